Background: an optimization exercise with open tools, aiming at small area, a short achievable clock period and few clock cycles per item. Do not read the settings as production practice. In this exercise RTL edits were held to simulation tests only and were not proved equivalent to the original. The runs stand in the order in which they began. Some may have run side by side, so a run need not build on the results above it, and the first need not be the original design. The series may have gaps, and a smaller design here may also do less where the tests do not look. Power figures rest on the tool's default switching activity, not on a simulated workload.

[config.mk]
export PLATFORM = sky130hd
export DESIGN_NAME = pwse
export DESIGN_NICKNAME = pwse
export VERILOG_FILES = /design/flow/design.v
export SDC_FILE = /design/flow/constraint.sdc
export NUM_CORES = 4
export LEC_CHECK = 0
export CAP_MARGIN = 20
export CORE_MARGIN = 2
export CORE_UTILIZATION = 40
export SLEW_MARGIN = 20
[run.sh]
#!/bin/bash
# synth_recipe.tcl (not shown) runs the flow's synth.tcl, then flattens the netlist and writes it again
# the make line also repeats each setting of config.mk as NAME=value (left out here)
make -C /OpenROAD-flow-scripts/flow DESIGN_CONFIG=/design/flow/config.mk WORK_HOME=/design/flow/orfs CLKGATE_MAP_FILE= SYNTH_SCRIPT=/design/flow/synth_recipe.tcl finish
[design.v]
module pwse_sha256 (
    input  wire         clk,
    input  wire         load,
    input  wire [511:0] block,    
    output reg          run,
    output wire [255:0] digest    
);
    localparam [255:0] IV = {
        32'h6a09e667, 32'hbb67ae85, 32'h3c6ef372, 32'ha54ff53a,
        32'h510e527f, 32'h9b05688c, 32'h1f83d9ab, 32'h5be0cd19
    };
    reg [31:0] a, b, c, d, e, f, g, h;
    reg [31:0] w [0:15];
    reg [5:0]  rnd;
    function [31:0] rotr(input [31:0] x, input integer n);
        rotr = (x >> n) | (x << (32 - n));
    endfunction
    reg [31:0] k;
    always @(*) begin
        case (rnd)
            6'd0:  k = 32'h428a2f98; 6'd1:  k = 32'h71374491;
            6'd2:  k = 32'hb5c0fbcf; 6'd3:  k = 32'he9b5dba5;
            6'd4:  k = 32'h3956c25b; 6'd5:  k = 32'h59f111f1;
            6'd6:  k = 32'h923f82a4; 6'd7:  k = 32'hab1c5ed5;
            6'd8:  k = 32'hd807aa98; 6'd9:  k = 32'h12835b01;
            6'd10: k = 32'h243185be; 6'd11: k = 32'h550c7dc3;
            6'd12: k = 32'h72be5d74; 6'd13: k = 32'h80deb1fe;
            6'd14: k = 32'h9bdc06a7; 6'd15: k = 32'hc19bf174;
            6'd16: k = 32'he49b69c1; 6'd17: k = 32'hefbe4786;
            6'd18: k = 32'h0fc19dc6; 6'd19: k = 32'h240ca1cc;
            6'd20: k = 32'h2de92c6f; 6'd21: k = 32'h4a7484aa;
            6'd22: k = 32'h5cb0a9dc; 6'd23: k = 32'h76f988da;
            6'd24: k = 32'h983e5152; 6'd25: k = 32'ha831c66d;
            6'd26: k = 32'hb00327c8; 6'd27: k = 32'hbf597fc7;
            6'd28: k = 32'hc6e00bf3; 6'd29: k = 32'hd5a79147;
            6'd30: k = 32'h06ca6351; 6'd31: k = 32'h14292967;
            6'd32: k = 32'h27b70a85; 6'd33: k = 32'h2e1b2138;
            6'd34: k = 32'h4d2c6dfc; 6'd35: k = 32'h53380d13;
            6'd36: k = 32'h650a7354; 6'd37: k = 32'h766a0abb;
            6'd38: k = 32'h81c2c92e; 6'd39: k = 32'h92722c85;
            6'd40: k = 32'ha2bfe8a1; 6'd41: k = 32'ha81a664b;
            6'd42: k = 32'hc24b8b70; 6'd43: k = 32'hc76c51a3;
            6'd44: k = 32'hd192e819; 6'd45: k = 32'hd6990624;
            6'd46: k = 32'hf40e3585; 6'd47: k = 32'h106aa070;
            6'd48: k = 32'h19a4c116; 6'd49: k = 32'h1e376c08;
            6'd50: k = 32'h2748774c; 6'd51: k = 32'h34b0bcb5;
            6'd52: k = 32'h391c0cb3; 6'd53: k = 32'h4ed8aa4a;
            6'd54: k = 32'h5b9cca4f; 6'd55: k = 32'h682e6ff3;
            6'd56: k = 32'h748f82ee; 6'd57: k = 32'h78a5636f;
            6'd58: k = 32'h84c87814; 6'd59: k = 32'h8cc70208;
            6'd60: k = 32'h90befffa; 6'd61: k = 32'ha4506ceb;
            6'd62: k = 32'hbef9a3f7; default: k = 32'hc67178f2;
        endcase
    end
    wire [31:0] s1  = rotr(e, 6) ^ rotr(e, 11) ^ rotr(e, 25);
    wire [31:0] ch  = (e & f) ^ (~e & g);
    wire [31:0] t1  = h + s1 + ch + k + w[0];
    wire [31:0] s0  = rotr(a, 2) ^ rotr(a, 13) ^ rotr(a, 22);
    wire [31:0] maj = (a & b) ^ (a & c) ^ (b & c);
    wire [31:0] t2  = s0 + maj;
    wire [31:0] ws0  = rotr(w[1], 7) ^ rotr(w[1], 18) ^ (w[1] >> 3);
    wire [31:0] ws1  = rotr(w[14], 17) ^ rotr(w[14], 19) ^ (w[14] >> 10);
    wire [31:0] wnew = w[0] + ws0 + w[9] + ws1;
    integer i;
    always @(posedge clk) begin
        if (load) begin
            {a, b, c, d, e, f, g, h} <= IV;
            for (i = 0; i < 16; i = i + 1)
                w[i] <= block[511 - 32*i -: 32];
            rnd <= 6'd0;
            run <= 1'b1;
        end else if (run) begin
            h <= g;
            g <= f;
            f <= e;
            e <= d + t1;
            d <= c;
            c <= b;
            b <= a;
            a <= t1 + t2;
            for (i = 0; i < 15; i = i + 1)
                w[i] <= w[i+1];
            w[15] <= wnew;
            rnd <= rnd + 6'd1;
            if (rnd == 6'd63)
                run <= 1'b0;
        end
    end
    assign digest = {IV[255:224] + a, IV[223:192] + b, IV[191:160] + c, IV[159:128] + d,
                     IV[127:96]  + e, IV[95:64]   + f, IV[63:32]   + g, IV[31:0]    + h};
endmodule
module pwse (
    input  wire        clk,
    input  wire        rst_n,
    input  wire        bus_sel,
    input  wire        bus_we,
    input  wire [7:0]  bus_addr,
    input  wire [3:0]  bus_be,
    input  wire [31:0] bus_wdata,
    output reg  [31:0] bus_rdata,
    output wire        bus_err,
    output wire        irq
);
    localparam [31:0] ID_VAL  = 32'h50575345;
    localparam [31:0] CFG_VAL = 32'h20100120;
    localparam [7:0] OP_NOP       = 8'h00;
    localparam [7:0] OP_SRST      = 8'h01;
    localparam [7:0] OP_ABORT     = 8'h02;
    localparam [7:0] OP_SEEDCLR   = 8'h10;
    localparam [7:0] OP_SEEDB     = 8'h11;
    localparam [7:0] OP_SETTGT    = 8'h20;
    localparam [7:0] OP_SETTGTDEF = 8'h21;
    localparam [7:0] OP_SEARCH    = 8'h30;
    localparam [7:0] OP_VERIFY    = 8'h31;
    localparam [1:0] MODE_IDLE   = 2'd0;
    localparam [1:0] MODE_SEARCH = 2'd1;
    localparam [1:0] MODE_VERIFY = 2'd2;
    localparam [1:0] PH_START = 2'd0;    
    localparam [1:0] PH_HASH1 = 2'd1;    
    localparam [1:0] PH_HASH2 = 2'd2;    
    localparam [255:0] IV = {
        32'h6a09e667, 32'hbb67ae85, 32'h3c6ef372, 32'ha54ff53a,
        32'h510e527f, 32'h9b05688c, 32'h1f83d9ab, 32'h5be0cd19
    };
    reg [1:0]   mode;
    reg [6:1]   status;           
    reg [6:1]   irq_en;
    reg [3:0]   err_code;
    reg [7:0]   err_exp;
    reg [8:0]   err_act;
    reg [63:0]  nonce;
    reg [7:0]   target;
    reg [7:0]   seed_cnt;
    reg [255:0] seed;             
    reg [63:0]  iters;
    reg [63:0]  res_nonce;
    reg [7:0]   res_tgt;
    reg [8:0]   res_lzc;
    reg [255:0] res_digest;       
    reg [1:0]   phase;
    reg [63:0]  cand;
    wire busy = (mode != MODE_IDLE);
    wire acc_ok = (bus_addr[1:0] == 2'b00) && (bus_be == 4'hF);
    assign bus_err = bus_sel && !acc_ok;
    wire rd = bus_sel && acc_ok && !bus_we;
    wire wr = bus_sel && acc_ok && bus_we;
    wire [31:0] wd = bus_wdata;
    wire [7:0] opc  = wd[7:0];
    wire [7:0] imm8 = wd[15:8];
    wire fmt_n_ok = (wd[31:8] == 24'd0);
    wire fmt_i_ok = (wd[31:16] == 16'd0);
    wire cmd_wr   = wr && (bus_addr == 8'h08);
    wire is_nop       = (opc == OP_NOP)       && fmt_n_ok;
    wire is_srst      = (opc == OP_SRST)      && fmt_n_ok;
    wire is_abort     = (opc == OP_ABORT)     && fmt_n_ok;
    wire is_seedclr   = (opc == OP_SEEDCLR)   && fmt_n_ok;
    wire is_seedb     = (opc == OP_SEEDB)     && fmt_i_ok;
    wire is_settgt    = (opc == OP_SETTGT)    && fmt_i_ok;
    wire is_settgtdef = (opc == OP_SETTGTDEF) && fmt_n_ok;
    wire is_search    = (opc == OP_SEARCH)    && fmt_n_ok;
    wire is_verify    = (opc == OP_VERIFY)    && fmt_n_ok;
    wire is_legal = is_nop | is_srst | is_abort | is_seedclr | is_seedb |
                    is_settgt | is_settgtdef | is_search | is_verify;
    wire do_srst  = cmd_wr && is_srst;
    wire do_abort = cmd_wr && is_abort && busy;
    wire [63:0] cand_next = (mode == MODE_SEARCH) ? nonce + 64'd1 : nonce;
    function [31:0] bswap(input [31:0] x);
        bswap = {x[7:0], x[15:8], x[23:16], x[31:24]};
    endfunction
    wire [511:0] block1 = {
        bswap(seed[31:0]),    bswap(seed[63:32]),   bswap(seed[95:64]),   bswap(seed[127:96]),
        bswap(seed[159:128]), bswap(seed[191:160]), bswap(seed[223:192]), bswap(seed[255:224]),
        bswap(cand_next[31:0]), bswap(cand_next[63:32]),
        32'h80000000, 32'h0, 32'h0, 32'h0, 32'h0, 32'h00000140
    };
    wire         sha_run;
    wire [255:0] sha_digest;
    wire [511:0] block2 = {
        sha_digest,
        32'h80000000, 32'h0, 32'h0, 32'h0, 32'h0, 32'h0, 32'h0, 32'h00000100
    };
    wire start1 = busy && (phase == PH_START);
    wire start2 = busy && (phase == PH_HASH1) && !sha_run;
    wire finish = busy && (phase == PH_HASH2) && !sha_run;
    pwse_sha256 u_sha (
        .clk    (clk),
        .load   (start1 | start2),
        .block  (start1 ? block1 : block2),
        .run    (sha_run),
        .digest (sha_digest)
    );
    reg [8:0] lzc;
    integer j;
    always @(*) begin
        lzc = 9'd256;
        for (j = 0; j < 256; j = j + 1)
            if (sha_digest[j])
                lzc = 9'd255 - j[8:0];
    end
    wire meets = (lzc >= {1'b0, target});
    wire [255:0] digest_le;
    genvar gw;
    generate
        for (gw = 0; gw < 8; gw = gw + 1) begin : g_dle
            assign digest_le[32*gw +: 32] = bswap(sha_digest[255 - 32*gw -: 32]);
        end
    endgenerate
    always @(posedge clk) begin
        if (!rst_n || do_srst) begin
            mode       <= MODE_IDLE;
            status     <= 6'd0;
            irq_en     <= 6'd0;
            err_code   <= 4'd0;
            err_exp    <= 8'd0;
            err_act    <= 9'd0;
            nonce      <= 64'd0;
            target     <= 8'd16;
            seed_cnt   <= 8'd0;
            seed       <= 256'd0;
            iters      <= 64'd0;
            res_nonce  <= 64'd0;
            res_tgt    <= 8'd0;
            res_lzc    <= 9'd0;
            res_digest <= 256'd0;
            phase      <= PH_START;
        end else begin
            if (wr) begin
                case (bus_addr)
                    8'h08: begin
                        if (is_nop || is_abort) begin
                        end else if (busy) begin
                            status[5] <= 1'b1;
                        end else if (!is_legal) begin
                            status[2] <= 1'b1;
                            err_code  <= 4'd4;
                            err_exp   <= 8'd0;
                            err_act   <= {1'b0, opc};
                        end else if (is_seedclr) begin
                            seed     <= 256'd0;
                            seed_cnt <= 8'd0;
                        end else if (is_seedb) begin
                            if (seed_cnt < 8'd32)
                                seed[8*seed_cnt[4:0] +: 8] <= imm8;
                            if (seed_cnt != 8'd255)
                                seed_cnt <= seed_cnt + 8'd1;
                        end else if (is_settgt) begin
                            target <= imm8;
                            if (imm8 == 8'd0) begin
                                status[2] <= 1'b1;
                                err_code  <= 4'd2;
                                err_exp   <= 8'd1;
                                err_act   <= 9'd0;
                            end
                        end else if (is_settgtdef) begin
                            target <= 8'd16;
                        end else if (is_search || is_verify) begin
                            status[1] <= 1'b0;
                            status[2] <= 1'b0;
                            status[3] <= 1'b0;
                            status[4] <= 1'b0;
                            status[6] <= 1'b0;
                            err_code  <= 4'd0;
                            err_exp   <= 8'd0;
                            err_act   <= 9'd0;
                            iters     <= 64'd0;
                            if (target == 8'd0) begin
                                status[2] <= 1'b1;
                                err_code  <= 4'd2;
                                err_exp   <= 8'd1;
                                err_act   <= 9'd0;
                            end else if (seed_cnt != 8'd32) begin
                                status[2] <= 1'b1;
                                err_code  <= 4'd1;
                                err_exp   <= 8'd32;
                                err_act   <= {1'b0, seed_cnt};
                            end else begin
                                mode  <= is_search ? MODE_SEARCH : MODE_VERIFY;
                                phase <= PH_START;
                            end
                        end
                    end
                    8'h0C: begin
                        if (wd[1]) status[1] <= 1'b0;
                        if (wd[2]) status[2] <= 1'b0;
                        if (wd[3]) status[3] <= 1'b0;
                        if (wd[4]) status[4] <= 1'b0;
                        if (wd[5]) status[5] <= 1'b0;
                        if (wd[6]) status[6] <= 1'b0;
                    end
                    8'h10: irq_en <= wd[6:1];
                    8'h18: if (busy) status[5] <= 1'b1; else nonce[31:0]  <= wd;
                    8'h1C: if (busy) status[5] <= 1'b1; else nonce[63:32] <= wd;
                    default: ;
                endcase
            end
            if (busy) begin
                if (do_abort) begin
                    mode      <= MODE_IDLE;
                    status[6] <= 1'b1;
                end else if (start1) begin
                    cand  <= cand_next;
                    phase <= PH_HASH1;
                end else if (start2) begin
                    phase <= PH_HASH2;
                end else if (finish) begin
                    phase <= PH_START;
                    if (mode == MODE_SEARCH) begin
                        nonce <= cand;
                        iters <= iters + 64'd1;
                        if (cand == 64'h8000_0000_0000_0000)
                            status[4] <= 1'b1;
                    end else begin
                        iters <= 64'd1;
                    end
                    if (meets) begin
                        res_nonce  <= cand;
                        res_tgt    <= target;
                        res_lzc    <= lzc;
                        res_digest <= digest_le;
                        status[1]  <= 1'b1;
                        if (mode == MODE_SEARCH && $signed(cand) > $signed(64'd500000))
                            status[3] <= 1'b1;
                        mode <= MODE_IDLE;
                    end else if (mode == MODE_VERIFY) begin
                        status[2] <= 1'b1;
                        err_code  <= 4'd3;
                        err_exp   <= target;
                        err_act   <= lzc;
                        mode      <= MODE_IDLE;
                    end
                end
            end
        end
    end
    always @(*) begin
        bus_rdata = 32'd0;
        if (rd) begin
            case (bus_addr)
                8'h00: bus_rdata = ID_VAL;
                8'h04: bus_rdata = CFG_VAL;
                8'h0C: bus_rdata = {25'd0, status, busy};
                8'h10: bus_rdata = {25'd0, irq_en, 1'b0};
                8'h14: bus_rdata = {7'd0, err_act, err_exp, 4'd0, err_code};
                8'h18: bus_rdata = nonce[31:0];
                8'h1C: bus_rdata = nonce[63:32];
                8'h20: bus_rdata = {24'd0, target};
                8'h24: bus_rdata = {24'd0, seed_cnt};
                8'h28: bus_rdata = iters[31:0];
                8'h2C: bus_rdata = iters[63:32];
                8'h30: bus_rdata = res_nonce[31:0];
                8'h34: bus_rdata = res_nonce[63:32];
                8'h38: bus_rdata = {7'd0, res_lzc, 8'd0, res_tgt};
                8'h40, 8'h44, 8'h48, 8'h4C, 8'h50, 8'h54, 8'h58, 8'h5C:
                    bus_rdata = seed[32*bus_addr[4:2] +: 32];
                8'h60, 8'h64, 8'h68, 8'h6C, 8'h70, 8'h74, 8'h78, 8'h7C:
                    bus_rdata = res_digest[32*bus_addr[4:2] +: 32];
                default: bus_rdata = 32'd0;
            endcase
        end
    end
    assign irq = |(status & irq_en);
endmodule
[constraint.sdc]
create_clock -name core_clock -period 9.5 [get_ports {clk}]
set_input_delay 1.9000 -clock core_clock [delete_from_list [all_inputs] [get_ports {clk}]]
set_output_delay 1.9000 -clock core_clock [all_outputs]
set_load 0.01 [all_outputs]
==> qor.yml, run 1 <==
grt_pass1_wl_mm: 656
yosysMostFrequentCell: "nor2_1"
wl_met2_mm: 191
place_area_um2: 103000
ys.flop_type: "dfxtp_1"
synthCells: 11200
ys_types: 100
setup_viol_count_final: 0
nNetsFinal: 11400
postRouteAntennaNets: 0
h-tree-depth: 4
skew_ps: 78.1
synth_fa_ha_area_share_pct: 5.90
yosys.area_share.simple_pct: 17.4
arrival_ps: 9860
fin_tns_setup_ps: 0
syn-cell-area_um2: 98400
grt_pass1_vias: 84700
dieHeight_um: 500
core_um2: 245000
crit_fanout: 54
initial_utilization_pct: 40.1
relSlewSlack_pct: 13.5
yosys-top-cells-count: "nor2_1, nand2_1, dfxtp_1"
rows: 182
synth_edf_count: 576
outcome: "complete, no violations"
path_clk_slew_ps: 60
numCtsBuffers: 189
clock_sinks: 1645
cts-root-buf: "clkbuf_16"
syn2layout_area_growth_pct: 11.4
yosysSeqAreaShare_pct: 39.3
reg2reg_depth: 27
vias: 92500
die-area_um2: 250000
port_buffers: 81
fp.dieW_um: 500
slowest_delay_ps: 1110
via_per_inst: 6.43
endpoint_kind: "flip-flop"
synth_comb_area_leader: "compound AO/OA/AOI/OAI gates"
hold_end: "res_digest[220]"
drive_above_1_share_pct: 8.14
synth_area_per_cell_um2: 8.77
cts_resized: 0
pin_count: 82
synth-seq-cells: 1645
drv_slew: 0
route.met3.wl_mm: 57.4
grt_max_degree: 181
min_period_ps: 9140
finalHoldViolCount: 0
min_from: "res_digest[220]"
wl_per_cell_um: 32.7
tightest_slew_ps: 1290
grt_util_all_layers_pct: 36.4
fill_cells: 23800
routed.top_layer: "met5"
r2r_end: "res_digest[243]"
synth_top_area_share_pct: 21.7
antenna_found_initial: 47
syn_nets: 11600
synth_compound_area_share_pct: 19.5
hold_path_class: "reg -> reg"
drtIter0Drc: 14900
min_path_cells: 2
cap_viol_max_count: 0
synth.area.mux_share_pct: 6.85
cts_hold_buf: 0
worstSetupPathType: "reg -> reg"
synthXorXnorAreaFrac_pct: 6.14
ys_warn_count: 3
drt_wl_total_mm: 470
wl_met1_mm: 190
cp-start-kind: "flip-flop"
cpMostUsedCell: "a21o_1"
dr.pass1.iters: 8
fmax_mhz: 109
design_area_um2: 110000
dpl.hpwl_mm: 351
cpMaxStageDelayCell: "a2111oi_0"
required_ps: 10220
drcViolationCount: 0
post_cts_buffers: 0
yosys.area.top_type: "dfxtp_1"
cts_buffer_depth: 3
synth-async-reset-ratio_pct: 0
cts_tree: "done"
rsz0062_at_grt: "no"
ff2ff_setup_slack_ps: 360
fin_crit_sh_pct: 96.2
place_congestion: 1.01
clk_latency_ps: 880
r2r_start: "u_sha.d[15]"
synth.area.top_cells: "dfxtp_1, edfxtp_1, nor2_1, nand2_1, xnor2_1"
grt_overflow_total: 0
-- final cells by class --
type                       instances  area, um^2  share of cell area, %
clock inverter                    90        1120                   1.02
sequential                      1645       38700                   35.3
clock buffer                     268        5420                   4.94
tap                             3220        4030                   3.67
antenna                            9        22.5                 0.0205
multi-input combinational       8315       55100                   50.3
inverter                         415        1560                   1.42
timing repair buffer             415        3660                   3.34
-- worst max-delay path by stage --
stage	startpoint	endpoint	slack (ps)	depth (start not counted)
3_5_place_dp	u_sha.d[15]	res_digest[75]	720	27
6_report	u_sha.d[15]	res_digest[243]	360	27
3_3_place_gp	u_sha.d[15]	res_digest[66]	550	28
2_1_floorplan	mode[1]	u_sha.w[0][0]	100	3
4_1_cts	u_sha.d[15]	res_digest[75]	630	27
5_1_grt	u_sha.d[15]	res_digest[250]	310	27
-- layer usage --
metal	vias up	GRT usage (%)
li1	39800	-
met1	45700	50.0
met2	5924	51.4
met3	1026	10.1
met4	16	19.9
met5	-	0
-- per-stage QoR --
stage | worst slack (ps) | std cells | hold slack, ps | util (%)
final | 360 | 14400 | 452 | 44.7
after global routing | 307 | 14400 | 466 | 44.7
after CTS | 628 | 14400 | 452 | 44.7
after detailed placement | 716 | 14000 | 444 | 42.0
after global placement | 550 | 14000 | 439 | 42.0
after floorplan | 99.3 | 11200 | 432 | -
-- worst max-delay path: cells and delay by family, from the launching register on --
kind / cells / cell delay (ps)
compound gates: 15 / 5380
fa+ha+maj: 1 / 340
buf+inv: 3 / 700
flops: 1 / 460
simple gates: 8 / 2020
-- cell usage in the layout, fill, tap and decap left out, drive strengths merged, types with 74 or more instances in the layout --
cell / n
a21oi: 729
a22oi: 317
clkbuf: 268
inv: 415
dfxtp: 1069
fa: 187
nand3: 175
buf: 337
a31oi: 143
a211oi: 280
clkdlybuf4s50: 78
nor2: 1438
and3: 236
xor2: 254
a22o: 74
o21ai: 587
mux4: 130
nand2: 1304
ha: 164
a21o: 92
o211ai: 133
nor4: 78
xnor2: 432
nor3: 166
edfxtp: 576
mux2i: 348
-- registers in the layout, indices dropped and copies added (netlist names), 8 cells and up --
signal,cells
nonce,64
err_exp,8
u_sha.g,32
res_nonce,64
u_sha.w,512
u_sha.h,32
u_sha.e,32
u_sha.k,32
target,8
cand,64
u_sha.c,32
err_act,9
res_digest,256
u_sha.f,32
iters,64
seed_cnt,8
res_tgt,8
res_lzc,9
u_sha.b,32
u_sha.d,32
seed,256
u_sha.a,32
-- cell families (layout without fill, tap and decap cells) --
family / count (synthesis) / count (layout)
AND/OR/NAND/NOR: 3855 / 3855
AO/OA/AOI/OAI: 2914 / 2914
flip-flops: 1645 / 1645
buffers and inverters: 1255 / 1188
XOR/XNOR: 687 / 687
multiplexers: 507 / 507
adder cells (fa/ha/maj): 352 / 352
other: 0 / 9
Testbench counts, summed over its fixed seeds: cycles 1,777,501, items 13,535.
Power of run 1 is not shown: the default activity estimate is doubtful for this run.
==> run 2, diff against run 1 <==
--- a/design.v
+++ b/design.v
@@ -1,92 +1,111 @@
-module pwse_sha256 (
-    input  wire         clk,
-    input  wire         load,
-    input  wire [511:0] block,    
-    output reg          run,
-    output wire [255:0] digest    
+module pwse_round (
+    input  wire [255:0] st_in,
+    input  wire [511:0] w_in,
+    input  wire [63:0]  hk_in,    
+    input  wire [31:0]  k_next,   
+    output wire [255:0] st_out,
+    output wire [511:0] w_out,
+    output wire [63:0]  hk_out    
 );
-    localparam [255:0] IV = {
-        32'h6a09e667, 32'hbb67ae85, 32'h3c6ef372, 32'ha54ff53a,
-        32'h510e527f, 32'h9b05688c, 32'h1f83d9ab, 32'h5be0cd19
-    };
-    reg [31:0] a, b, c, d, e, f, g, h;
-    reg [31:0] w [0:15];
-    reg [5:0]  rnd;
     function [31:0] rotr(input [31:0] x, input integer n);
         rotr = (x >> n) | (x << (32 - n));
     endfunction
-    reg [31:0] k;
-    always @(*) begin
-        case (rnd)
-            6'd0:  k = 32'h428a2f98; 6'd1:  k = 32'h71374491;
-            6'd2:  k = 32'hb5c0fbcf; 6'd3:  k = 32'he9b5dba5;
-            6'd4:  k = 32'h3956c25b; 6'd5:  k = 32'h59f111f1;
-            6'd6:  k = 32'h923f82a4; 6'd7:  k = 32'hab1c5ed5;
-            6'd8:  k = 32'hd807aa98; 6'd9:  k = 32'h12835b01;
-            6'd10: k = 32'h243185be; 6'd11: k = 32'h550c7dc3;
-            6'd12: k = 32'h72be5d74; 6'd13: k = 32'h80deb1fe;
-            6'd14: k = 32'h9bdc06a7; 6'd15: k = 32'hc19bf174;
-            6'd16: k = 32'he49b69c1; 6'd17: k = 32'hefbe4786;
-            6'd18: k = 32'h0fc19dc6; 6'd19: k = 32'h240ca1cc;
-            6'd20: k = 32'h2de92c6f; 6'd21: k = 32'h4a7484aa;
-            6'd22: k = 32'h5cb0a9dc; 6'd23: k = 32'h76f988da;
-            6'd24: k = 32'h983e5152; 6'd25: k = 32'ha831c66d;
-            6'd26: k = 32'hb00327c8; 6'd27: k = 32'hbf597fc7;
-            6'd28: k = 32'hc6e00bf3; 6'd29: k = 32'hd5a79147;
-            6'd30: k = 32'h06ca6351; 6'd31: k = 32'h14292967;
-            6'd32: k = 32'h27b70a85; 6'd33: k = 32'h2e1b2138;
-            6'd34: k = 32'h4d2c6dfc; 6'd35: k = 32'h53380d13;
-            6'd36: k = 32'h650a7354; 6'd37: k = 32'h766a0abb;
-            6'd38: k = 32'h81c2c92e; 6'd39: k = 32'h92722c85;
-            6'd40: k = 32'ha2bfe8a1; 6'd41: k = 32'ha81a664b;
-            6'd42: k = 32'hc24b8b70; 6'd43: k = 32'hc76c51a3;
-            6'd44: k = 32'hd192e819; 6'd45: k = 32'hd6990624;
-            6'd46: k = 32'hf40e3585; 6'd47: k = 32'h106aa070;
-            6'd48: k = 32'h19a4c116; 6'd49: k = 32'h1e376c08;
-            6'd50: k = 32'h2748774c; 6'd51: k = 32'h34b0bcb5;
-            6'd52: k = 32'h391c0cb3; 6'd53: k = 32'h4ed8aa4a;
-            6'd54: k = 32'h5b9cca4f; 6'd55: k = 32'h682e6ff3;
-            6'd56: k = 32'h748f82ee; 6'd57: k = 32'h78a5636f;
-            6'd58: k = 32'h84c87814; 6'd59: k = 32'h8cc70208;
-            6'd60: k = 32'h90befffa; 6'd61: k = 32'ha4506ceb;
-            6'd62: k = 32'hbef9a3f7; default: k = 32'hc67178f2;
-        endcase
-    end
+    wire [31:0] a = st_in[255:224];
+    wire [31:0] b = st_in[223:192];
+    wire [31:0] c = st_in[191:160];
+    wire [31:0] d = st_in[159:128];
+    wire [31:0] e = st_in[127:96];
+    wire [31:0] f = st_in[95:64];
+    wire [31:0] g = st_in[63:32];
+    wire [31:0] h = st_in[31:0];
+    wire [31:0] w0  = w_in[511:480];
+    wire [31:0] w1  = w_in[479:448];
+    wire [31:0] w9  = w_in[223:192];
+    wire [31:0] w14 = w_in[63:32];
+    function [63:0] csa(input [31:0] x, input [31:0] y, input [31:0] z);
+        csa = {x ^ y ^ z, ((x & y) | (x & z) | (y & z)) << 1};
+    endfunction
+    function [31:0] add32(input [31:0] x, input [31:0] y);
+        reg [31:0] gg, pp, g2, p2;
+        integer lvl, i;
+        begin
+            gg = x & y;
+            pp = x ^ y;
+            for (lvl = 1; lvl < 32; lvl = lvl * 2) begin
+                g2 = gg; p2 = pp;
+                for (i = lvl; i < 32; i = i + 1) begin
+                    g2[i] = gg[i] | (pp[i] & gg[i-lvl]);
+                    p2[i] = pp[i] & pp[i-lvl];
+                end
+                gg = g2; pp = p2;
+            end
+            add32 = (x ^ y) ^ {gg[30:0], 1'b0};
+        end
+    endfunction
     wire [31:0] s1  = rotr(e, 6) ^ rotr(e, 11) ^ rotr(e, 25);
     wire [31:0] ch  = (e & f) ^ (~e & g);
-    wire [31:0] t1  = h + s1 + ch + k + w[0];
     wire [31:0] s0  = rotr(a, 2) ^ rotr(a, 13) ^ rotr(a, 22);
     wire [31:0] maj = (a & b) ^ (a & c) ^ (b & c);
-    wire [31:0] t2  = s0 + maj;
-    wire [31:0] ws0  = rotr(w[1], 7) ^ rotr(w[1], 18) ^ (w[1] >> 3);
-    wire [31:0] ws1  = rotr(w[14], 17) ^ rotr(w[14], 19) ^ (w[14] >> 10);
-    wire [31:0] wnew = w[0] + ws0 + w[9] + ws1;
-    integer i;
-    always @(posedge clk) begin
-        if (load) begin
-            {a, b, c, d, e, f, g, h} <= IV;
-            for (i = 0; i < 16; i = i + 1)
-                w[i] <= block[511 - 32*i -: 32];
-            rnd <= 6'd0;
-            run <= 1'b1;
-        end else if (run) begin
-            h <= g;
-            g <= f;
-            f <= e;
-            e <= d + t1;
-            d <= c;
-            c <= b;
-            b <= a;
-            a <= t1 + t2;
-            for (i = 0; i < 15; i = i + 1)
-                w[i] <= w[i+1];
-            w[15] <= wnew;
-            rnd <= rnd + 6'd1;
-            if (rnd == 6'd63)
-                run <= 1'b0;
+    wire [63:0] xa = csa(hk_in[63:32], hk_in[31:0], ch);
+    wire [63:0] xb = csa(s1, s0, maj);
+    wire [63:0] xc = csa(xa[63:32], xa[31:0], xb[63:32]);
+    wire [63:0] xd = csa(xc[63:32], xc[31:0], xb[31:0]);
+    wire [31:0] an = add32(xd[63:32], xd[31:0]);
+    wire [63:0] xe = csa(xa[63:32], xa[31:0], s1);
+    wire [63:0] xf = csa(xe[63:32], xe[31:0], d);
+    wire [31:0] en = add32(xf[63:32], xf[31:0]);
+    assign hk_out = csa(g, w1, k_next);
+    wire [31:0] ws0  = rotr(w1, 7) ^ rotr(w1, 18) ^ (w1 >> 3);
+    wire [31:0] ws1  = rotr(w14, 17) ^ rotr(w14, 19) ^ (w14 >> 10);
+    wire [63:0] y1   = csa(w0, w9, ws0);
+    wire [63:0] y2   = csa(y1[63:32], y1[31:0], ws1);
+    wire [31:0] wnew = y2[63:32] + y2[31:0];
+    assign st_out = {an, a, b, c, en, e, f, g};
+    assign w_out  = {w_in[479:0], wnew};
+endmodule
+module pwse_k (
+    input  wire [5:0]  t,
+    output wire [31:0] k
+);
+    localparam [2047:0] KT = {
+        32'hc67178f2, 32'hbef9a3f7, 32'ha4506ceb, 32'h90befffa,
+        32'h8cc70208, 32'h84c87814, 32'h78a5636f, 32'h748f82ee,
+        32'h682e6ff3, 32'h5b9cca4f, 32'h4ed8aa4a, 32'h391c0cb3,
+        32'h34b0bcb5, 32'h2748774c, 32'h1e376c08, 32'h19a4c116,
+        32'h106aa070, 32'hf40e3585, 32'hd6990624, 32'hd192e819,
+        32'hc76c51a3, 32'hc24b8b70, 32'ha81a664b, 32'ha2bfe8a1,
+        32'h92722c85, 32'h81c2c92e, 32'h766a0abb, 32'h650a7354,
+        32'h53380d13, 32'h4d2c6dfc, 32'h2e1b2138, 32'h27b70a85,
+        32'h14292967, 32'h06ca6351, 32'hd5a79147, 32'hc6e00bf3,
+        32'hbf597fc7, 32'hb00327c8, 32'ha831c66d, 32'h983e5152,
+        32'h76f988da, 32'h5cb0a9dc, 32'h4a7484aa, 32'h2de92c6f,
+        32'h240ca1cc, 32'h0fc19dc6, 32'hefbe4786, 32'he49b69c1,
+        32'hc19bf174, 32'h9bdc06a7, 32'h80deb1fe, 32'h72be5d74,
+        32'h550c7dc3, 32'h243185be, 32'h12835b01, 32'hd807aa98,
+        32'hab1c5ed5, 32'h923f82a4, 32'h59f111f1, 32'h3956c25b,
+        32'he9b5dba5, 32'hb5c0fbcf, 32'h71374491, 32'h428a2f98
+    };
+    assign k = KT[32*t +: 32];
+endmodule
+module pwse_add32 (
+    input  wire [31:0] x,
+    input  wire [31:0] y,
+    output wire [31:0] s
+);
+    reg [31:0] gg, pp, g2, p2;
+    integer lvl, i;
+    always @(*) begin
+        gg = x & y;
+        pp = x ^ y;
+        for (lvl = 1; lvl < 32; lvl = lvl * 2) begin
+            g2 = gg; p2 = pp;
+            for (i = lvl; i < 32; i = i + 1) begin
+                g2[i] = gg[i] | (pp[i] & gg[i-lvl]);
+                p2[i] = pp[i] & pp[i-lvl];
+            end
+            gg = g2; pp = p2;
         end
     end
-    assign digest = {IV[255:224] + a, IV[223:192] + b, IV[191:160] + c, IV[159:128] + d,
-                     IV[127:96]  + e, IV[95:64]   + f, IV[63:32]   + g, IV[31:0]    + h};
+    assign s = (x ^ y) ^ {gg[30:0], 1'b0};
 endmodule
 module pwse (
@@ -116,11 +135,15 @@
     localparam [1:0] MODE_SEARCH = 2'd1;
     localparam [1:0] MODE_VERIFY = 2'd2;
-    localparam [1:0] PH_START = 2'd0;    
-    localparam [1:0] PH_HASH1 = 2'd1;    
-    localparam [1:0] PH_HASH2 = 2'd2;    
     localparam [255:0] IV = {
         32'h6a09e667, 32'hbb67ae85, 32'h3c6ef372, 32'ha54ff53a,
         32'h510e527f, 32'h9b05688c, 32'h1f83d9ab, 32'h5be0cd19
     };
+    localparam integer P    = 8;
+    localparam integer LP   = 3;             
+    localparam integer PB   = 7 - LP;        
+    localparam [PB-1:0] PASS_H2   = 64 / P;  
+    localparam [PB-1:0] PASS_LAST = 128 / P - 1;
+    localparam [31:0] A1C = 32'h66126eb4;
+    localparam [31:0] E1C = 32'h02d1c909;
     reg [1:0]   mode;
     reg [6:1]   status;           
@@ -138,6 +161,13 @@
     reg [8:0]   res_lzc;
     reg [255:0] res_digest;       
-    reg [1:0]   phase;
-    reg [63:0]  cand;
+    reg [63:0]  inext;            
+    reg         vissued;          
+    reg [P-1:0]    rv;            
+    reg [P*PB-1:0] rp;            
+    reg [P*256-1:0] rs;           
+    reg [P*512-1:0] rw;           
+    reg [P*64-1:0]  rh;           
+    reg         dvalid;           
+    reg [255:0] chk_raw;          
     wire busy = (mode != MODE_IDLE);
     wire acc_ok = (bus_addr[1:0] == 2'b00) && (bus_be == 4'hF);
@@ -164,46 +194,166 @@
     wire do_srst  = cmd_wr && is_srst;
     wire do_abort = cmd_wr && is_abort && busy;
-    wire [63:0] cand_next = (mode == MODE_SEARCH) ? nonce + 64'd1 : nonce;
     function [31:0] bswap(input [31:0] x);
         bswap = {x[7:0], x[15:8], x[23:16], x[31:24]};
     endfunction
+    function [31:0] rotr(input [31:0] x, input integer n);
+        rotr = (x >> n) | (x << (32 - n));
+    endfunction
+    function [63:0] csa(input [31:0] x, input [31:0] y, input [31:0] z);
+        csa = {x ^ y ^ z, ((x & y) | (x & z) | (y & z)) << 1};
+    endfunction
+    wire [63:0] nonce_p1 = nonce + 64'd1;
+    wire [P*256-1:0] ns;          
+    wire [P*512-1:0] nw;          
+    wire [P*64-1:0]  nh;          
+    genvar gi;
+    generate
+        for (gi = 0; gi < P; gi = gi + 1) begin : g_stage
+            wire [PB-1:0] pass = rp[gi*PB +: PB];
+            wire [6:0]  tn = {pass, gi[LP-1:0]} + 7'd1;
+            wire [31:0] k_next;
+            wire [255:0] st_r;
+            wire [511:0] w_r;
+            wire [63:0]  h_r;
+            pwse_k u_k (.t(tn[5:0]), .k(k_next));
+            pwse_round u_round (.st_in(rs[gi*256 +: 256]), .w_in(rw[gi*512 +: 512]),
+                                .hk_in(rh[gi*64 +: 64]), .k_next(k_next),
+                                .st_out(st_r), .w_out(w_r), .hk_out(h_r));
+            if (gi == 0) begin : g_ff
+                wire [255:0] r = rs[255:0];
+                wire [31:0] d0 = IV[255:224] + r[255:224];
+                wire [31:0] d1 = IV[223:192] + r[223:192];
+                wire [31:0] d2 = IV[191:160] + r[191:160];
+                wire [31:0] d3 = IV[159:128] + r[159:128];
+                wire [31:0] d4 = IV[127:96]  + r[127:96];
+                wire [31:0] d5 = IV[95:64]   + r[95:64];
+                wire [31:0] d6 = IV[63:32]   + r[63:32];
+                wire [31:0] d7 = IV[31:0]    + r[31:0];
+                wire [31:0] a1 = A1C + r[255:224];
+                wire [31:0] e1 = E1C + r[255:224];
+                wire [31:0] w16;
+                pwse_add32 u_w16 (.x(rotr(d1, 7) ^ rotr(d1, 18) ^ (d1 >> 3)), .y(d0), .s(w16));
+                wire ff = (pass == PASS_H2);
+                assign ns[255:0] = ff ? {a1, IV[255:160], e1, IV[127:32]} : st_r;
+                assign nw[511:0] = ff ? {d1, d2, d3, d4, d5, d6, d7,
+                                     32'h80000000, 32'h0, 32'h0, 32'h0, 32'h0,
+                                     32'h0, 32'h0, 32'h00000100, w16}
+                                  : w_r;
+                assign nh[63:0] = ff ? csa(IV[63:32], d1, 32'h71374491) : h_r;
+            end else begin : g_norm
+                assign ns[gi*256 +: 256] = st_r;
+                assign nw[gi*512 +: 512] = w_r;
+                assign nh[gi*64 +: 64] = h_r;
+            end
+        end
+    endgenerate
+    wire [PB-1:0] tail_pass = rp[(P-1)*PB +: PB];
+    wire tail_fin  = rv[P-1] && (tail_pass == PASS_LAST);
+    wire tail_cont = rv[P-1] && !tail_fin;
+    wire issue     = busy && !tail_cont &&
+                     ((mode == MODE_SEARCH) || !vissued);
     wire [511:0] block1 = {
         bswap(seed[31:0]),    bswap(seed[63:32]),   bswap(seed[95:64]),   bswap(seed[127:96]),
         bswap(seed[159:128]), bswap(seed[191:160]), bswap(seed[223:192]), bswap(seed[255:224]),
-        bswap(cand_next[31:0]), bswap(cand_next[63:32]),
+        bswap(inext[31:0]), bswap(inext[63:32]),
         32'h80000000, 32'h0, 32'h0, 32'h0, 32'h0, 32'h00000140
     };
-    wire         sha_run;
-    wire [255:0] sha_digest;
-    wire [511:0] block2 = {
-        sha_digest,
-        32'h80000000, 32'h0, 32'h0, 32'h0, 32'h0, 32'h0, 32'h0, 32'h00000100
-    };
-    wire start1 = busy && (phase == PH_START);
-    wire start2 = busy && (phase == PH_HASH1) && !sha_run;
-    wire finish = busy && (phase == PH_HASH2) && !sha_run;
-    pwse_sha256 u_sha (
-        .clk    (clk),
-        .load   (start1 | start2),
-        .block  (start1 ? block1 : block2),
-        .run    (sha_run),
-        .digest (sha_digest)
-    );
-    reg [8:0] lzc;
-    integer j;
+    always @(posedge clk) begin
+        rs[P*256-1:256] <= ns[(P-1)*256-1:0];
+        rw[P*512-1:512] <= nw[(P-1)*512-1:0];
+        rh[P*64-1:64] <= nh[(P-1)*64-1:0];
+        if (tail_cont) begin
+            rs[255:0] <= ns[(P-1)*256 +: 256];
+            rw[511:0] <= nw[(P-1)*512 +: 512];
+            rh[63:0]  <= nh[(P-1)*64 +: 64];
+        end else begin
+            rs[255:0] <= IV;
+            rw[511:0] <= block1;
+            rh[63:0]  <= csa(IV[31:0], block1[511:480], 32'h428a2f98);
+        end
+        chk_raw <= ns[(P-1)*256 +: 256];
+    end
+    wire [255:0] dig;             
+    genvar gd;
+    generate
+        for (gd = 0; gd < 8; gd = gd + 1) begin : g_dig
+            assign dig[255 - 32*gd -: 32] = IV[255 - 32*gd -: 32] + chk_raw[255 - 32*gd -: 32];
+        end
+    endgenerate
+    wire [255:0] lz_z0 = ~dig;
+    wire [127:0] lz_z1;
+    wire [127:0] lz_c1;
+    wire [63:0] lz_z2;
+    wire [127:0] lz_c2;
+    wire [31:0] lz_z3;
+    wire [95:0] lz_c3;
+    wire [15:0] lz_z4;
+    wire [63:0] lz_c4;
+    wire [7:0] lz_z5;
+    wire [39:0] lz_c5;
+    wire [3:0] lz_z6;
+    wire [23:0] lz_c6;
+    wire [1:0] lz_z7;
+    wire [13:0] lz_c7;
+    wire [0:0] lz_z8;
+    wire [7:0] lz_c8;
+    genvar gl;
+    generate
+        for (gl = 0; gl < 128; gl = gl + 1) begin : g_lz1
+            assign lz_z1[gl] = lz_z0[2*gl+1] & lz_z0[2*gl];
+            assign lz_c1[gl] = lz_z0[2*gl+1];
+        end
+        for (gl = 0; gl < 64; gl = gl + 1) begin : g_lz2
+            assign lz_z2[gl] = lz_z1[2*gl+1] & lz_z1[2*gl];
+            assign lz_c2[2*gl +: 2] = lz_z1[2*gl+1] ? {1'b1, lz_c1[1*(2*gl) +: 1]}
+                                               : {1'b0, lz_c1[1*(2*gl+1) +: 1]};
+        end
+        for (gl = 0; gl < 32; gl = gl + 1) begin : g_lz3
+            assign lz_z3[gl] = lz_z2[2*gl+1] & lz_z2[2*gl];
+            assign lz_c3[3*gl +: 3] = lz_z2[2*gl+1] ? {1'b1, lz_c2[2*(2*gl) +: 2]}
+                                               : {1'b0, lz_c2[2*(2*gl+1) +: 2]};
+        end
+        for (gl = 0; gl < 16; gl = gl + 1) begin : g_lz4
+            assign lz_z4[gl] = lz_z3[2*gl+1] & lz_z3[2*gl];
+            assign lz_c4[4*gl +: 4] = lz_z3[2*gl+1] ? {1'b1, lz_c3[3*(2*gl) +: 3]}
+                                               : {1'b0, lz_c3[3*(2*gl+1) +: 3]};
+        end
+        for (gl = 0; gl < 8; gl = gl + 1) begin : g_lz5
+            assign lz_z5[gl] = lz_z4[2*gl+1] & lz_z4[2*gl];
+            assign lz_c5[5*gl +: 5] = lz_z4[2*gl+1] ? {1'b1, lz_c4[4*(2*gl) +: 4]}
+                                               : {1'b0, lz_c4[4*(2*gl+1) +: 4]};
+        end
+        for (gl = 0; gl < 4; gl = gl + 1) begin : g_lz6
+            assign lz_z6[gl] = lz_z5[2*gl+1] & lz_z5[2*gl];
+            assign lz_c6[6*gl +: 6] = lz_z5[2*gl+1] ? {1'b1, lz_c5[5*(2*gl) +: 5]}
+                                               : {1'b0, lz_c5[5*(2*gl+1) +: 5]};
+        end
+        for (gl = 0; gl < 2; gl = gl + 1) begin : g_lz7
+            assign lz_z7[gl] = lz_z6[2*gl+1] & lz_z6[2*gl];
+            assign lz_c7[7*gl +: 7] = lz_z6[2*gl+1] ? {1'b1, lz_c6[6*(2*gl) +: 6]}
+                                               : {1'b0, lz_c6[6*(2*gl+1) +: 6]};
+        end
+        for (gl = 0; gl < 1; gl = gl + 1) begin : g_lz8
+            assign lz_z8[gl] = lz_z7[2*gl+1] & lz_z7[2*gl];
+            assign lz_c8[8*gl +: 8] = lz_z7[2*gl+1] ? {1'b1, lz_c7[7*(2*gl) +: 7]}
+                                               : {1'b0, lz_c7[7*(2*gl+1) +: 7]};
+        end
+    endgenerate
+    wire [8:0] lzc = lz_z8[0] ? 9'd256 : {1'b0, lz_c8};
+    reg [255:0] tmask;
+    integer m;
     always @(*) begin
-        lzc = 9'd256;
-        for (j = 0; j < 256; j = j + 1)
-            if (sha_digest[j])
-                lzc = 9'd255 - j[8:0];
+        for (m = 0; m < 256; m = m + 1)
+            tmask[255 - m] = (m < target);
     end
-    wire meets = (lzc >= {1'b0, target});
+    wire meets = ~|(dig & tmask);
     wire [255:0] digest_le;
     genvar gw;
     generate
         for (gw = 0; gw < 8; gw = gw + 1) begin : g_dle
-            assign digest_le[32*gw +: 32] = bswap(sha_digest[255 - 32*gw -: 32]);
+            assign digest_le[32*gw +: 32] = bswap(dig[255 - 32*gw -: 32]);
         end
     endgenerate
+    wire [63:0] cand = (mode == MODE_SEARCH) ? nonce_p1 : nonce;
     always @(posedge clk) begin
         if (!rst_n || do_srst) begin
@@ -223,6 +373,18 @@
             res_lzc    <= 9'd0;
             res_digest <= 256'd0;
-            phase      <= PH_START;
+            vissued    <= 1'b0;
+            dvalid     <= 1'b0;
+            rv         <= {P{1'b0}};
+            rp         <= {P*PB{1'b0}};
         end else begin
+            rv[P-1:1] <= rv[P-2:0] & {(P-1){busy}};
+            rp[P*PB-1:PB] <= rp[(P-1)*PB-1:0];
+            rv[0]  <= (tail_cont || issue) && busy;
+            rp[PB-1:0] <= tail_cont ? tail_pass + 1'b1 : {PB{1'b0}};
+            dvalid <= tail_fin && busy;
+            if (issue) begin
+                inext   <= inext + 64'd1;
+                vissued <= 1'b1;
+            end
             if (wr) begin
                 case (bus_addr)
@@ -275,6 +437,7 @@
                                 err_act   <= {1'b0, seed_cnt};
                             end else begin
-                                mode  <= is_search ? MODE_SEARCH : MODE_VERIFY;
-                                phase <= PH_START;
+                                mode    <= is_search ? MODE_SEARCH : MODE_VERIFY;
+                                inext   <= is_search ? nonce_p1 : nonce;
+                                vissued <= 1'b0;
                             end
                         end
@@ -298,11 +461,5 @@
                     mode      <= MODE_IDLE;
                     status[6] <= 1'b1;
-                end else if (start1) begin
-                    cand  <= cand_next;
-                    phase <= PH_HASH1;
-                end else if (start2) begin
-                    phase <= PH_HASH2;
-                end else if (finish) begin
-                    phase <= PH_START;
+                end else if (dvalid) begin
                     if (mode == MODE_SEARCH) begin
                         nonce <= cand;
@@ -335,6 +492,6 @@
     always @(*) begin
         bus_rdata = 32'd0;
-        if (rd) begin
-            case (bus_addr)
+        begin
+            case ({bus_addr[7:2], 2'b00})
                 8'h00: bus_rdata = ID_VAL;
                 8'h04: bus_rdata = CFG_VAL;
--- a/config.mk
+++ b/config.mk
@@ -9,3 +9,4 @@
 export CORE_MARGIN = 2
 export CORE_UTILIZATION = 40
+export SETUP_SLACK_MARGIN = 3.5
 export SLEW_MARGIN = 20
==> run 2 against run 1 <==
Against the previous run:
- the layout now fails its checks (max-capacitance violations, max-slew violations)
- sequential share of layout area rose by 5.0 points
- via count rose to 2.8 times the previous value
- clock-buffer cell count rose by 797
- critical path depth fell by 18
- die area rose to 3.3 times the previous value
- cell count rose to 3.0 times the previous value
- first-iteration DRC count rose to 2.6 times the previous value
- largest cell class unchanged
- clock skew rose by 38 ps
- highest routed layer unchanged
- critical path type is now in -> out
- setup slack improved by 2800 ps
- hold slack got worse by 210 ps
- flip-flop and latch count rose by 5913
- area after synthesis rose to 3.3 times the previous value
==> qor.yml, run 2 <==
fin_tns_setup_ps: 0  # unchanged
arrival_ps: 4420  # -5440 ps
postRouteAntennaNets: 0  # unchanged
leakagePower_nw: 160
relSlewSlack_pct: -7.25  # -21 points
fp.dieW_um: 909  # +82%
setup_viol_count_final: 0  # unchanged
synth.area.top_cells: "dfxtp_1, fa_1, xnor2_1, inv_1, ha_1"
drcViolationCount: 0  # unchanged
yosysMostFrequentCell: "dfxtp_1"
rsz0062_at_grt: "yes"
required_ps: 7600  # -2620 ps
syn-cell-area_um2: 328000  # +230%
synth_top_area_share_pct: 45.8  # +24 points
place_congestion: 1.13  # +13%
clk_latency_ps: 1310  # +430 ps
initial_utilization_pct: 40.1  # about the same
synth_edf_count: 64  # -89%
synthCells: 31300  # +180%
ys_warn_count: 3  # unchanged
cts-root-buf: "clkbuf_16"
ys.flop_type: "dfxtp_1"
hold_path_class: "reg -> reg"
clock_sinks: 7558  # +360%
reg2reg_depth: 18  # -33%
cts_tree: "done"
pin_count: 82  # unchanged
tightest_slew_ps: 1590  # +303 ps
worstSetupPathType: "in -> out"
fmax_mhz: 158  # +45%
min_path_cells: 0  # -2
fill_cells: 76900  # +220%
whs_ps: 246  # -206 ps
yosys.area.top_type: "dfxtp_1"
grt_pass1_vias: 236000  # +180%
synth-seq-cells: 7558  # +360%
finalHoldViolCount: 0  # unchanged
yosys-top-cells-count: "dfxtp_1, inv_1, xnor2_1"
wl_per_cell_um: 43.8  # +34%
syn_nets: 34400  # +200%
cts_buffer_depth: 4  # +1
synth_area_per_cell_um2: 10.5  # +19%
syn2layout_area_growth_pct: 15.5
largestRegisters: "rw x4096, rs x1824, rh x504"
grt_pass1_wl_mm: 2410  # +270%
path_clk_slew_ps: 70  # about the same
ys_types: 110  # +10%
cap_viol_max_count: 2  # +2
dpl.hpwl_mm: 1590  # +350%
port_buffers: 81  # unchanged
rows: 332  # +82%
irDropWorstVdd_v: 0.000223
check.faults: "max-capacitance violations, max-slew violations"
layout_commonest_cell: "dfxtp_1"
drt_wl_total_mm: 1920  # +310%
grt_util_all_layers_pct: 45.0  # +8.7 points
skew_ps: 117  # +38.4 ps
nNetsFinal: 35000  # +210%
drv_slew: 7  # +7
layout_common_cells: "dfxtp_1, inv_1, xnor2_1"
numCtsBuffers: 791  # +320%
top_register: "rw"
core_um2: 817000  # +230%
via_per_inst: 5.82  # -9.5%
largest_reg_flops: 4096  # +700%
h-tree-depth: 6  # +2
vias: 255000  # +180%
drive_above_1_share_pct: 10.6  # +2.4 points
pwr_density_cell_nw_per_um2: 184
min_period_ps: 6320  # -2820 ps
grt_max_degree: 185  # +2.2%
cts_hold_buf: 0  # unchanged
crit_fanout: 16  # -70%
antenna_found_initial: 450  # +860%
grt_overflow_total: 0  # unchanged
dr.pass1.iters: 8  # unchanged
yosysSeqAreaShare_pct: 46.4  # +7.1 points
outcome: "complete, but fails checks"
drtIter0Drc: 38600  # +160%
fin_crit_sh_pct: 66.5  # -30 points
endpoint_kind: "output pin"
cp-start-kind: "primary input"
synth-async-reset-ratio_pct: 0  # unchanged
die-area_um2: 826000  # +230%
dieHeight_um: 909  # +82%
run 2: changes by cell type after synthesis, sizes merged, moves of 406 or more:
| cell | delta |
|---|---|
| dfxtp | +6425 |
| edfxtp | -512 |
| fa | +2020 |
| and2 | +411 |
| nand2 | +1026 |
| ha | +710 |
| o21ai | +759 |
| xor2 | +572 |
| nor2 | +406 |
| inv | +3187 |
| xnor2 | +2225 |
run 2: per-layer routing:
layer / global-route usage (%) / part of all wire (%)
met1: 56.8 / 38
met2: 61.4 / 39
met3: 15.3 / 12
met4: 38.4 / 11
met5: 0.0231 / 0.039
run 2: metrics by stage:
stage	total power, W	utilization, %	worst slack [ps]	instance area [um^2]	cells
detailed placement	0.0363	42.1	2020	344000	41800
global route	0.0711	46.2	3260	378000	43500
floorplan	0.0349	-	3500	328000	31300
CTS	0.0696	45.9	3260	375000	43300
finish	0.0697	46.3	3180	379000	43800
global placement	0.0363	42.0	1990	343000	41800
run 2: path summary, 6_finish.rpt:
check	from	slack [ps]	endpoint
worst max-delay path	bus_addr[3]	3180	bus_rdata[30]
worst min-delay path	rw[2456]	250	rw[3000]
worst min register to register	rw[2456]	250	rw[3000]
worst max register to register	rs[206]	3480	rs[511]
run 2: area by class of cell:
cell class / instances / area [um^2] / area share (%)
antenna: 361 / 903 / 0.239
sequential: 7558 / 152000 / 40.3
timing repair buffer: 998 / 8670 / 2.29
multi-input combinational: 19000 / 161000 / 42.5
clock inverter: 414 / 5850 / 1.55
inverter: 3599 / 13500 / 3.58
tap: 10900 / 13600 / 3.59
clock buffer: 1065 / 22600 / 5.97
run 2: worst max-delay path, stage by stage:
cell	delay, ps
buf_16	190
inv_1	90
buf_4	230
nand2_1	160
nor2_2	70
buf_6	180
a222oi_1	970
nand4_1	310
buf_2	260
run 2: cell families (layout without fill, tap and decap cells):
group / after synthesis / after routing / synth area share (%)
AO/OA/AOI/OAI: 4560 / 4560 / 8.90
XOR/XNOR: 3483 / 3483 / 9.31
adder cells (fa/ha/maj): 3090 / 3090 / 16.9
buffers and inverters: 4788 / 6076 / 5.58
flip-flops: 7558 / 7558 / 46.4
multiplexers: 748 / 748 / 2.80
other: 0 / 361 / 0
AND/OR/NAND/NOR: 7068 / 7071 / 10.2
run 2: where the power goes:
part / internal, W / total (W) / switching [W]
clock network: 0.0195 / 0.0340 / 0.0145
registers: 0.0322 / 0.0328 / 0.000586
logic: 0.00108 / 0.00296 / 0.00189
total: 0.0528 / 0.0697 / 0.0169
run 2: timing repair:
action,CTS,global route
setup buffers,84,96
cloned,16,3
setup endpoints to repair,586,505
gates resized for setup,701,452
pin swaps,87,139
Testbench counts for the RTL of run 2, summed over its fixed seeds: cycles 225,047, items 13,535.
==> run 3, diff against run 2 <==
--- a/design.v
+++ b/design.v
@@ -43,4 +43,44 @@
         end
     endfunction
+    function [31:0] add32s(input [31:0] x, input [31:0] y);
+        reg [31:0] gg, pp, g2, p2;
+        integer lvl, i;
+        begin
+            gg = x & y;
+            pp = x ^ y;
+            for (lvl = 0; lvl < 5; lvl = lvl + 1) begin
+                g2 = gg; p2 = pp;
+                for (i = 0; i < 32; i = i + 1) begin
+                    if ((i >> lvl) & 1) begin
+                        g2[i] = gg[i] | (pp[i] & gg[((i >> lvl) << lvl) - 1]);
+                        p2[i] = pp[i] & pp[((i >> lvl) << lvl) - 1];
+                    end
+                end
+                gg = g2; pp = p2;
+            end
+            add32s = (x ^ y) ^ {gg[30:0], 1'b0};
+        end
+    endfunction
+    function [31:0] add32b(input [31:0] x, input [31:0] y);
+        reg [31:0] gg, pp;
+        integer lvl, i;
+        begin
+            gg = x & y;
+            pp = x ^ y;
+            for (lvl = 0; lvl < 5; lvl = lvl + 1)
+                for (i = 0; i < 32; i = i + 1)
+                    if (((i + 1) % (2 << lvl)) == 0) begin
+                        gg[i] = gg[i] | (pp[i] & gg[i - (1 << lvl)]);
+                        pp[i] = pp[i] & pp[i - (1 << lvl)];
+                    end
+            for (lvl = 3; lvl >= 0; lvl = lvl - 1)
+                for (i = 0; i < 32; i = i + 1)
+                    if ((((i + 1) % (2 << lvl)) == (1 << lvl)) && (i >= (3 << lvl) - 1)) begin
+                        gg[i] = gg[i] | (pp[i] & gg[i - (1 << lvl)]);
+                        pp[i] = pp[i] & pp[i - (1 << lvl)];
+                    end
+            add32b = (x ^ y) ^ {gg[30:0], 1'b0};
+        end
+    endfunction
     wire [31:0] s1  = rotr(e, 6) ^ rotr(e, 11) ^ rotr(e, 25);
     wire [31:0] ch  = (e & f) ^ (~e & g);
@@ -51,8 +91,8 @@
     wire [63:0] xc = csa(xa[63:32], xa[31:0], xb[63:32]);
     wire [63:0] xd = csa(xc[63:32], xc[31:0], xb[31:0]);
-    wire [31:0] an = add32(xd[63:32], xd[31:0]);
+    wire [31:0] an = add32s(xd[63:32], xd[31:0]);
     wire [63:0] xe = csa(xa[63:32], xa[31:0], s1);
     wire [63:0] xf = csa(xe[63:32], xe[31:0], d);
-    wire [31:0] en = add32(xf[63:32], xf[31:0]);
+    wire [31:0] en = add32s(xf[63:32], xf[31:0]);
     assign hk_out = csa(g, w1, k_next);
     wire [31:0] ws0  = rotr(w1, 7) ^ rotr(w1, 18) ^ (w1 >> 3);
@@ -60,5 +100,5 @@
     wire [63:0] y1   = csa(w0, w9, ws0);
     wire [63:0] y2   = csa(y1[63:32], y1[31:0], ws1);
-    wire [31:0] wnew = y2[63:32] + y2[31:0];
+    wire [31:0] wnew = add32b(y2[63:32], y2[31:0]);
     assign st_out = {an, a, b, c, en, e, f, g};
     assign w_out  = {w_in[479:0], wnew};
@@ -88,25 +128,4 @@
     assign k = KT[32*t +: 32];
 endmodule
-module pwse_add32 (
-    input  wire [31:0] x,
-    input  wire [31:0] y,
-    output wire [31:0] s
-);
-    reg [31:0] gg, pp, g2, p2;
-    integer lvl, i;
-    always @(*) begin
-        gg = x & y;
-        pp = x ^ y;
-        for (lvl = 1; lvl < 32; lvl = lvl * 2) begin
-            g2 = gg; p2 = pp;
-            for (i = lvl; i < 32; i = i + 1) begin
-                g2[i] = gg[i] | (pp[i] & gg[i-lvl]);
-                p2[i] = pp[i] & pp[i-lvl];
-            end
-            gg = g2; pp = p2;
-        end
-    end
-    assign s = (x ^ y) ^ {gg[30:0], 1'b0};
-endmodule
 module pwse (
     input  wire        clk,
@@ -144,6 +163,4 @@
     localparam [PB-1:0] PASS_H2   = 64 / P;  
     localparam [PB-1:0] PASS_LAST = 128 / P - 1;
-    localparam [31:0] A1C = 32'h66126eb4;
-    localparam [31:0] E1C = 32'h02d1c909;
     reg [1:0]   mode;
     reg [6:1]   status;           
@@ -220,25 +237,11 @@
                                 .hk_in(rh[gi*64 +: 64]), .k_next(k_next),
                                 .st_out(st_r), .w_out(w_r), .hk_out(h_r));
-            if (gi == 0) begin : g_ff
-                wire [255:0] r = rs[255:0];
-                wire [31:0] d0 = IV[255:224] + r[255:224];
-                wire [31:0] d1 = IV[223:192] + r[223:192];
-                wire [31:0] d2 = IV[191:160] + r[191:160];
-                wire [31:0] d3 = IV[159:128] + r[159:128];
-                wire [31:0] d4 = IV[127:96]  + r[127:96];
-                wire [31:0] d5 = IV[95:64]   + r[95:64];
-                wire [31:0] d6 = IV[63:32]   + r[63:32];
-                wire [31:0] d7 = IV[31:0]    + r[31:0];
-                wire [31:0] a1 = A1C + r[255:224];
-                wire [31:0] e1 = E1C + r[255:224];
-                wire [31:0] w16;
-                pwse_add32 u_w16 (.x(rotr(d1, 7) ^ rotr(d1, 18) ^ (d1 >> 3)), .y(d0), .s(w16));
-                wire ff = (pass == PASS_H2);
-                assign ns[255:0] = ff ? {a1, IV[255:160], e1, IV[127:32]} : st_r;
-                assign nw[511:0] = ff ? {d1, d2, d3, d4, d5, d6, d7,
-                                     32'h80000000, 32'h0, 32'h0, 32'h0, 32'h0,
-                                     32'h0, 32'h0, 32'h00000100, w16}
-                                  : w_r;
-                assign nh[63:0] = ff ? csa(IV[63:32], d1, 32'h71374491) : h_r;
+            if (gi == 0) begin : g_h2
+                wire h2s = (pass == PASS_H2);
+                wire [31:0] w3c = w_r[415:384] + (h2s ? IV[127:96] : 32'd0);
+                assign ns[255:0] = st_r;
+                assign nw[511:0] = {w_r[511:416], w3c, w_r[383:256],
+                                    h2s ? 32'd0 : w_r[255:224], w_r[223:0]};
+                assign nh[63:0]  = h_r;
             end else begin : g_norm
                 assign ns[gi*256 +: 256] = st_r;
@@ -251,4 +254,19 @@
     wire tail_fin  = rv[P-1] && (tail_pass == PASS_LAST);
     wire tail_cont = rv[P-1] && !tail_fin;
+    wire tail_h1   = rv[P-1] && (tail_pass == PASS_H2 - 1'b1);   
+    wire [255:0] tail_rs = rs[(P-1)*256 +: 256];
+    wire [255:0] tail_ns = ns[(P-1)*256 +: 256];
+    wire [511:0] block2 = {
+        tail_ns[255:224],
+        IV[223:192] + tail_rs[255:224],
+        IV[191:160] + tail_rs[223:192],
+        IV[159:128] + tail_rs[191:160],
+        tail_ns[127:96],
+        IV[95:64]   + tail_rs[127:96],
+        IV[63:32]   + tail_rs[95:64],
+        IV[31:0]    + tail_rs[63:32],
+        32'h80000000, IV[255:224], 32'h0, 32'h0, 32'h0, 32'h0, 32'h0, 32'h00000100
+    };
+    localparam [31:0] HK2C = 32'h0874e318;
     wire issue     = busy && !tail_cont &&
                      ((mode == MODE_SEARCH) || !vissued);
@@ -263,5 +281,9 @@
         rw[P*512-1:512] <= nw[(P-1)*512-1:0];
         rh[P*64-1:64] <= nh[(P-1)*64-1:0];
-        if (tail_cont) begin
+        if (tail_h1) begin
+            rs[255:0] <= IV;
+            rw[511:0] <= block2;
+            rh[63:0]  <= {tail_ns[255:224], HK2C};
+        end else if (tail_cont) begin
             rs[255:0] <= ns[(P-1)*256 +: 256];
             rw[511:0] <= nw[(P-1)*512 +: 512];
@@ -272,5 +294,5 @@
             rh[63:0]  <= csa(IV[31:0], block1[511:480], 32'h428a2f98);
         end
-        chk_raw <= ns[(P-1)*256 +: 256];
+        chk_raw <= block2[511:256];
     end
     wire [255:0] dig;             
@@ -278,5 +300,9 @@
     generate
         for (gd = 0; gd < 8; gd = gd + 1) begin : g_dig
-            assign dig[255 - 32*gd -: 32] = IV[255 - 32*gd -: 32] + chk_raw[255 - 32*gd -: 32];
+            if (gd == 0 || gd == 4) begin : g_add
+                assign dig[255 - 32*gd -: 32] = IV[255 - 32*gd -: 32] + chk_raw[255 - 32*gd -: 32];
+            end else begin : g_done
+                assign dig[255 - 32*gd -: 32] = chk_raw[255 - 32*gd -: 32];
+            end
         end
     endgenerate
--- a/config.mk
+++ b/config.mk
@@ -6,7 +6,7 @@
 export NUM_CORES = 4
 export LEC_CHECK = 0
-export CAP_MARGIN = 20
+export CAP_MARGIN = 40
 export CORE_MARGIN = 2
 export CORE_UTILIZATION = 40
 export SETUP_SLACK_MARGIN = 3.5
-export SLEW_MARGIN = 20
+export SLEW_MARGIN = 45
==> run 3 against run 2 <==
Against the previous run:
- now clean on timing, DRC and antenna
- setup slack worse by 110 ps
- register-to-register slack lost 220 ps
- largest power group unchanged
- clock power about the same
- largest cell class is now registers
- via count down 6.0%
- critical path type unchanged
- highest routed layer unchanged
- critical path depth up 3
- clock skew increased by 38 ps
==> qor.yml, run 3 <==
outcome: "complete, no violations"
nNetsFinal: 33100  # -5.4%
postRouteAntennaNets: 0  # unchanged
yosys-top-cells-count: "dfxtp_1, inv_1, fa_1"
p_comb_share_pct: 4.9  # +0.6 points
core_um2: 782000  # -4.2%
yosys.area.top_type: "dfxtp_1"
endpoint_kind: "output pin"
synth_comb_area_leader: "adder cells"
cp-start-kind: "primary input"
stdcell_count: 41700  # -4.8%
synth.area.top_cells: "dfxtp_1, fa_1, xnor2_1, inv_1, ha_1"
rows: 325  # -2.1%
power_frac_clock_pct: 48.4  # -0.3 points
leakagePower_nw: 158  # -0.95%
clk_latency_ps: 1290  # -20 ps
synth.area.mux_share_pct: 2.75  # -0.056 points
layout_commonest_cell: "dfxtp_1"
ff2ff_setup_slack_ps: 3260  # -220 ps
ys_types: 99  # -10%
grt_overflow_total: 0  # unchanged
tightest_slew_ps: 1060  # -532 ps
worstSetupPathType: "in -> out"
path_clk_slew_ps: 60  # about the same
skew_ps: 155  # +38.2 ps
layout_common_cells: "dfxtp_1, inv_1, fa_1"
reg2reg_depth: 22  # +4
synth_area_per_cell_um2: 10.8  # +3.5%
place_congestion: 1.13  # -0.20%
fmax_mhz: 156  # -1.7%
synth_top_area_share_pct: 47.6  # +1.8 points
initial_utilization_pct: 40.1  # about the same
arrival_ps: 4530  # +110 ps
top_register: "rw"
intPower_w: 0.0525  # -0.52%
synth_fa_ha_area_share_pct: 18.4  # +1.6 points
cts_tree: "done"
dieHeight_um: 889  # -2.2%
die-area_um2: 791000  # -4.3%
post-place-cells: 39300  # -6.0%
synth-async-reset-ratio_pct: 0  # unchanged
rsz0062_at_grt: "yes"
antenna_found_initial: 497  # +10%
cts_hold_buf: 0  # unchanged
cap_viol_max_count: 0  # -2
r2r_end: "rw[2591]"
relSlewSlack_pct: 29.3  # +37 points
fin_crit_sh_pct: 67.7  # +1.2 points
yosys.area_share.simple_pct: 7.77  # -2.4 points
p_sw_w: 0.0174  # +2.9%
synthCells: 29000  # -7.5%
clock_sinks: 7526  # -0.42%
drt_wl_total_mm: 2010  # +4.5%
crit_fanout: 6  # -10
grt_pass1_wl_mm: 2490  # +3.1%
wl_per_cell_um: 48.1  # +9.7%
vias: 240000  # -6.0%
grt_util_all_layers_pct: 49.5  # +4.4 points
hold_path_class: "reg -> reg"
drtIter0Drc: 34500  # -11%
synth_compound_area_share_pct: 7.75  # -1.1 points
dr.pass1.iters: 9  # +1
synth-seq-cells: 7526  # -0.42%
ys_warn_count: 2  # -1
largestRegisters: "rw x4096, rs x1792, rh x504"
ys.flop_type: "dfxtp_1"
largest_reg_flops: 4096  # unchanged
drcViolationCount: 0  # unchanged
irDropWorstVdd_v: 0.000229  # +2.9%
cts-root-buf: "clkbuf_16"
syn2layout_area_growth_pct: 18.7
switching_share_pct: 24.9  # +0.62 points
via_per_inst: 5.75  # -1.2%
cts_buffer_depth: 4  # unchanged
required_ps: 7600  # about the same
syn-cell-area_um2: 314000  # -4.3%
pin_count: 82  # unchanged
drv_slew: 0  # -7
h-tree-depth: 6  # unchanged
yosysSeqAreaShare_pct: 48.2  # +1.9 points
grt_max_degree: 157  # -15%
min_period_ps: 6430  # +110 ps
crit_start: "bus_addr[6]"
port_buffers: 81  # unchanged
numCtsBuffers: 794  # +0.38%
grt_pass1_vias: 227000  # -3.5%
finalHoldViolCount: 0  # unchanged
syn_nets: 32200  # -6.5%
fp.dieW_um: 889  # -2.2%
synth_edf_count: 64  # unchanged
setup_viol_count_final: 0  # unchanged
fin_tns_setup_ps: 0  # unchanged
drive_above_1_share_pct: 13.9  # +3.4 points
pwr_density_cell_nw_per_um2: 188  # +2.0%
synthXorXnorAreaFrac_pct: 8.36  # -0.96 points
seqPwrFrac_pct: 46.6  # -0.5 points
critical_path.endpoint: "bus_rdata[21]"
yosysMostFrequentCell: "dfxtp_1"
r2r_start: "rw[2506]"
dpl.hpwl_mm: 1670  # +5.2%
[run 3: changes by cell type after synthesis, moves of 100 or more]
cell / delta
o21ai_0: -405
a21oi_1: -286
nand2_1: -519
nand2b_1: -247
and2_1: -342
a31oi_1: +201
nor2_1: -368
fa_1: +160
nand3_1: -100
xnor2_1: -504
clkbuf_1: -107
inv_1: +852
[run 3: worst min-delay path by stage]
stage	slack, ps	to	start	cells after the start
floorplan	310	rw[1056]	rw[512]	0
global placement	310	rw[3259]	rw[2715]	0
detailed placement	310	rw[2514]	rw[1970]	0
CTS	220	rw[3005]	rw[2461]	0
global route	250	rw[4009]	rw[3465]	0
finish	210	rw[3398]	rw[2854]	0
[run 3: timing repair]
action / 4_1_cts / 5_1_grt
gates resized for setup: 851 / 442
setup buffers: 166 / 108
endpoints found under the hold margin: 0 / 0
setup endpoints to repair: 509 / 291
gates cloned: 18 / 5
pin swaps: 133 / 189
[run 3: cell type report]
type	count	area, um^2
Antenna cell	663	1660
Clock buffer	1079	22700
Clock inverter	393	5690
Fill cell	72300	410000
Inverter	4453	17000
Multi-Input combinational cell	15900	149000
Sequential cell	7526	152000
Tap cell	10500	13100
Timing Repair Buffer	1216	11000
[run 3: layer usage]
layer | track usage [%] | vias to the layer above | wire length (um)
met1 | 54.8 | 122000 | 686000
li1 | - | 94700 | -
met3 | 15.6 | 5758 | 204000
met2 | 71.5 | 17300 | 838000
met5 | 0.00601 | - | 1160
met4 | 55.0 | 106 | 276000
[run 3: cells by family (layout without fill, tap and decap cells)]
kind of cell,count (synthesis),in the layout
fa+ha+maj,3205,3205
simple gates,5259,5265
xor+xnor,2992,2992
flops,7526,7526
mux,691,691
compound gates,3747,3747
buf+inv,5533,7141
other cells,0,663
[run 3: per-stage QoR]
step | instance area (um^2) | worst slack (ps) | total power, W | util, % | hold WS [ps]
3_5_place_dp | 334000 | 1770 | 0.0364 | 42.7 | 312
2_1_floorplan | 314000 | 3540 | 0.0346 | - | 310
6_report | 372000 | 3070 | 0.0700 | 47.6 | 210
4_1_cts | 367000 | 3140 | 0.0696 | 46.9 | 223
3_3_place_gp | 331000 | 1620 | 0.0363 | 42.3 | 310
5_1_grt | 371000 | 3110 | 0.0713 | 47.5 | 248
[run 3: critical path, cell delays in order]
cell	delay [ps]
buf_12	90
nor2b_4	230
buf_12	140
nand2_8	50
buf_12	150
buf_4	150
buf_16	130
mux4_2	270
mux2_4	320
o211ai_1	540
nand4_1	310
buf_2	230
[run 3: power groups by stage]
| stage | Sequential (W) | Combinational (W) | Clock, W |
|---|---|---|---|
| CTS | 0.0326 | 0.00323 | 0.0338 |
| global placement | 0.0333 | 0.00304 | 0 |
| finish | 0.0326 | 0.00344 | 0.0339 |
| global route | 0.0326 | 0.00355 | 0.0351 |
| detailed placement | 0.0333 | 0.00307 | 0 |
| floorplan | 0.0330 | 0.00163 | 0 |
Testbench counts for the RTL of run 3, summed over its fixed seeds: cycles 225,047, items 13,535.
==> run 4, diff against run 3 <==
--- a/design.v
+++ b/design.v
@@ -158,6 +158,6 @@
         32'h510e527f, 32'h9b05688c, 32'h1f83d9ab, 32'h5be0cd19
     };
-    localparam integer P    = 8;
-    localparam integer LP   = 3;             
+    localparam integer P    = 16;
+    localparam integer LP   = 4;             
     localparam integer PB   = 7 - LP;        
     localparam [PB-1:0] PASS_H2   = 64 / P;  
@@ -516,30 +516,33 @@
         end
     end
+    reg [31:0] rd_lo, rd_hi;
     always @(*) begin
-        bus_rdata = 32'd0;
-        begin
-            case ({bus_addr[7:2], 2'b00})
-                8'h00: bus_rdata = ID_VAL;
-                8'h04: bus_rdata = CFG_VAL;
-                8'h0C: bus_rdata = {25'd0, status, busy};
-                8'h10: bus_rdata = {25'd0, irq_en, 1'b0};
-                8'h14: bus_rdata = {7'd0, err_act, err_exp, 4'd0, err_code};
-                8'h18: bus_rdata = nonce[31:0];
-                8'h1C: bus_rdata = nonce[63:32];
-                8'h20: bus_rdata = {24'd0, target};
-                8'h24: bus_rdata = {24'd0, seed_cnt};
-                8'h28: bus_rdata = iters[31:0];
-                8'h2C: bus_rdata = iters[63:32];
-                8'h30: bus_rdata = res_nonce[31:0];
-                8'h34: bus_rdata = res_nonce[63:32];
-                8'h38: bus_rdata = {7'd0, res_lzc, 8'd0, res_tgt};
-                8'h40, 8'h44, 8'h48, 8'h4C, 8'h50, 8'h54, 8'h58, 8'h5C:
-                    bus_rdata = seed[32*bus_addr[4:2] +: 32];
-                8'h60, 8'h64, 8'h68, 8'h6C, 8'h70, 8'h74, 8'h78, 8'h7C:
-                    bus_rdata = res_digest[32*bus_addr[4:2] +: 32];
-                default: bus_rdata = 32'd0;
-            endcase
-        end
+        case (bus_addr[4:2])
+            3'd0: rd_lo = ID_VAL;
+            3'd1: rd_lo = CFG_VAL;
+            3'd2: rd_lo = 32'd0;
+            3'd3: rd_lo = {25'd0, status, busy};
+            3'd4: rd_lo = {25'd0, irq_en, 1'b0};
+            3'd5: rd_lo = {7'd0, err_act, err_exp, 4'd0, err_code};
+            3'd6: rd_lo = nonce[31:0];
+            default: rd_lo = nonce[63:32];
+        endcase
+        case (bus_addr[4:2])
+            3'd0: rd_hi = {24'd0, target};
+            3'd1: rd_hi = {24'd0, seed_cnt};
+            3'd2: rd_hi = iters[31:0];
+            3'd3: rd_hi = iters[63:32];
+            3'd4: rd_hi = res_nonce[31:0];
+            3'd5: rd_hi = res_nonce[63:32];
+            3'd6: rd_hi = {7'd0, res_lzc, 8'd0, res_tgt};
+            default: rd_hi = 32'd0;
+        endcase
     end
+    wire [31:0] rd_seed = seed[32*bus_addr[4:2] +: 32];
+    wire [31:0] rd_dig  = res_digest[32*bus_addr[4:2] +: 32];
+    wire [31:0] rd_low  = bus_addr[5] ? rd_hi  : rd_lo;
+    wire [31:0] rd_high = bus_addr[5] ? rd_dig : rd_seed;
+    wire [31:0] rd_any  = bus_addr[6] ? rd_high : rd_low;
+    always @(*) bus_rdata = rd_any & {32{~bus_addr[7]}};
     assign irq = |(status & irq_en);
 endmodule
--- a/config.mk
+++ b/config.mk
@@ -6,7 +6,8 @@
 export NUM_CORES = 4
 export LEC_CHECK = 0
+export ABC_AREA = 1
 export CAP_MARGIN = 40
 export CORE_MARGIN = 2
 export CORE_UTILIZATION = 40
-export SETUP_SLACK_MARGIN = 3.5
+export SETUP_SLACK_MARGIN = 4.0
 export SLEW_MARGIN = 45
==> run 4 against run 3 <==
Against the previous run:
- hold slack improved by 10 ps
- clock-buffer cell count up 947
- area after synthesis increased by 77%
- first-iteration DRC count up 81%
- register-to-register slack gained 600 ps
- sequential share of layout area increased by 2.1 points
==> qor.yml, run 4 <==
outcome: "complete, no violations"
via_per_inst: 5.39  # -6.1%
yosys-top-cells-count: "dfxtp_1, inv_1, fa_1"
dpl.hpwl_mm: 2900  # +73%
syn-cell-area_um2: 557000  # +77%
crit_family: "compound AO/OA/AOI/OAI gates"
ys_warn_count: 2  # unchanged
place_area_um2: 590000  # +77%
tightest_slew_ps: 1050  # -6.97 ps
synthCells: 52200  # +80%
endpoint_kind: "output pin"
yosys.area.top_type: "dfxtp_1"
grt_pass1_vias: 367000  # +62%
cp-start-kind: "primary input"
yosysMostFrequentCell: "dfxtp_1"
dieHeight_mm: 1.18  # +33%
synth-seq-cells: 13900  # +85%
largest_reg_flops: 8192  # +100%
cp_cell_sequence: "buf_16 -> buf_12 -> nand2_8 -> buf_6 -> buf_16 -> a21oi_1 -> o21ai_0 -> nand2_1 -> o31ai_4 -> o21ai_2 -> buf_6 -> a21oi_4 -> buf_6 -> buf_4"
path_buf_inv: 7  # +1
grt_util_all_layers_pct: 47.1  # -2.4 points
synth_area_per_cell_um2: 10.7  # -1.5%
dr.pass1.iters: 8  # -1
finalHoldViolCount: 0  # unchanged
fill_cells: 130000  # +80%
crit_fanout: 8  # +2
ys_types: 63  # -36%
numCtsBuffers: 1503  # +89%
cts_hold_buf: 0  # unchanged
drive_above_1_share_pct: 11.2  # -2.7 points
drv_slew: 0  # unchanged
path_clk_slew_ps: 70  # about the same
cts_tree: "done"
clk_latency_ps: 1460  # +170 ps
port_buffers: 81  # unchanged
core_um2: 1390000  # +77%
pin_count: 82  # unchanged
grt_overflow_total: 0  # unchanged
synth.area.top_cells: "dfxtp_1, fa_1, inv_1, xor2_1, ha_1"
arrival_ps: 4480  # -50 ps
vias: 406000  # +69%
largestRegisters: "rw x8192, rs x3584, rh x1008"
syn_nets: 58600  # +82%
top_register: "rw"
synth_top_area_share_pct: 49.9  # +2.3 points
drt_wl_total_mm: 3390  # +69%
grt_max_degree: 132  # -16%
worstSetupPathType: "in -> out"
nNetsFinal: 60700  # +83%
layout_common_cells: "dfxtp_1, inv_1, fa_1"
initial_utilization_pct: 40.1  # about the same
rsz0062_at_grt: "yes"
drcViolationCount: 0  # unchanged
design_area_um2: 655000  # +76%
setup_viol_count_final: 0  # unchanged
ys.flop_type: "dfxtp_1"
layout_commonest_cell: "dfxtp_1"
wl_per_cell_um: 45.1  # -6.2%
place_congestion: 1.11  # -1.5%
syn2layout_area_growth_pct: 17.7
drtIter0Drc: 62400  # +81%
skew_ps: 177  # +22.2 ps
synth_edf_count: 64  # unchanged
clock_sinks: 13900  # +85%
antenna_found_initial: 938  # +89%
fin_crit_sh_pct: 67.2  # -0.52 points
slowest_delay_ps: 410  # -130 ps
min_period_ps: 6380  # -49.0 ps
cts-root-buf: "clkbuf_16"
grt_pass1_wl_mm: 4150  # +67%
h-tree-depth: 7  # +1
cts_buffer_depth: 6  # +2
cpMaxStageDelayCell: "o31ai_4"
postRouteAntennaNets: 0  # unchanged
rows: 433  # +33%
fp.dieW_mm: 1.18  # +33%
cpMostUsedCell: "buf_6"
hold_path_class: "reg -> reg"
die-area_um2: 1400000  # +77%
cap_viol_max_count: 0  # unchanged
fmax_mhz: 157  # +0.77%
relSlewSlack_pct: 29.8  # +0.54 points
synth-async-reset-ratio_pct: 0  # unchanged
required_ps: 7600  # about the same
yosysSeqAreaShare_pct: 50.3  # +2.0 points
[run 4: logic make-up after synthesis]
group	Yosys count	share of synthesized area (%)
compound gates	5892	6.07
xor+xnor	5480	8.62
mux	121	0.218
flops	13900	50.3
fa+ha+maj	6349	20.6
buf+inv	11700	7.98
simple gates	8684	6.30
[run 4: timing repair]
| item | CTS | global route |
|---|---|---|
| pin swaps | 141 | 187 |
| setup buffers | 147 | 161 |
| cloned | 32 | 3 |
| setup endpoints to repair | 809 | 936 |
| gates resized for setup | 1120 | 726 |
| hold endpoints to repair | 0 | 0 |
[run 4: layout make-up]
class | instances | area, um^2 | share of cell area, %
sequential | 13900 | 281000 | 42.9
multi-input combinational | 26500 | 240000 | 36.6
clock buffer | 2026 | 42700 | 6.52
inverter | 10600 | 40000 | 6.11
tap | 18500 | 23100 | 3.53
timing repair buffer | 1794 | 16800 | 2.57
clock inverter | 622 | 8370 | 1.28
antenna | 1298 | 3250 | 0.496
timing repair inverter | 1 | 8.76 | 0.00134
[run 4: worst paths after layout]
path	startpoint	cells past startpoint	endpoint	slack, ps
worst max-delay path	bus_addr[2]	14	bus_rdata[17]	3120
worst min register to register	rw[1541]	0	rw[2085]	220
worst min-delay path	rw[1541]	0	rw[2085]	220
worst max register to register	rs[4059]	21	rh[63]	3860
[run 4: worst reg2reg max path, stage by stage, from the launching register on]
cell and delay (ps):
dfxtp_1 630, inv_1 370, o21ai_0 260, o21ai_0 210
fa_1 530, fa_1 520, fa_1 650, clkinvlp_4 490
ha_2 510, inv_1 90, nor2_1 60, nor2_1 150
nor2_1 90, nor2_1 160, o21bai_1 110, a21oi_1 140
nand2_1 80, or2_2 270, nand2_1 90, inv_1 60
nand2_1 80, nand2_1 70
[run 4: stage by stage]
stage / setup WS, ps / utilization [%] / hold slack (ps) / setup TNS [ps] / instances
global route: 3210 / 47.0 / 246 / 0 / 74500
floorplan: 4000 / - / 310 / 0 / 52200
finish: 3120 / 47.2 / 221 / 0 / 75300
CTS: 3220 / 46.6 / 243 / 0 / 73800
global placement: -97.4 / 42.3 / 309 / -97.4 / 71000
detailed placement: 1670 / 42.5 / 312 / 0 / 71000
[run 4: metal layers]
layer  global-route usage [%]  share of wire, %  routed length [um]
met5                    0.105             0.078                2650
met3                     18.0                13              435000
met2                     63.2                39             1320000
met1                     59.5                38             1290000
met4                     39.2                10              340000
Testbench counts for the RTL of run 4, summed over its fixed seeds: cycles 117,599, items 13,535.
Power of run 4 is not shown: default switching activity piles up to over one toggle a cycle in this logic, so the estimate is an artifact.
==> run 5, diff against run 4 <==
--- a/design.v
+++ b/design.v
@@ -158,6 +158,6 @@
         32'h510e527f, 32'h9b05688c, 32'h1f83d9ab, 32'h5be0cd19
     };
-    localparam integer P    = 16;
-    localparam integer LP   = 4;             
+    localparam integer P    = 8;
+    localparam integer LP   = 3;             
     localparam integer PB   = 7 - LP;        
     localparam [PB-1:0] PASS_H2   = 64 / P;  
--- a/config.mk
+++ b/config.mk
@@ -9,5 +9,8 @@
 export CAP_MARGIN = 40
 export CORE_MARGIN = 2
-export CORE_UTILIZATION = 40
+export CORE_UTILIZATION = 45
+export CTS_CLUSTER_DIAMETER = 60
+export CTS_CLUSTER_SIZE = 20
+export PLACE_DENSITY = 0.62
 export SETUP_SLACK_MARGIN = 4.0
 export SLEW_MARGIN = 45
==> run 5 against run 4 <==
Against the previous run:
- clock skew down 110 ps
- sequential share of layout area shrank 1.2 points
- area after synthesis down 43%
- critical path type unchanged
==> qor.yml, run 5 <==
outcome: "complete, no violations"
arrival_ps: 4090  # -390 ps
syn-cell-area_um2: 317000  # -43%
postRouteAntennaNets: 0  # unchanged
final_util_pct: 52.0  # +4.8 points
grt_util_all_layers_pct: 52.0  # +4.9 points
place_congestion: 1.21  # +8.9%
switching_share_pct: 26.7
leakagePower_nw: 160
ys_warn_count: 2  # unchanged
yosysMostFrequentCell: "dfxtp_1"
p_comb_share_pct: 5.8
synthCells: 32600  # -38%
die-area_um2: 710000  # -49%
grt_overflow_total: 0  # unchanged
largestRegisters: "rw x4096, rs x1792, rh x504"
grt_pass1_vias: 232000  # -37%
cts_buffer_depth: 4  # -2
fin_tns_setup_ps: 0  # unchanged
fp.dieW_um: 843  # -29%
yosysSeqAreaShare_pct: 47.8  # -2.5 points
clk_latency_ps: 1230  # -230 ps
wl_per_cell_um: 43.7  # -3.2%
vias: 260000  # -36%
initial_utilization_pct: 45.1  # +5.0 points
synth_area_per_cell_um2: 9.72  # -8.9%
synth_edf_count: 64  # unchanged
cts-root-buf: "clkbuf_16"
cap_viol_max_count: 0  # unchanged
cp-start-kind: "primary input"
drive_above_1_share_pct: 10.2  # -1.0 points
skew_ps: 69.7  # -107 ps
seqPwrFrac_pct: 50.8
ys.flop_type: "dfxtp_1"
rsz0062_at_grt: "yes"
p_sw_w: 0.0171
yosys.area.top_type: "dfxtp_1"
tightest_slew_ps: 1100  # +45.1 ps
syn_nets: 35800  # -39%
ys_types: 67  # +6.3%
hold_path_class: "reg -> reg"
yosys-top-cells-count: "dfxtp_1, inv_1, nand2_1"
setup_viol_count_final: 0  # unchanged
grt_pass1_wl_mm: 2380  # -43%
min_period_ps: 5990  # -387 ps
fin_crit_sh_pct: 63.1  # -4.1 points
drv_slew: 0  # unchanged
relSlewSlack_pct: 26.7  # -3.1 points
power_frac_clock_pct: 43.4
synth-async-reset-ratio_pct: 0  # unchanged
nNetsFinal: 36600  # -40%
cts_tree: "done"
fill_cells: 64400  # -51%
syn2layout_area_growth_pct: 15.3
rows: 308  # -29%
layout_common_cells: "dfxtp_1, inv_1, nand2_1"
largest_reg_flops: 4096  # -50%
drcViolationCount: 0  # unchanged
drt_wl_total_mm: 1910  # -44%
port_buffers: 81  # unchanged
grt_max_degree: 133  # +0.76%
dieHeight_um: 843  # -29%
drtIter0Drc: 43500  # -30%
irDropWorstVdd_v: 0.000223
numCtsBuffers: 623  # -59%
dpl.hpwl_mm: 1580  # -45%
h-tree-depth: 6  # -1
finalHoldViolCount: 0  # unchanged
top_register: "rw"
pwr_density_cell_nw_per_um2: 176
worstSetupPathType: "in -> out"
synth-seq-cells: 7526  # -46%
path_clk_slew_ps: 80  # about the same
pin_count: 82  # unchanged
antenna_found_initial: 535  # -43%
crit_fanout: 18  # +10
endpoint_kind: "output pin"
required_ps: 7600  # about the same
synth.area.top_cells: "dfxtp_1, fa_1, inv_1, xor2_1, nand2_1"
dr.pass1.iters: 8  # unchanged
synth_top_area_share_pct: 47.2  # -2.7 points
via_per_inst: 5.93  # +9.9%
intPower_w: 0.0470
layout_commonest_cell: "dfxtp_1"
core_um2: 702000  # -49%
clock_sinks: 7526  # -46%
fmax_mhz: 167  # +6.5%
## run 5: changes by cell type after synthesis, sizes merged, moves of 252 or more
cell / before / now
nor2: 2995 / 2127
o21bai: 511 / 243
dfxtp: 13878 / 7462
xnor2: 2261 / 1122
ha: 1683 / 829
a21oi: 2198 / 1784
inv: 10557 / 6168
nand2: 4205 / 3687
a22oi: 258 / 6
fa: 4660 / 2367
o21ai: 1914 / 1568
xor2: 3219 / 1755
## run 5: final timing paths
kind,start,to,slack [ps],cells after the start
max,bus_addr[3],bus_rdata[4],3510,11
min,rw[3099],rw[3643],290,0
max reg2reg,rs[1854],rw[511],3790,17
min reg2reg,rw[3099],rw[3643],290,0
## run 5: what timing repair did
item | 4_1_cts | 5_1_grt
cloned | 29 | 4
setup endpoints to repair | 729 | 351
hold buffers | 0 | 0
setup buffers | 126 | 152
resized for setup | 907 | 505
hold endpoints to repair | 0 | 0
pin swaps | 127 | 118
## run 5: layer usage
layer / track usage, % / share of wire (%)
met1: 63.3 / 37
met2: 63.6 / 36
met3: 32.8 / 18
met4: 40.1 / 9.4
met5: 6.66 / 0.42
## run 5: final cells by class
class	instances	area, um^2	share of cell area (%)
multi-input combinational	17900	144000	39.4
tap	9300	11600	3.19
timing repair inverter	9	114	0.0312
timing repair buffer	1092	10600	2.92
clock buffer	680	16200	4.44
clock inverter	359	5130	1.41
antenna	721	1800	0.494
sequential	7526	152000	41.7
inverter	6181	23600	6.46
## run 5: cell families (layout without fill, tap and decap cells)
kind of cell	count (synthesis)	after routing	synth area share, %
compound gates	4454	4454	7.89
xor+xnor	2877	2877	7.96
fa+ha+maj	3200	3200	18.3
buf+inv	7132	8321	8.51
flops	7526	7526	47.8
mux	29	29	0.0917
other cells	0	721	0
simple gates	7349	7350	9.49
## run 5: metrics by stage
step / cells / worst slack [ps] / cell area (um^2) / power, W / hold slack, ps
floorplan: 32600 / 3990 / 317000 / 0.0348 / 310
global placement: 41700 / 1370 / 332000 / 0.0365 / 310
detailed placement: 41700 / 1660 / 334000 / 0.0366 / 312
CTS: 42900 / 3720 / 359000 / 0.0636 / 275
global route: 43300 / 3590 / 364000 / 0.0653 / 286
finish: 43800 / 3510 / 365000 / 0.0641 / 289
## run 5: power groups by stage
stage | Combinational, W | Sequential [W] | Clock, W
after detailed placement | 0.00322 | 0.0333 | 0
after CTS | 0.00343 | 0.0326 | 0.0276
after global routing | 0.00386 | 0.0326 | 0.0288
after global placement | 0.00315 | 0.0333 | 0
final | 0.00371 | 0.0326 | 0.0278
after floorplan | 0.00179 | 0.0330 | 0
## run 5: worst max-delay path, cell delays in order
cell      delay (ps)
buf_12           120
nor2_4           170
inv_6             60
buf_12           140
buf_4            140
buf_16           160
o211ai_1         550
nand3_1          240
a21oi_4          300
a211oi_2         100
buf_2            180
Testbench counts for the RTL of run 5, summed over its fixed seeds: cycles 225,047, items 13,535.
==> run 6, diff against run 5 <==
--- a/config.mk
+++ b/config.mk
@@ -10,6 +10,6 @@
 export CORE_MARGIN = 2
 export CORE_UTILIZATION = 45
-export CTS_CLUSTER_DIAMETER = 60
-export CTS_CLUSTER_SIZE = 20
+export CTS_CLUSTER_DIAMETER = 80
+export CTS_CLUSTER_SIZE = 25
 export PLACE_DENSITY = 0.62
 export SETUP_SLACK_MARGIN = 4.0
==> run 6 against run 5 <==
Against the previous run:
- core utilization shrank 0.80 points
- routed wire length shrank 0.12%
- highest routed layer unchanged
- clock skew grew 35 ps
- clock power shrank 18%
- critical path type unchanged
- sequential power is essentially flat
- cell count shrank 0.72%
- hold slack lost 5.3 ps
- largest cell class unchanged
- setup slack lost 7.8 ps
- non-clock buffer count shrank 3
- fmax shrank 0.13%
- global-route usage shrank 0.10 points
==> qor.yml, run 6 <==
outcome: "complete, no violations"
layout_commonest_cell: "dfxtp_1"
whs_ps: 284  # -5.31 ps
clock_sinks: 7526  # unchanged
synth_top_area_share_pct: 47.2  # unchanged
h-tree-depth: 5  # -1
irDropWorstVdd_v: 0.000204  # -8.6%
dpl.hpwl_mm: 1580  # unchanged
hold_path_class: "reg -> reg"
leakagePower_nw: 157  # -1.7%
fp.dieW_um: 843  # unchanged
intPower_w: 0.0432  # -8.1%
path_clk_slew_ps: 100  # +20 ps
slowest_delay_ps: 560  # about the same
yosys.area_share.simple_pct: 9.49  # unchanged
synth_comb_area_leader: "adder cells"
top_register: "rw"
vias: 259000  # -0.38%
initial_utilization_pct: 45.1  # unchanged
arrival_ps: 4100  # about the same
reg2reg_depth: 24  # +7
cpMaxStageDelayCell: "a211oi_4"
numCtsBuffers: 454  # -27%
drv_slew: 0  # unchanged
synth_area_per_cell_um2: 9.72  # unchanged
rsz0062_at_grt: "yes"
yosysMostFrequentCell: "dfxtp_1"
grt_pass1_vias: 230000  # -0.74%
tightest_slew_ps: 1110  # +7.47 ps
cts_hold_buf: 0  # unchanged
required_ps: 7600  # about the same
cap_viol_max_count: 0  # unchanged
synth_compound_area_share_pct: 7.89  # unchanged
grt_overflow_total: 0  # unchanged
pwr_density_cell_nw_per_um2: 165  # -6.1%
synth.area.top_cells: "dfxtp_1, fa_1, inv_1, xor2_1, nand2_1"
synth.area.mux_share_pct: 0.0917  # unchanged
r2r_end: "rw[1567]"
synth_fa_ha_area_share_pct: 18.3  # unchanged
crit_family: "compound AO/OA/AOI/OAI gates"
wl_per_cell_um: 43.9  # +0.60%
r2r_start: "rw[1069]"
layout_common_cells: "dfxtp_1, inv_1, nand2_1"
min_from: "rw[580]"
drive_above_1_share_pct: 9.39  # -0.81 points
yosys-top-cells-count: "dfxtp_1, inv_1, nand2_1"
dieHeight_um: 843  # unchanged
power_frac_clock_pct: 38.7  # -4.7 points
cts-root-buf: "clkbuf_16"
synth_edf_count: 64  # unchanged
place_congestion: 1.21  # unchanged
p_comb_share_pct: 6.3  # +0.5 points
antenna_found_initial: 550  # +2.8%
min_path_cells: 0  # unchanged
grt_max_degree: 133  # unchanged
design_area_um2: 359000  # -1.5%
min_period_ps: 6000  # +7.85 ps
cts_buffer_depth: 4  # unchanged
drt_wl_total_mm: 1910  # -0.12%
drtIter0Drc: 44100  # +1.5%
largest_reg_flops: 4096  # unchanged
synth-seq-cells: 7526  # unchanged
cp-start-kind: "primary input"
grt_pass1_wl_mm: 2370  # -0.26%
cts_tree: "done"
skew_ps: 105  # +35.2 ps
worstSetupPathType: "in -> out"
fin_crit_sh_pct: 63.2  # +0.083 points
rows: 308  # unchanged
fmax_mhz: 167  # -0.13%
crit_start: "bus_addr[3]"
ys_types: 67  # unchanged
switching_share_pct: 27.1  # +0.41 points
yosysSeqAreaShare_pct: 47.8  # unchanged
place_area_um2: 334000  # unchanged
final_util_pct: 51.2  # -0.80 points
seqPwrFrac_pct: 55.0  # +4.2 points
ff2ff_setup_slack_ps: 3760  # -30 ps
p_total_w: 0.0592  # -7.6%
synth-async-reset-ratio_pct: 0  # unchanged
core_um2: 702000  # unchanged
relSlewSlack_pct: 26.1  # -0.65 points
largestRegisters: "rw x4096, rs x1792, rh x504"
grt_util_all_layers_pct: 51.9  # -0.10 points
cp_cell_sequence: "buf_12 -> nor2_4 -> inv_6 -> buf_12 -> buf_16 -> o22ai_4 -> a21oi_2 -> o211ai_1 -> a21oi_2 -> a211oi_4 -> buf_4 -> nor3_2 -> buf_2"
setup_viol_count_final: 0  # unchanged
via_per_inst: 5.95  # +0.34%
crit_fanout: 4  # -14
finalHoldViolCount: 0  # unchanged
nNetsFinal: 36400  # -0.47%
syn_nets: 35800  # unchanged
synthCells: 32600  # unchanged
syn-cell-area_um2: 317000  # unchanged
yosys.area.top_type: "dfxtp_1"
endpoint_kind: "output pin"
syn2layout_area_growth_pct: 13.5
postRouteAntennaNets: 0  # unchanged
p_sw_w: 0.0161  # -6.2%
hold_end: "rw[1124]"
drcViolationCount: 0  # unchanged
ys_warn_count: 2  # unchanged
port_buffers: 81  # unchanged
path_buf_inv: 6  # unchanged
ys.flop_type: "dfxtp_1"
clk_latency_ps: 1230  # about the same
fin_tns_setup_ps: 0  # unchanged
pin_count: 82  # unchanged
synthXorXnorAreaFrac_pct: 7.96  # unchanged
die-area_um2: 710000  # unchanged
dr.pass1.iters: 10  # +2
==> run 6: cell counts after synthesis <==
Identical to the previous run, type by type.
==> run 6: power by group through the flow <==
stage / registers [W] / logic, W / clock network, W
floorplan: 0.0330 / 0.00179 / 0
global placement: 0.0333 / 0.00315 / 0
detailed placement: 0.0333 / 0.00322 / 0
CTS: 0.0326 / 0.00344 / 0.0227
global route: 0.0326 / 0.00387 / 0.0239
finish: 0.0326 / 0.00373 / 0.0229
==> run 6: cells by family (layout without fill, tap and decap cells) <==
kind of cell    count (synthesis)  count (layout)
compound gates               4454            4454
xor+xnor                     2877            2877
fa+ha+maj                    3200            3200
buf+inv                      7132            8020
flops                        7526            7526
mux                            29              29
other cells                     0             708
simple gates                 7349            7350
==> run 6: worst max path at each step <==
stage                         end  cells after the start  slack (ps)
floorplan            bus_rdata[2]                     11        3990
finish              bus_rdata[13]                     13        3500
detailed placement  bus_rdata[14]                     10        1660
global route        bus_rdata[13]                     13        3590
CTS                 bus_rdata[22]                     14        3720
global placement     bus_rdata[6]                     13        1370
==> run 6: per-stage QoR <==
step,setup WS (ps),cells
floorplan,3990,32600
detailed placement,1660,41700
global placement,1370,41700
CTS,3720,42600
global route,3590,42900
finish,3500,43500
==> run 6: timing repair <==
| action | in CTS | in global routing |
|---|---|---|
| endpoints found under the setup margin | 727 | 550 |
| pin swaps | 130 | 109 |
| resized for setup | 907 | 500 |
| cloned | 30 | 5 |
| setup buffers | 135 | 141 |
==> run 6: worst reg2reg max path, delay by kind of cell, from the launching register on <==
family | cells | cell delay (ps)
AND/OR/NAND/NOR | 14 | 1710
adder cells (fa/ha/maj) | 3 | 1430
XOR/XNOR | 4 | 860
flip-flops | 1 | 720
buffers and inverters | 1 | 620
AO/OA/AOI/OAI | 2 | 310
==> run 6: final cells by class <==
class	count	area, um^2
fillers	64800	343000
flip-flops and latches	7526	152000
multi-input cells	17900	144000
inverters	6181	23600
clock buffers	490	11700
well taps	9300	11600
repair buffers	1089	10700
clock inverters	252	4010
diodes	708	1770
repair inverters	8	111
==> run 6: layer usage <==
metal  wire length [um]  GRT usage [%]  share of wire (%)
met3             337000           32.8                 18
met2             687000           63.6                 36
met5               6310           4.14               0.33
met1             699000           63.3                 37
met4             180000           39.8                9.4

## port drivers added, routing unchanged
Ports are ideal in the flow. The routed layouts listed here were re-timed in OpenROAD.
Step 1 (the two cells are an assumption about what drives the block):
set clk [get_ports {clk}]
set_driving_cell -lib_cell sky130_fd_sc_hd__clkbuf_16 $clk
set_driving_cell -lib_cell sky130_fd_sc_hd__buf_2 [delete_from_list [all_inputs] $clk]
Step 2 adds t to the input delays and takes it off the output delays; t is the mean of the earliest and latest rising clock arrival at the registers after step 1. Input paths then give back, and output paths get back, about the clock's delay inside the block.
Three values: ideal ports, drivers, drivers and shift; two values: the first two.
run	t, ns	slack for setup (ns)	latest minus earliest clock arrival (ns)
run 1	0.928	0.360 / 0.360 / 0.360	0.078 / 0.078
run 2	1.415	3.182 / 2.990 / 2.419	0.117 / 0.117
run 3	1.394	3.072 / 2.950 / 2.158	0.188 / 0.188
run 4	1.554	3.121 / 2.783 / 2.623	0.193 / 0.193
run 5	1.345	3.507 / 3.445 / 2.747	0.079 / 0.079
run 6	1.327	3.500 / 3.444 / 2.776	0.107 / 0.108
For run 3, which loses most, drivers alone change the setup slack by -0.122 ns; drivers and shift together by -0.914 ns.
